What follows belongs to an exercise in optimizing a design on an open flow for small area; a production flow would make more cautious choices.
Function was checked by simulation only, so behaviour that the tests miss may differ from the original.
Order is by start time. A run may have started before the one above it ended, and the first run may already hold edits.
The series may have gaps, and a smaller design here may also do less where the tests do not look.
No activity file was given, so power comes from the tool's default toggle rates. No driver is modelled on the clock port, so clocking that relies on it looks cheaper here than on a real chip.

**flow/run.sh**
```bash
#!/bin/bash
# synth_recipe.tcl (not shown) runs the flow's synth.tcl, then flattens the netlist and writes it again
# the make line also repeats each setting of config.mk as NAME=value (left out here)
make -C /OpenROAD-flow-scripts/flow DESIGN_CONFIG=/design/flow/config.mk WORK_HOME=/design/flow/orfs CLKGATE_MAP_FILE= SYNTH_SCRIPT=/design/flow/synth_recipe.tcl finish
```
**flow/config.mk**
```make
export PLATFORM = sky130hd
export DESIGN_NAME = gbp_tef
export DESIGN_NICKNAME = gbp_tef
export VERILOG_FILES = /design/flow/design.v
export SDC_FILE = /design/flow/constraint.sdc
export NUM_CORES = 8
export LEC_CHECK = 0
export CAP_MARGIN = 20
export CORE_MARGIN = 2
export CORE_UTILIZATION = 45
export PLACE_DENSITY = 0.6
export SLEW_MARGIN = 20
```
**flow/constraint.sdc**
```tcl
create_clock -name core_clock -period 15.0 [get_ports {clk}]
set_input_delay 3.0000 -clock core_clock [delete_from_list [all_inputs] [get_ports {clk}]]
set_output_delay 3.0000 -clock core_clock [all_outputs]
set_load 0.01 [all_outputs]
```
**flow/design.v**
```verilog
module gbp_tef (
    input  wire        clk,
    input  wire        rst,
    input  wire        cmd_valid,
    input  wire [31:0] cmd_word,
    output wire        cmd_ready,
    output wire        rd_valid,
    output reg  [15:0] rd_data,
    output wire        tx_valid,
    output reg  [7:0]  tx_data,
    input  wire        rx_valid,
    input  wire        rx_fail,
    input  wire [7:0]  rx_data
);
    localparam [1:0] E_IDLE = 2'd0, E_FILL = 2'd1, E_FULL = 2'd2, E_DONE = 2'd3;
    localparam [2:0] S_IDLE = 3'd0, S_READY = 3'd1, S_DATA = 3'd2,
                     S_EMPTIED = 3'd3, S_REPORT = 3'd4, S_DONE = 3'd5;
    localparam [2:0] ERR_DIM = 3'd1, ERR_CHUNKS = 3'd4, ERR_XPORT = 3'd5,
                     ERR_SEQ = 3'd6, ERR_ILL = 3'd7;
    localparam [2:0] K_INIT = 3'd0, K_DATA = 3'd1, K_EMPTY = 3'd2,
                     K_PRINT = 3'd3, K_REPORT = 3'd4, K_DUMP = 3'd5;
    localparam [2:0] C_RDY = 3'd0, C_CLR = 3'd1, C_WLO = 3'd2, C_WHI = 3'd3,
                     C_RDCB = 3'd4, C_TX = 3'd5;
    localparam [1:0] F_HDR = 2'd0, F_PAY = 2'd1, F_TRL = 2'd2;
    reg [7:0]  img_w, img_h;
    reg [1:0]  enc;
    reg [2:0]  seq;
    reg        mode;
    reg [2:0]  err;
    reg        tr0;                 
    reg [4:0]  tc;
    reg [2:0]  y, x;
    reg [3:0]  chunk, rpt;
    reg [15:0] cks;
    reg [7:0]  rsp1, rsp2;
    reg [7:0]  lo, hi;
    wire [3:0] nchunk = (enc == E_IDLE) ? 4'd0 : img_h[7:4];
    wire [3:0] tr_hi  = chunk + {3'd0, enc == E_FULL};
    wire [4:0] tr     = {tr_hi, tr0};
    reg [2:0]  cst;
    reg [2:0]  fk;
    reg [1:0]  fst;
    reg [10:0] cnt;                 
    reg        txv;
    reg [7:0]  txd;                 
    reg [7:0]  t1;                  
    reg        rdv;
    reg        rdcb;
    reg [5119:0] ring;
    reg [4:0]    ph_tc;
    reg [4:0]    ph_hi;
    wire         ph_last = (ph_tc == 5'd19);
    wire [7:0]   head = ring[5119:5112];
    assign cmd_ready = (cst == C_RDY);
    assign tx_valid  = txv;
    assign rd_valid  = rdv;
    wire        accept = cmd_valid && cmd_ready;
    wire [3:0]  opc    = cmd_word[31:28];
    wire [27:0] arg    = cmd_word[27:0];
    wire op_rst   = (opc == 4'h0) && (arg == 28'd0);
    wire op_setw  = (opc == 4'h1) && (arg[27:8] == 20'd0);
    wire op_seth  = (opc == 4'h2) && (arg[27:8] == 20'd0);
    wire op_start = (opc == 4'h3) && (arg[27:1] == 27'd0);
    wire op_pix   = (opc == 4'h4) && (arg[27:3] == 25'd0);
    wire op_row   = (opc == 4'h5) && (arg[27:24] == 4'd0);
    wire op_frame = (opc == 4'h6) && (arg[27:3] == 25'd0) && (arg[2:0] <= 3'd4);
    wire op_dump  = (opc == 4'h7) && (arg == 28'd0);
    wire op_rd    = (opc == 4'h8) && (arg[27:3] == 25'd0);
    wire op_rdcb  = (opc == 4'h9) && (arg[27:10] == 18'd0) && (arg[9:0] < 10'd640);
    wire op_legal = op_rst | op_setw | op_seth | op_start | op_pix | op_row |
                    op_frame | op_dump | op_rd | op_rdcb;
    wire [2:0] k = arg[2:0];
    reg pre;
    always @(*) begin
        pre = 1'b0;
        if (op_setw || op_seth || op_start) pre = (enc == E_IDLE);
        else if (op_pix)  pre = (enc == E_FILL);
        else if (op_row)  pre = (enc == E_FILL) && (x == 3'd0);
        else if (op_dump) pre = mode && (enc == E_FULL);
        else if (op_frame) begin
            case (k)
                K_INIT:   pre = (seq == S_READY);
                K_DATA:   pre = (seq == S_DATA) && (enc == E_FULL);
                K_EMPTY:  pre = (seq == S_DATA) && (enc == E_DONE);
                K_PRINT:  pre = (seq == S_EMPTIED);
                K_REPORT: pre = (seq == S_REPORT);
                default:  pre = 1'b0;
            endcase
        end
    end
    wire dim_bad   = (img_w == 8'd0) || (img_w > 8'd160) || (img_w[2:0] != 3'd0) ||
                     (img_h == 8'd0) || (img_h[3:0] != 4'd0);
    wire chunk_bad = (img_h[7:4] > 4'd9);
    wire       pix_low  = arg[2] & ~arg[0];
    wire       pix_high = arg[2] & ~arg[1];
    reg [7:0] row_lo, row_hi;
    integer j;
    always @(*) begin
        for (j = 0; j < 8; j = j + 1) begin
            row_lo[7-j] = arg[23-3*j] & ~arg[21-3*j];
            row_hi[7-j] = arg[23-3*j] & ~arg[22-3*j];
        end
    end
    wire       at_row  = (ph_tc == tc) && (ph_hi[4:1] == {y, tr0});
    wire [4:0] tc_inc   = tc + 5'd1;
    wire       tc_wrap  = (tc_inc == img_w[7:3]);
    wire [3:0] chunk_inc = chunk + 4'd1;
    wire       cb_kind   = (fk == K_DATA) || (fk == K_DUMP);
    reg [7:0] f_cmd;
    always @(*) begin
        case (fk)
            K_INIT:   f_cmd = 8'h01;
            K_PRINT:  f_cmd = 8'h02;
            K_REPORT: f_cmd = 8'h0F;
            default:  f_cmd = 8'h04;
        endcase
    end
    always @(*) begin
        tx_data = 8'h00;
        case (fst)
            F_HDR: case (cnt[2:0])
                3'd0: tx_data = 8'h88;
                3'd1: tx_data = 8'h33;
                3'd2: tx_data = f_cmd;
                3'd4: tx_data = (fk == K_DATA) ? 8'h80 : (fk == K_PRINT) ? 8'h04 : 8'h00;
                3'd5: tx_data = (fk == K_DATA) ? 8'h02 : 8'h00;
                default: tx_data = 8'h00;
            endcase
            F_PAY: if (cb_kind) tx_data = txd;
                   else case (cnt[1:0])
                       2'd0: tx_data = 8'h01;
                       2'd1: tx_data = 8'h13;
                       2'd2: tx_data = 8'hE4;
                       default: tx_data = 8'h40;
                   endcase
            default: case (cnt[1:0])
                2'd0: tx_data = cks[7:0];
                2'd1: tx_data = cks[15:8];
                default: tx_data = 8'h00;
            endcase
        endcase
    end
    wire xfer    = txv && rx_valid;
    wire summed  = (fst == F_PAY) ? (fk != K_DUMP) : (fst == F_HDR) && (cnt[2:0] >= 3'd2);
    wire want_cb = (cst == C_TX) && (fst == F_PAY) && cb_kind && (!txv || (xfer && !rx_fail));
    wire at_cnt  = (ph_tc == cnt[8:4]) && (ph_hi == {cnt[3:1], cnt[9], cnt[0]});
    wire load_cb = want_cb && !cnt[10] && at_cnt;
    wire [10:0] cnt_inc = (cnt[3:0] != 4'hF) ? cnt + 11'd1 :
                          (cnt[8:4] == 5'd19) ? {cnt[10:9] + 2'd1, 9'd0} :
                          {cnt[10:9], cnt[8:4] + 5'd1, 4'd0};
    wire       a_hi    = (arg[9:0] >= 10'd320);
    wire [3:0] a_96    = arg[9:6] - {1'b0, a_hi, 1'b0, a_hi};
    always @(*) begin
        if (rdcb) rd_data = {8'd0, ring[7:0]};
        else case (cnt[2:0])
            3'd0: rd_data = {8'd0, img_w};
            3'd1: rd_data = {8'd0, img_h};
            3'd2: rd_data = {7'd0, err, mode, seq, enc};
            3'd3: rd_data = {tr, tc, y, x};
            3'd4: rd_data = {4'd0, rpt, nchunk, chunk};
            3'd5: rd_data = cks;
            3'd6: rd_data = {rsp2, rsp1};
            default: rd_data = {hi, lo};
        endcase
    end
    reg [7:0] ins;
    always @(*) begin
        ins = head;
        if (cst == C_CLR)
            ins = 8'h00;
        else if ((cst == C_WLO || cst == C_WHI) && at_row && (ph_hi[0] == (cst == C_WHI)))
            ins = ph_hi[0] ? hi : lo;
    end
    always @(posedge clk)
        ring <= {ring[5111:0], ins};
    wire do_clear = rst || (accept && op_rst);
    always @(posedge clk) begin
        ph_tc <= ph_last ? 5'd0 : ph_tc + 5'd1;
        if (ph_last) ph_hi <= ph_hi + 5'd1;
        if (do_clear) begin
            ph_tc <= 5'd0; ph_hi <= 5'd0;
            img_w <= 8'd0; img_h <= 8'd0;
            enc <= E_IDLE; seq <= S_IDLE; mode <= 1'b0; err <= 3'd0;
            tr0 <= 1'b0; tc <= 5'd0; y <= 3'd0; x <= 3'd0;
            chunk <= 4'd0; rpt <= 4'd0;
            cks <= 16'd0; rsp1 <= 8'd0; rsp2 <= 8'd0; lo <= 8'd0; hi <= 8'd0;
            cst <= C_CLR; txv <= 1'b0; rdv <= 1'b0;
        end else begin
            rdv <= 1'b0;
            case (cst)
            C_RDY: if (accept) begin
                if (op_rd) begin
                    rdv  <= 1'b1;
                    rdcb <= 1'b0;
                    cnt  <= {8'd0, arg[2:0]};
                end else if (op_rdcb) begin
                    rdcb <= 1'b1;
                    cnt  <= {1'b0, a_hi, a_96[2:0], arg[5:0]};
                    cst  <= C_RDCB;
                end else if (err != 3'd0) begin
                end else if (!op_legal) begin
                    err <= ERR_ILL;
                end else if (!pre) begin
                    err <= ERR_SEQ;
                end else if (op_setw) begin
                    img_w <= arg[7:0];
                end else if (op_seth) begin
                    img_h <= arg[7:0];
                end else if (op_start) begin
                    if (dim_bad)
                        err <= ERR_DIM;
                    else if (chunk_bad)
                        err <= ERR_CHUNKS;
                    else begin
                        mode  <= arg[0];
                        chunk <= 4'd0;
                        rpt   <= 4'd0;
                        tr0 <= 1'b0; tc <= 5'd0; y <= 3'd0; x <= 3'd0;
                        enc   <= E_FILL;
                        seq   <= arg[0] ? S_IDLE : S_READY;
                        cst   <= C_CLR;
                        ph_tc <= 5'd0; ph_hi <= 5'd0;
                    end
                end else if (op_pix) begin
                    lo <= {lo[6:0], pix_low};
                    hi <= {hi[6:0], pix_high};
                    x  <= x + 3'd1;
                    if (x == 3'd7) cst <= C_WLO;
                end else if (op_row) begin
                    lo  <= row_lo;
                    hi  <= row_hi;
                    cst <= C_WLO;
                end else begin
                    cst <= C_TX;
                    cnt <= 11'd0;
                    if (op_dump) begin
                        fk  <= K_DUMP;
                        fst <= F_PAY;
                    end else begin
                        fk  <= k;
                        fst <= F_HDR;
                        cks <= 16'd0;
                        txv <= 1'b1;
                    end
                end
            end
            C_CLR: if (ph_last && ph_hi == 5'd31) cst <= C_RDY;
            C_WLO: if (at_row && !ph_hi[0]) cst <= C_WHI;
            C_WHI: if (at_row && ph_hi[0]) begin
                cst <= C_RDY;
                y   <= y + 3'd1;
                if (y == 3'd7) begin
                    tc <= tc_wrap ? 5'd0 : tc_inc;
                    if (tc_wrap) begin
                        tr0 <= ~tr0;
                        if (tr0) enc <= E_FULL;
                    end
                end
            end
            C_RDCB: if (at_cnt) begin
                rdv <= 1'b1;
                cst <= C_RDY;
            end
            default: begin   
                if (load_cb) begin
                    txd <= head;
                    cnt <= cnt_inc;
                    txv <= 1'b1;
                end else if (xfer && fst == F_PAY && cb_kind)
                    txv <= 1'b0;
                if (xfer) begin
                    if (summed)
                        cks <= cks + {8'd0, tx_data};
                    if (rx_fail) begin
                        err <= ERR_XPORT;
                        cst <= C_RDY;
                        txv <= 1'b0;
                    end else case (fst)
                        F_HDR: begin
                            cnt <= cnt + 11'd1;
                            if (cnt[2:0] == 3'd5) begin
                                cnt <= 11'd0;
                                if (fk == K_DATA) begin
                                    fst <= F_PAY;
                                    txv <= 1'b0;
                                end else if (fk == K_PRINT)
                                    fst <= F_PAY;
                                else
                                    fst <= F_TRL;
                            end
                        end
                        F_PAY: begin
                            if (!cb_kind) begin
                                cnt <= cnt + 11'd1;
                                if (cnt[1:0] == 2'd3) begin
                                    cnt <= 11'd0;
                                    fst <= F_TRL;
                                end
                            end else if (cnt[10]) begin
                                if (fk == K_DUMP) begin
                                    txv   <= 1'b0;
                                    chunk <= chunk_inc;
                                    enc   <= (chunk_inc == nchunk) ? E_DONE : E_FILL;
                                    cst   <= C_CLR;
                                    ph_tc <= 5'd0; ph_hi <= 5'd0;
                                end else begin
                                    cnt <= 11'd0;
                                    fst <= F_TRL;
                                    txv <= 1'b1;
                                end
                            end
                        end
                        default: begin
                            cnt <= cnt + 11'd1;
                            if (cnt[1:0] == 2'd2) t1 <= rx_data;
                            if (cnt[1:0] == 2'd3) begin
                                rsp1 <= t1;
                                rsp2 <= rx_data;
                                txv  <= 1'b0;
                                cst  <= C_RDY;
                                case (fk)
                                    K_INIT:  seq <= S_DATA;
                                    K_DATA: begin
                                        chunk <= chunk_inc;
                                        enc   <= (chunk_inc == nchunk) ? E_DONE : E_FILL;
                                        cst   <= C_CLR;
                                        ph_tc <= 5'd0; ph_hi <= 5'd0;
                                    end
                                    K_EMPTY: seq <= S_EMPTIED;
                                    K_PRINT: begin seq <= S_REPORT; rpt <= 4'd0; end
                                    default: begin
                                        rpt <= rpt + 4'd1;
                                        if (rpt == 4'd9) seq <= S_DONE;
                                    end
                                endcase
                            end
                        end
                    endcase
                end
            end
            endcase
        end
    end
endmodule
```
==> results of run 1 <==
[sequential cells by signal, indices dropped and copies added, names as in the netlist, 2 cells and up]
| register | count |
|---|---|
| ring | 5120 |
| cks | 16 |
| cnt | 11 |
| hi | 8 |
| img_h | 8 |
| img_w | 8 |
| lo | 8 |
| rsp1 | 8 |
| rsp2 | 8 |
| t1 | 8 |
| txd | 8 |
| ph_hi | 5 |
| ph_tc | 5 |
| tc | 5 |
| chunk | 4 |
| rpt | 4 |
| cst | 3 |
| err | 3 |
| fk | 3 |
| seq | 3 |
| x | 3 |
| y | 3 |
| enc | 2 |
| fst | 2 |
[logic make-up (layout without fill, tap and decap cells)]
logic type               count (synthesis)  after routing  share of synthesized area (%)
other                                    0              5                              0
adder cells (fa/ha/maj)                 32             32                         0.3627
multiplexers                            55             55                         0.4984
AO/OA/AOI/OAI                          337            337                          1.990
flip-flops                            5261           5261                          93.93
XOR/XNOR                                53             53                         0.4127
AND/OR/NAND/NOR                        528            528                          2.395
buffers and inverters                  115            950                         0.4072
[through the flow]
stage | power, W | instance area (µm²) | cells
2_1_floorplan | 0.01434 | 112500 | 6381
3_3_place_gp | 0.01440 | 117200 | 9720
3_5_place_dp | 0.01439 | 117200 | 9720
4_1_cts | 0.02629 | 132900 | 10550
5_1_grt | 0.02688 | 133000 | 10550
6_report | 0.02592 | 133000 | 10550
[per-layer routing]
| layer | wire length, µm | vias up | global-route usage [%] |
|---|---|---|---|
| met5 | 46 | - | 0 |
| met4 | 5419 | 6 | 5.084 |
| met3 | 8007 | 367 | 3.436 |
| met2 | 66480 | 779 | 18.44 |
| met1 | 80520 | 20580 | 18.21 |
| li1 | - | 21460 | - |
[how the worst max path moves through the flow]
stage,start,end,cells past startpoint
after CTS,cnt[1]$_DFFE_PP_,tx_data[1],8
after detailed placement,cmd_word[13],fk[0]$_SDFFCE_PN1P_,8
final,cnt[0]$_DFFE_PP_,tx_data[2],9
after global routing,cnt[0]$_DFFE_PP_,tx_data[1],9
after global placement,cmd_word[13],fk[1]$_SDFFCE_PN0P_,8
after floorplan,cmd_word[25],cnt[0]$_DFFE_PP_,8
[layout make-up]
| class | count | area [µm²] |
|---|---|---|
| well taps | 3330 | 4167 |
| repair buffers | 95 | 890.9 |
| fillers | 19750 | 115700 |
| diodes | 5 | 12.51 |
| clock buffers | 660 | 13420 |
| flip-flops and latches | 5261 | 105700 |
| clock inverters | 166 | 2302 |
| inverters | 29 | 108.9 |
| multi-input cells | 1005 | 6410 |
[Yosys cell counts, drive strengths merged, types with 15 or more instances]
cell    number
mux2i       47
clkbuf      70
a211oi      22
xor2        19
a22oi       15
buf         16
nand3       55
edfxtp      33
nor2       122
nor2b       15
dfxtp     5228
nand4       21
or3         17
o21ai       99
ha          31
xnor2       34
nand2      153
a31oi       15
a21oi       82
nor4        17
nand2b      18
inv         27
nor3        32
[power groups by stage]
| stage | registers [W] | clock network (W) | logic (W) |
|---|---|---|---|
| after CTS | 0.0140 | 0.0122 | 0.0000912 |
| after global routing | 0.0140 | 0.0128 | 0.0000954 |
| after floorplan | 0.0143 | 0 | 0.0000399 |
| after global placement | 0.0143 | 0 | 0.0000924 |
| after detailed placement | 0.0143 | 0 | 0.0000908 |
| final | 0.0140 | 0.0118 | 0.0000890 |
==> flow_summary.json, run 1 <==
{
  "status": "complete, no violations",
  "vias": 43190,
  "design.core.area_um2": 248700,
  "synth_edf_count": 33,
  "synth_top_cell_by_area": "dfxtp_1",
  "slowest_stage": "clkdlybuf4s50_1",
  "final_util_pct": 53.47,
  "syn_area_per_cell_um2": 17.63,
  "reg2reg_to": "cks[15]$_SDFFE_PP0P_",
  "min_path_type": "reg2reg",
  "cts_sinks": 5261,
  "drc_errors": 0,
  "clk_latency_ns": 1.00,
  "slew_headroom_pct": 27.74,
  "initial_utilization_pct": 45.23,
  "setup_viol": 0,
  "synth_top_area_share_pct": 93.05,
  "clk_path_buf_depth": 4,
  "max_freq_mhz": 127.0,
  "end_kind": "output pin",
  "max_cap_violations": 0,
  "firstDrtPassIters": 6,
  "tns_ns": 0,
  "rsz0062_at_grt": "no",
  "power_switching_w": 0.004866,
  "powerDensity_nw_per_um2": 194.9,
  "netlist-cell-type-count": 84,
  "dpl.hpwl_um": 90860,
  "power_frac_clock_pct": 45.7,
  "gp_congestion": 0.8210,
  "cts.htree.levels": 5,
  "power.leakage_nw": 52.52,
  "crit_fanout": 16,
  "syn_area_um2": 112500,
  "layout_common_cells": "dfxtp_1, clkbuf_16, nand2_1",
  "p_int_w": 0.02106,
  "clkTransAtPathRegs_ns": 0.06,
  "fin_crit_sh_pct": 52.48,
  "fin_crit_ns": 7.872,
  "yosysSeqAreaShare_pct": 93.93,
  "holdPathStages": 0,
  "startpoint_type": "flip-flop",
  "holdPathEnd": "ring[4698]$_DFF_P_",
  "holdBufCountCts": 0,
  "overflow": 0,
  "crit_type": "reg2out",
  "ys_warn_count": 1,
  "worst_pin_slew_ns": 1.084,
  "wl_um": 160500,
  "seq_power_share_pct": 54.0,
  "dieWidth_um": 503.9,
  "peakVddDrop_v": 0.0001312,
  "worstPathArrival_ns": 4.87,
  "antenna_found_initial": 15,
  "finalHoldViolCount": 0,
  "grt_start_max_net_pins": 49,
  "syn-num-nets": 6458,
  "port-buffer-count": 71,
  "grt_pass1_wl_um": 256800,
  "synthFlopType": "dfxtp_1",
  "vias_per_cell": 4.094,
  "synth-async-reset-ratio_pct": 0,
  "wl_per_cell_um": 15.21,
  "cts_resized": 0,
  "reg2regPathDepth": 16,
  "path_buf_inv": 3,
  "hp-start": "ring[4690]$_DFF_P_",
  "cts_tree": "built",
  "slowest_delay_ns": 0.73,
  "io_pins": 72,
  "synthToLayoutAreaGrowth_pct": 18.22,
  "netlist_instances": 6381,
  "fin_nets": 6933,
  "drtIter0Drc": 1802,
  "numCtsBuffers": 464,
  "cts-root-buf": "clkbuf_16",
  "grtUsageTotal_pct": 12.77,
  "netlist_top_cells_area": "dfxtp_1, edfxtp_1, nand2_1",
  "worstReg2RegStart": "cnt[0]$_DFFE_PP_",
  "ant_nets": 0,
  "fin_ws_ns": 7.128,
  "critical-path-top-delay-family": "buffers and inverters",
  "ys_seq_elements": 5261,
  "cts_setup_buffers": 0,
  "grt_pass1_vias": 44520,
  "drive_above_1_share_pct": 11.10,
  "rows": 183,
  "post-place-ws_ns": 7.540,
  "dieHeight_um": 503.9,
  "swShare_pct": 18.77,
  "skew_ns": 0.07656,
  "slew_viol_final": 0,
  "dieArea_um2": 254000,
  "rrSetupSlack_ns": 9.67,
  "final_common_cell": "dfxtp_1",
  "hold_slack_ns": 0.2552,
  "required_ns": 12.00,
  "combinationalPowerShare_pct": 0.3,
  "path_cells": "inv_1 -> ha_1 -> clkinv_1 -> nor2_1 -> o21ai_0 -> nand2_1 -> o211ai_1 -> a221oi_1 -> clkdlybuf4s50_1"
}
==> run 2: changes to the inputs <==
--- a/flow/design.v
+++ b/flow/design.v
@@ -43,7 +43,6 @@
     reg [10:0] cnt;                 
     reg        txv;
     reg [7:0]  txd;                 
-    reg [7:0]  t1;                  
     reg        rdv;
     reg        rdcb;
     reg [5119:0] ring;
@@ -312,9 +311,9 @@
                         end
                         default: begin
                             cnt <= cnt + 11'd1;
-                            if (cnt[1:0] == 2'd2) t1 <= rx_data;
+                            if (cnt[1:0] == 2'd2) txd <= rx_data;
                             if (cnt[1:0] == 2'd3) begin
-                                rsp1 <= t1;
+                                rsp1 <= txd;
                                 rsp2 <= rx_data;
                                 txv  <= 1'b0;
                                 cst  <= C_RDY;
==> flow/flow/run.sh (new file) <==
#!/bin/bash
# Layout flow: the standard ORFS flow, with two changes made through ORFS's own
# variables: the clock tree is built without dummy loads and with small sink clusters
# (about 30 flip-flops within 60 um per leaf buffer), and the port buffers use the
# smallest buffer cell.
set -euo pipefail
export CTS_ARGS="-sink_clustering_enable -repair_clock_nets -dont_use_dummy_load -sink_clustering_size 30 -sink_clustering_max_diameter 60"
export BUFFER_PORTS_ARGS="-buffer_cell sky130_fd_sc_hd__buf_1"
bash standard.sh finish > orfs_flow.log 2>&1
==> flow/standard.sh (new file) <==
#!/bin/bash
# synth_recipe.tcl (not shown) runs the flow's synth.tcl, then flattens the netlist and writes it again
# the make line also repeats each setting of config.mk as NAME=value (left out here)
make -C /OpenROAD-flow-scripts/flow DESIGN_CONFIG=/design/flow/config.mk WORK_HOME=/design/flow/orfs CLKGATE_MAP_FILE= SYNTH_SCRIPT=/design/flow/synth_recipe.tcl "${@:-finish}"
removed: flow/run.sh
==> run 2 against run 1 <==
  * First-iteration DRC count rose by 34%
  * Worst setup slack gained 0.76 ns
  * Critical endpoint is now rd_data[6]
  * Routed wire length shrank 4.7%
  * Flip-flop and latch count shrank 8
  * Clock skew increased by 0.047 ns
  * Non-clock buffer count increased by 7
  * Highest routed layer is now met4
  * Sequential power is essentially flat
  * Global-route usage shrank 0.60 points
  * Still clean on timing, DRC and antenna
  * Via count decreased by 4.6%
  * Die area is 0.12% lower
  * Synthesized cell count grew 0.69%
  * Clock power is 46% lower
==> flow_summary.json, run 2 <==
{
  "vias_per_cell": 4.121,
  "biggestRegsByFlops": "ring (5120), cks (16), cnt (11)",
  "required_ns": 12.00,
  "syn-num-nets": 6502,
  "grt_start_max_net_pins": 51,
  "wl_per_cell_um": 15.29,
  "dieHeight_um": 503.6,
  "grt_pass1_vias": 41100,
  "drc_errors": 0,
  "slowest_stage": "ha_1",
  "overflow": 0,
  "yosysMostFrequentCell": "dfxtp_1",
  "setup_viol": 0,
  "ys_seq_elements": 5253,
  "dieWidth_um": 503.6,
  "crit_type": "reg2out",
  "power.leakage_nw": 47.76,
  "worst_pin_slew_ns": 1.141,
  "grtUsageTotal_pct": 12.16,
  "cts_resized": 0,
  "ys_top_cells_by_count": "dfxtp_1, nand2_1, nor2_1, o21ai_0, a21oi_1",
  "synth_top_area_share_pct": 93.16,
  "min_path_type": "reg2reg",
  "holdPathStages": 0,
  "path_buf_inv": 1,
  "max_cap_violations": 0,
  "wl_um": 152900,
  "netlist_instances": 6425,
  "rows": 183,
  "netlist-cell-type-count": 77,
  "final_common_cell": "dfxtp_1",
  "startpoint_type": "flip-flop",
  "firstDrtPassIters": 7,
  "fin_crit_ns": 7.112,
  "clk_path_buf_depth": 3,
  "slew_viol_final": 0,
  "fin_nets": 6742,
  "cts_setup_buffers": 0,
  "hp-start": "ring[4887]$_DFF_P_",
  "end_kind": "output pin",
  "reg2reg_to": "cks[12]$_SDFFE_PP0P_",
  "tns_ns": 0,
  "max_flop_register": "ring",
  "port-buffer-count": 71,
  "rrSetupSlack_ns": 10.33,
  "fin_crit_sh_pct": 47.42,
  "slew_headroom_pct": 23.95,
  "cp.depth": 7,
  "syn_area_per_cell_um2": 17.48,
  "powerDensity_nw_per_um2": 166.9,
  "cts_tree": "built",
  "ys_warn_count": 1,
  "holdPathEnd": "ring[4895]$_DFF_P_",
  "synthToLayoutAreaGrowth_pct": 8.844,
  "skew_ns": 0.1231,
  "initial_utilization_pct": 45.22,
  "dpl-instance-area_um2": 116700,
  "dpl.hpwl_um": 88750,
  "drtIter0Drc": 2419,
  "critical-path-top-delay-family": "adder cells",
  "path_cells": "ha_1 -> ha_1 -> a222oi_1 -> nand4_1 -> o21ai_0 -> o21ai_0 -> buf_1",
  "max_freq_mhz": 140.6,
  "ant_nets": 0,
  "design.core.area_um2": 248400,
  "antenna_found_initial": 6,
  "crit_fanout": 16,
  "syn_area_um2": 112300,
  "layout_common_cells": "dfxtp_1, clkbuf_16, nand2_1",
  "vias": 41200,
  "stdcell_area_um2": 122300,
  "synth_top_cell_by_area": "dfxtp_1",
  "holdBufCountCts": 0,
  "synth_edf_count": 25,
  "reg2regPathDepth": 17,
  "synthFlopType": "dfxtp_1",
  "grt_pass1_wl_um": 241400,
  "numCtsBuffers": 221,
  "drive_above_1_share_pct": 4.382,
  "cts-root-buf": "clkbuf_16",
  "netlist_top_cells_area": "dfxtp_1, edfxtp_1, mux2i_1",
  "cts.htree.levels": 4,
  "dieArea_um2": 253700,
  "fin_cells": 9998,
  "finalHoldViolCount": 0,
  "clk_latency_ns": 0.86,
  "yosysSeqAreaShare_pct": 93.83,
  "slowest_delay_ns": 0.92,
  "worstReg2RegStart": "cnt[1]$_DFFE_PP_",
  "status": "complete, no violations",
  "cts_sinks": 5253,
  "clkTransAtPathRegs_ns": 0.09,
  "synth-async-reset-ratio_pct": 0,
  "io_pins": 72,
  "peakVddDrop_v": 0.0001073,
  "dp_cells": 9771,
  "gp_congestion": 0.8121,
  "rsz0062_at_grt": "no",
  "worstPathArrival_ns": 4.11,
  "largest_reg_flops": 5120,
  "final_util_pct": 49.22
}
## run 2: layer usage
metal | share of wire, % | global-route usage [%]
met2 | 38 | 16.65
met4 | 2.6 | 3.637
met3 | 3.9 | 2.443
met5 | 0 | 0
met1 | 55 | 19.17
## run 2: stage by stage
step | hold slack (ns) | setup slack, ns | power (W)
global route | 0.2090 | 7.732 | 0.02118
CTS | 0.2045 | 7.767 | 0.02068
global placement | 0.3099 | 7.929 | 0.01437
finish | 0.2210 | 7.888 | 0.02040
detailed placement | 0.3121 | 7.956 | 0.01437
floorplan | 0.3096 | 8.800 | 0.01432
## run 2: where the power goes
part / switching (W) / internal (W)
registers: 0.00000761 / 0.0140
clock network: 0.00373 / 0.00262
logic: 0.0000633 / 0.0000241
## run 2: cell type report
type / count / area (µm²)
fillers: 20510 / 126200
diodes: 5 / 12.51
clock buffers: 221 / 5530
flip-flops and latches: 5253 / 105400
repair buffers: 102 / 506.7
well taps: 3330 / 4167
inverters: 35 / 131.4
multi-input cells: 1052 / 6518
## run 2: cell families after synthesis
group,after synthesis,synth area share (%)
DFF,5253,93.83
and+or+nand+nor,560,2.408
buffers and inverters,120,0.4121
adders and majority gates,32,0.3631
AOI/OAI and AO/OA,335,1.906
muxes,80,0.7284
xor gates and xnor gates,45,0.3508
## run 2: how the worst max path moves through the flow
stage	slack [ns]	endpoint	from
floorplan	8.80	cnt[0]$_DFFE_PP_	cmd_word[25]
global placement	7.93	cks[15]$_SDFFE_PP0P_	cmd_word[17]
detailed placement	7.96	ph_tc[0]$_SDFF_PP0_	cmd_word[17]
CTS	7.77	rd_data[4]	cnt[1]$_DFFE_PP_
global route	7.73	rd_data[4]	cnt[1]$_DFFE_PP_
finish	7.89	rd_data[6]	cnt[1]$_DFFE_PP_
==> run 3: changes to the inputs <==
==> flow/design.v (replaced) <==
module gbp_tef (
    input  wire        clk,
    input  wire        rst,
    input  wire        cmd_valid,
    input  wire [31:0] cmd_word,
    output wire        cmd_ready,
    output wire        rd_valid,
    output reg  [15:0] rd_data,
    output wire        tx_valid,
    output reg  [7:0]  tx_data,
    input  wire        rx_valid,
    input  wire        rx_fail,
    input  wire [7:0]  rx_data
);
    localparam [1:0] E_IDLE = 2'd0, E_FILL = 2'd1, E_FULL = 2'd2, E_DONE = 2'd3;
    localparam [2:0] S_IDLE = 3'd0, S_READY = 3'd1, S_DATA = 3'd2,
                     S_EMPTIED = 3'd3, S_REPORT = 3'd4, S_DONE = 3'd5;
    localparam [2:0] ERR_DIM = 3'd1, ERR_CHUNKS = 3'd4, ERR_XPORT = 3'd5,
                     ERR_SEQ = 3'd6, ERR_ILL = 3'd7;
    localparam [2:0] K_INIT = 3'd0, K_DATA = 3'd1, K_EMPTY = 3'd2,
                     K_PRINT = 3'd3, K_REPORT = 3'd4, K_DUMP = 3'd5;
    localparam [2:0] C_RDY = 3'd0, C_CLR = 3'd1, C_WLO = 3'd2, C_WHI = 3'd3,
                     C_RDCB = 3'd4, C_HDR = 3'd5, C_PAY = 3'd6, C_TRL = 3'd7;
    reg [7:0]  img_w, img_h;
    reg [1:0]  enc;
    reg [2:0]  seq;
    reg        mode;
    reg [2:0]  err;
    reg        tr0;                 
    reg [4:0]  tc;
    reg [2:0]  y, x;
    reg [3:0]  chunk, rpt;
    reg [15:0] cks;
    reg [7:0]  rsp1, rsp2;
    reg [7:0]  lo, hi;
    wire [3:0] nchunk = (enc == E_IDLE) ? 4'd0 : img_h[7:4];
    wire [3:0] tr_hi  = chunk + {3'd0, enc == E_FULL};
    wire [4:0] tr     = {tr_hi, tr0};
    reg [2:0]  cst;
    reg [2:0]  fk;
    reg [9:0]  cnt;
    wire       cnt_end = cnt[9] & cnt[7];    
    reg        txv;
    reg [7:0]  txd;                 
    reg        rdv;
    reg [5119:0] ring;
    reg [4:0]    ph_u;
    reg [4:0]    ph_v;
    wire         ph_last = (ph_u == 5'd19);
    wire [7:0]   head = ring[5119:5112];
    assign cmd_ready = (cst == C_RDY);
    assign tx_valid  = txv;
    assign rd_valid  = rdv;
    wire        accept = cmd_valid && cmd_ready;
    wire [3:0]  opc    = cmd_word[31:28];
    wire [27:0] arg    = cmd_word[27:0];
    wire z_27_24 = (arg[27:24] == 4'd0);
    wire z_23_10 = (arg[23:10] == 14'd0);
    wire z_9_8   = (arg[9:8] == 2'd0);
    wire z_7_3   = (arg[7:3] == 5'd0);
    wire z_27_8  = z_27_24 && z_23_10 && z_9_8;
    wire z_27_3  = z_27_8 && z_7_3;
    wire op_rst   = (opc == 4'h0) && z_27_3 && (arg[2:0] == 3'd0);
    wire op_setw  = (opc == 4'h1) && z_27_8;
    wire op_seth  = (opc == 4'h2) && z_27_8;
    wire op_start = (opc == 4'h3) && z_27_3 && (arg[2:1] == 2'd0);
    wire op_pix   = (opc == 4'h4) && z_27_3;
    wire op_row   = (opc == 4'h5) && z_27_24;
    wire op_frame = (opc == 4'h6) && z_27_3 && (arg[2:0] <= 3'd4);
    wire op_dump  = (opc == 4'h7) && z_27_3 && (arg[2:0] == 3'd0);
    wire op_rd    = (opc == 4'h8) && z_27_3;
    wire op_rdcb  = (opc == 4'h9) && z_27_24 && z_23_10 &&
                    ((arg[9:7] <= 3'd4));           
    wire op_legal = op_rst | op_setw | op_seth | op_start | op_pix | op_row |
                    op_frame | op_dump | op_rd | op_rdcb;
    wire [2:0] k = arg[2:0];
    reg pre;
    always @(*) begin
        pre = 1'b0;
        if (op_setw || op_seth || op_start) pre = (enc == E_IDLE);
        else if (op_pix)  pre = (enc == E_FILL);
        else if (op_row)  pre = (enc == E_FILL) && (x == 3'd0);
        else if (op_dump) pre = mode && (enc == E_FULL);
        else if (op_frame) begin
            case (k)
                K_INIT:   pre = (seq == S_READY);
                K_DATA:   pre = (seq == S_DATA) && (enc == E_FULL);
                K_EMPTY:  pre = (seq == S_DATA) && (enc == E_DONE);
                K_PRINT:  pre = (seq == S_EMPTIED);
                K_REPORT: pre = (seq == S_REPORT);
                default:  pre = 1'b0;
            endcase
        end
    end
    wire dim_bad   = (img_w == 8'd0) || (img_w > 8'd160) || (img_w[2:0] != 3'd0) ||
                     (img_h == 8'd0) || (img_h[3:0] != 4'd0);
    wire chunk_bad = (img_h[7:4] > 4'd9);
    wire       pix_low  = arg[2] & ~arg[0];
    wire       pix_high = arg[2] & ~arg[1];
    reg [7:0] row_lo, row_hi;
    integer j;
    always @(*) begin
        for (j = 0; j < 8; j = j + 1) begin
            row_lo[7-j] = arg[23-3*j] & ~arg[21-3*j];
            row_hi[7-j] = arg[23-3*j] & ~arg[22-3*j];
        end
    end
    wire [4:0] row_u   = {1'b0, tc[4:1]} + {1'b0, tr0, 1'b0, tr0, 1'b0};
    wire       at_row  = (ph_u == row_u) && (ph_v[4:1] == {y, tc[0]});
    wire [4:0] tc_inc   = tc + 5'd1;
    wire       tc_wrap  = (tc_inc == img_w[7:3]);
    wire [3:0] chunk_inc = chunk + 4'd1;
    wire       cb_kind   = (fk == K_DATA) || (fk == K_DUMP);
    wire       is_data   = (fk == K_DATA);
    wire       is_print  = (fk == K_PRINT);
    always @(*) begin
        tx_data = 8'h00;
        case (cst)
            C_HDR: case (cnt[2:0])
                3'd0: tx_data = 8'h88;
                3'd1: tx_data = 8'h33;
                3'd2: tx_data = (fk == K_INIT)   ? 8'h01 :
                                (fk == K_PRINT)  ? 8'h02 :
                                (fk == K_REPORT) ? 8'h0F : 8'h04;
                3'd4: tx_data = {is_data, 4'd0, is_print, 2'd0};
                3'd5: tx_data = {6'd0, is_data, 1'b0};
                default: tx_data = 8'h00;
            endcase
            C_PAY: if (cb_kind) tx_data = txd;
                   else case (cnt[1:0])
                       2'd0: tx_data = 8'h01;
                       2'd1: tx_data = 8'h13;
                       2'd2: tx_data = 8'hE4;
                       default: tx_data = 8'h40;
                   endcase
            C_TRL: case (cnt[1:0])
                2'd0: tx_data = cks[7:0];
                2'd1: tx_data = cks[15:8];
                default: tx_data = 8'h00;
            endcase
            default: tx_data = 8'h00;
        endcase
    end
    wire xfer    = txv && rx_valid;
    wire ok      = xfer && !rx_fail;
    wire summed  = ((cst == C_PAY) && (fk != K_DUMP)) ||
                   ((cst == C_HDR) && (cnt[2:1] != 2'd0));
    wire at_cnt  = (ph_u == cnt[9:5]) && (ph_v == {cnt[3:1], cnt[4], cnt[0]});
    wire load_cb = (cst == C_PAY) && cb_kind && (!txv || ok) && at_cnt;
    wire [9:0] cnt_inc = cnt + 10'd1;
    always @(*) begin
        if (!cnt_end) rd_data = {8'd0, ring[7:0]};
        else case (cnt[2:0])
            3'd0: rd_data = {8'd0, img_w};
            3'd1: rd_data = {8'd0, img_h};
            3'd2: rd_data = {7'd0, err, mode, seq, enc};
            3'd3: rd_data = {tr, tc, y, x};
            3'd4: rd_data = {4'd0, rpt, nchunk, chunk};
            3'd5: rd_data = cks;
            3'd6: rd_data = {rsp2, rsp1};
            default: rd_data = {hi, lo};
        endcase
    end
    reg [7:0] ins;
    always @(*) begin
        ins = head;
        if (cst == C_CLR)
            ins = 8'h00;
        else if (cst == C_WLO && at_row && !ph_v[0])
            ins = lo;
        else if (cst == C_WHI && at_row && ph_v[0])
            ins = hi;
    end
    always @(posedge clk)
        ring <= {ring[5111:0], ins};
    wire do_clear = rst || (accept && op_rst);
    always @(posedge clk) begin
        ph_u <= ph_last ? 5'd0 : ph_u + 5'd1;
        if (ph_last) ph_v <= ph_v + 5'd1;
        rdv <= 1'b0;
        if (do_clear) begin
            ph_u <= 5'd0; ph_v <= 5'd0;
            img_w <= 8'd0; img_h <= 8'd0;
            enc <= E_IDLE; seq <= S_IDLE; mode <= 1'b0; err <= 3'd0;
            tr0 <= 1'b0; tc <= 5'd0; y <= 3'd0; x <= 3'd0;
            chunk <= 4'd0; rpt <= 4'd0;
            cks <= 16'd0; rsp1 <= 8'd0; rsp2 <= 8'd0; lo <= 8'd0; hi <= 8'd0;
            cst <= C_CLR; txv <= 1'b0;
        end else begin
            case (cst)
            C_RDY: if (accept) begin
                if (op_rd) begin
                    rdv  <= 1'b1;
                    cnt  <= {7'b1010000, arg[2:0]};
                end else if (op_rdcb) begin
                    cnt  <= arg[9:0];
                    cst  <= C_RDCB;
                end else if (err != 3'd0) begin
                end else if (!op_legal) begin
                    err <= ERR_ILL;
                end else if (!pre) begin
                    err <= ERR_SEQ;
                end else if (op_setw) begin
                    img_w <= arg[7:0];
                end else if (op_seth) begin
                    img_h <= arg[7:0];
                end else if (op_start) begin
                    if (dim_bad)
                        err <= ERR_DIM;
                    else if (chunk_bad)
                        err <= ERR_CHUNKS;
                    else begin
                        mode  <= arg[0];
                        chunk <= 4'd0;
                        rpt   <= 4'd0;
                        tr0 <= 1'b0; tc <= 5'd0; y <= 3'd0; x <= 3'd0;
                        enc   <= E_FILL;
                        seq   <= arg[0] ? S_IDLE : S_READY;
                        cst   <= C_CLR;
                        ph_u <= 5'd0; ph_v <= 5'd0;
                    end
                end else if (op_pix) begin
                    lo <= {lo[6:0], pix_low};
                    hi <= {hi[6:0], pix_high};
                    x  <= x + 3'd1;
                    if (x == 3'd7) cst <= C_WLO;
                end else if (op_row) begin
                    lo  <= row_lo;
                    hi  <= row_hi;
                    cst <= C_WLO;
                end else begin
                    cnt <= 10'd0;
                    if (op_dump) begin
                        fk  <= K_DUMP;
                        cst <= C_PAY;
                    end else begin
                        fk  <= k;
                        cst <= C_HDR;
                        cks <= 16'd0;
                        txv <= 1'b1;
                    end
                end
            end
            C_CLR: if (ph_last && ph_v == 5'd31) cst <= C_RDY;
            C_WLO: if (at_row && !ph_v[0]) cst <= C_WHI;
            C_WHI: if (at_row && ph_v[0]) begin
                cst <= C_RDY;
                y   <= y + 3'd1;
                if (y == 3'd7) begin
                    tc <= tc_wrap ? 5'd0 : tc_inc;
                    if (tc_wrap) begin
                        tr0 <= ~tr0;
                        if (tr0) enc <= E_FULL;
                    end
                end
            end
            C_RDCB: if (at_cnt) begin
                rdv <= 1'b1;
                cst <= C_RDY;
            end
            default: begin   
                if (xfer && summed)
                    cks <= cks + {8'd0, tx_data};
                if (xfer && rx_fail) begin
                    err <= ERR_XPORT;
                    cst <= C_RDY;
                    txv <= 1'b0;
                end else if (load_cb) begin
                    txd <= head;
                    cnt <= cnt_inc;
                    txv <= 1'b1;
                end else if (ok) begin
                    if (cst != C_PAY || !cb_kind)
                        cnt <= cnt_inc;
                    case (cst)
                    C_HDR: if (cnt[2:0] == 3'd5) begin
                        cnt <= 10'd0;
                        if (is_data) begin
                            cst <= C_PAY;
                            txv <= 1'b0;
                        end else
                            cst <= is_print ? C_PAY : C_TRL;
                    end
                    C_PAY: if (!cb_kind) begin
                        if (cnt[1:0] == 2'd3) begin
                            cnt <= 10'd0;
                            cst <= C_TRL;
                        end
                    end else if (!cnt_end)
                        txv <= 1'b0;
                    else if (fk == K_DUMP) begin
                        txv   <= 1'b0;
                        chunk <= chunk_inc;
                        enc   <= (chunk_inc == nchunk) ? E_DONE : E_FILL;
                        cst   <= C_CLR;
                        ph_u <= 5'd0; ph_v <= 5'd0;
                    end else begin
                        cnt <= 10'd0;
                        cst <= C_TRL;
                    end
                    default: begin   
                        if (cnt[1:0] == 2'd2) txd <= rx_data;
                        if (cnt[1:0] == 2'd3) begin
                            rsp1 <= txd;
                            rsp2 <= rx_data;
                            txv  <= 1'b0;
                            cst  <= C_RDY;
                            case (fk)
                                K_INIT:  seq <= S_DATA;
                                K_DATA: begin
                                    chunk <= chunk_inc;
                                    enc   <= (chunk_inc == nchunk) ? E_DONE : E_FILL;
                                    cst   <= C_CLR;
                                    ph_u <= 5'd0; ph_v <= 5'd0;
                                end
                                K_EMPTY: seq <= S_EMPTIED;
                                K_PRINT: begin seq <= S_REPORT; rpt <= 4'd0; end
                                default: begin
                                    rpt <= rpt + 4'd1;
                                    if (rpt == 4'd9) seq <= S_DONE;
                                end
                            endcase
                        end
                    end
                    endcase
                end
            end
            endcase
        end
    end
endmodule
==> flow/flow/run.sh (replaced) <==
#!/bin/bash
# Layout flow: the standard ORFS flow, with two changes made through ORFS's own
# variables: the clock tree is built without dummy loads and with small sink clusters
# (at most 30 flip-flops within 80 um per leaf buffer), and the port buffers use the
# smallest buffer cell.
set -euo pipefail
export CTS_ARGS="-sink_clustering_enable -repair_clock_nets -dont_use_dummy_load -sink_clustering_size 30 -sink_clustering_max_diameter 80"
export BUFFER_PORTS_ARGS="-buffer_cell sky130_fd_sc_hd__buf_1"
bash standard.sh finish > orfs_flow.log 2>&1
--- a/flow/config.mk
+++ b/flow/config.mk
@@ -7,6 +7,6 @@
 export LEC_CHECK = 0
 export CAP_MARGIN = 20
 export CORE_MARGIN = 2
-export CORE_UTILIZATION = 45
-export PLACE_DENSITY = 0.6
+export CORE_UTILIZATION = 55
+export PLACE_DENSITY = 0.75
 export SLEW_MARGIN = 20
==> run 3 against run 2 <==
  * Highest routed layer unchanged
  * Non-clock buffer count shrank 8
  * Global-route usage increased by 3.0 points
  * Die area shrank 18%
  * Critical path type unchanged
  * Sequential share of layout area increased by 1.2 points
  * Still clean
  * Via count fell by 3.0%
  * Cell count down 8.1%
  * Fmax shrank 3.7%
  * Critical path depth unchanged
  * Routed wire length increased by 2.0%
  * First-iteration DRC count shrank 10%
==> flow_summary.json, run 3 <==
{
  "status": "complete, no violations",
  "antenna_found_initial": 12,
  "max_freq_mhz": 135.4,
  "synthFlopType": "dfxtp_1",
  "drive_above_1_share_pct": 4.497,
  "vias_per_cell": 4.348,
  "ys_warn_count": 1,
  "netlist-cell-type-count": 87,
  "reg2regPathDepth": 16,
  "finalHoldViolCount": 0,
  "ys_seq_elements": 5249,
  "fin_nets": 6595,
  "cts.htree.levels": 4,
  "drc_errors": 0,
  "slowest_delay_ns": 1.06,
  "startpoint_type": "flip-flop",
  "overflow": 0,
  "ant_nets": 0,
  "netlist_instances": 6288,
  "holdPathStages": 0,
  "critical-path-top-delay-family": "compound AO/OA/AOI/OAI gates",
  "slew_headroom_pct": 16.11,
  "biggestRegsByFlops": "ring (5120), cks (16), cnt (10)",
  "numCtsBuffers": 204,
  "max_flop_register": "ring",
  "ys_top_cells_by_count": "dfxtp_1, nand2_1, nor2_1, a21oi_1, o21ai_0",
  "worstPathArrival_ns": 4.38,
  "n_fill_cell": 14440,
  "met3_usage_pct": 2.606,
  "port-buffer-count": 71,
  "clk_latency_ns": 0.87,
  "firstDrtPassIters": 8,
  "tns_ns": 0,
  "worst_pin_slew_ns": 1.251,
  "wl_um": 156000,
  "dpl.hpwl_um": 88860,
  "holdBufCountCts": 0,
  "synth_top_area_share_pct": 93.63,
  "power.leakage_nw": 47.20,
  "gp_congestion": 0.8319,
  "cts_setup_buffers": 0,
  "dieWidth_um": 454.8,
  "rrSetupSlack_ns": 10.37,
  "grt_use_met2_pct": 23.48,
  "cts_sinks": 5249,
  "drtIter0Drc": 2167,
  "dieHeight_um": 454.8,
  "setup_viol": 0,
  "crit_fanout": 21,
  "grtUsageTotal_pct": 15.20,
  "grt_util_met1_pct": 21.62,
  "fin_crit_ns": 7.384,
  "layout_common_cells": "dfxtp_1, clkbuf_16, nand2_1",
  "netlist_top_cells_area": "dfxtp_1, edfxtp_1, nand2_1",
  "worstReg2RegStart": "cnt[0]$_DFFE_PP_",
  "cts_tree": "built",
  "clk_path_buf_depth": 3,
  "cts_resized": 0,
  "rows": 165,
  "grt_pass1_vias": 40740,
  "syn-num-nets": 6365,
  "vias": 39960,
  "syn_area_um2": 111800,
  "yosysSeqAreaShare_pct": 94.20,
  "holdPathEnd": "ring[2519]$_DFF_P_",
  "fin_crit_sh_pct": 49.23,
  "hp-start": "ring[2511]$_DFF_P_",
  "clkTransAtPathRegs_ns": 0.10,
  "rsz0062_at_grt": "no",
  "synth_edf_count": 21,
  "max_cap_violations": 0,
  "wl_per_cell_um": 16.98,
  "cts-root-buf": "clkbuf_16",
  "slew_viol_final": 0,
  "reg2reg_to": "cks[9]$_SDFFE_PP0P_",
  "final_common_cell": "dfxtp_1",
  "end_kind": "output pin",
  "grt_start_max_net_pins": 54,
  "path_cells": "inv_1 -> ha_1 -> nor2b_1 -> a32o_1 -> a221oi_1 -> a211oi_1 -> buf_1",
  "dieArea_um2": 206900,
  "initial_utilization_pct": 55.30,
  "design.core.area_um2": 202100,
  "largest_reg_flops": 5120,
  "synth-async-reset-ratio_pct": 0,
  "grt_pass1_wl_um": 242100,
  "yosysMostFrequentCell": "dfxtp_1",
  "io_pins": 72,
  "synth_top_cell_by_area": "dfxtp_1",
  "path_buf_inv": 2,
  "peakVddDrop_v": 0.0001110,
  "skew_ns": 0.1240,
  "required_ns": 12.00,
  "crit_type": "reg2out",
  "syn_area_per_cell_um2": 17.78,
  "hold_slack_ns": 0.2638,
  "top_usage_layer": "met2",
  "min_path_type": "reg2reg",
  "synthToLayoutAreaGrowth_pct": 7.715,
  "slowest_stage": "a211oi_1",
  "powerDensity_nw_per_um2": 168.7
}
## run 3: changes by cell type in the layout (fill, tap and decap cells not counted), sizes merged, moves of 10 or more
cell	change
mux2i	-25
nor2b	+13
nand2	-31
o21ai	-35
nand4	+10
inv	-15
clkbuf	-17
nor3	-11
nor2	-24
a211oi	+12
## run 3: cell families (layout without fill, tap and decap cells)
group	after synthesis	count (layout)	synth area share [%]
and+or+nand+nor	493	493	2.223
muxes	58	58	0.5384
xor gates and xnor gates	56	56	0.4388
AOI/OAI and AO/OA	310	310	1.914
adders and majority gates	32	32	0.3649
other	0	1	0
DFF	5249	5249	94.20
buffers and inverters	90	318	0.3224
## run 3: power breakdown
group | total [W] | internal [W] | switching [W]
sequential | 0.0140 | 0.0139 | 0.0000164
combinational | 0.000181 | 0.0000559 | 0.000125
clock | 0.00617 | 0.00244 | 0.00373
total | 0.0203 | 0.0164 | 0.00387
## run 3: worst max-delay path by stage
stage / slack (ns) / to / depth (start not counted) / startpoint
3_5_place_dp: 8.22 / txd[2]$_DFFE_PP_ / 7 / cmd_word[18]
5_1_grt: 7.57 / rd_data[4] / 8 / cnt[1]$_DFFE_PP_
4_1_cts: 7.64 / rd_data[7] / 9 / cnt[1]$_DFFE_PP_
3_3_place_gp: 8.18 / txd[2]$_DFFE_PP_ / 7 / cmd_word[11]
2_1_floorplan: 8.88 / cnt[0]$_DFFE_PP_ / 9 / cmd_word[18]
6_report: 7.62 / rd_data[8] / 7 / cnt[0]$_DFFE_PP_
## run 3: final cells by class
cell class                 instances  area, µm²  share of cell area [%]
clock buffer                     204       5105                   4.240
inverter                          20      75.07                 0.06235
sequential                      5249     105300                   87.45
tap                             2672       3343                   2.777
multi-input combinational        949       6145                   5.104
timing repair buffer              94      439.2                  0.3648
antenna                            1      2.502                0.002078
## run 3: through the flow
| stage | util, % | area (µm²) | cells | worst slack (ns) | power (W) |
|---|---|---|---|---|---|
| 2_1_floorplan | - | 111800 | 6288 | 8.882 | 0.01439 |
| 3_3_place_gp | 57.04 | 115300 | 8984 | 8.177 | 0.01447 |
| 3_5_place_dp | 57.04 | 115300 | 8984 | 8.218 | 0.01446 |
| 4_1_cts | 59.57 | 120400 | 9188 | 7.643 | 0.02052 |
| 5_1_grt | 59.57 | 120400 | 9189 | 7.567 | 0.02098 |
| 6_report | 59.57 | 120400 | 9189 | 7.616 | 0.02031 |
## run 3: per-layer routing
metal / part of all wire, % / routed length, µm / vias to the layer above
li1: - / - / 20200
met4: 3.6 / 5667 / 0
met2: 44 / 68710 / 497
met5: 0 / 0 / -
met1: 49 / 76620 / 19000
met3: 3.2 / 5041 / 264
==> run 4: changes to the inputs <==
==> flow/flow/run.sh (replaced) <==
#!/bin/bash
# Layout flow: the standard ORFS flow with three changes.
#  1. After the standard synthesis, the combinational logic is mapped again by ABC
#     with an area-oriented script (flow/area.abc); every flip-flop instance of the
#     standard synthesis is kept as it is (same name, same cell).
#  2. The clock tree is built without dummy loads and with small sink clusters (at
#     most 30 flip-flops within 80 um per leaf buffer).
#  3. The port buffers use the smallest buffer cell.
# Each tool's output goes to a log file of its own in this folder.
set -euo pipefail
here=$(pwd)
export CTS_ARGS="-sink_clustering_enable -repair_clock_nets -dont_use_dummy_load -sink_clustering_size 30 -sink_clustering_max_diameter 80"
export BUFFER_PORTS_ARGS="-buffer_cell sky130_fd_sc_hd__buf_1"
res=$here/orfs/results/sky130hd/gbp_tef/base
lib=$FLOW_HOME/platforms/sky130hd/lib/sky130_fd_sc_hd__tt_025C_1v80.lib
yosys_bin=$(command -v yosys || echo "$FLOW_HOME/../tools/install/yosys/bin/yosys")

bash standard.sh synth > orfs_synth.log 2>&1

# The platform's dont-use cells, from its config.mk
dont_use=$(sed -n '/^export DONT_USE_CELLS/,/^#/p' "$FLOW_HOME/platforms/sky130hd/config.mk" \
  | grep -o 'sky130_fd_sc_hd__[a-z0-9_]*' | sed 's/^/-dont_use /' | tr '\n' ' ')
seq_cells=$(grep -oE '^\s*sky130_fd_sc_hd__[a-z0-9_]+' "$res/1_2_yosys.v" | sort -u \
  | grep -E '__(e?s?df|dl|sdf|conb)' | tr '\n' ' ')
cp "$res/1_2_yosys.v" "$here/standard_1_2_yosys.v"
cat > "$here/resynth.ys" <<EOS
read_liberty -ignore_miss_func $lib
read_verilog $here/standard_1_2_yosys.v
hierarchy -top gbp_tef
setattr -mod -set keep_hierarchy 1 $seq_cells
flatten
opt_clean
abc -liberty $lib -script $here/flow/area.abc $dont_use
opt_clean -purge
splitnets
hilomap -singleton -hicell sky130_fd_sc_hd__conb_1 HI -locell sky130_fd_sc_hd__conb_1 LO
insbuf -buf sky130_fd_sc_hd__buf_4 A X
opt_clean -purge
rename -hide w:*.*
select gbp_tef
tee -o $here/resynth_stat.txt stat -liberty $lib
write_verilog -noattr -noexpr -nohex -nodec -selected $here/resynth_1_2_yosys.v
EOS
"$yosys_bin" -s "$here/resynth.ys" > resynth.log 2>&1
# the flip-flops must be exactly those of the standard synthesis
diff <(grep -oE '^\s*sky130_fd_sc_hd__[a-z0-9_]+ \S+' "$here/standard_1_2_yosys.v" | grep -E "$(echo $seq_cells | tr ' ' '|')" | sort) \
     <(grep -oE '^\s*sky130_fd_sc_hd__[a-z0-9_]+ \S+' "$here/resynth_1_2_yosys.v" | grep -E "$(echo $seq_cells | tr ' ' '|')" | sort) > resynth_regs.diff
cp "$here/resynth_1_2_yosys.v" "$res/1_2_yosys.v"
touch "$res/1_2_yosys.v"

bash standard.sh finish > orfs_flow.log 2>&1
==> flow/flow/area.abc (new file) <==
strash
dch
amap
strash
dch
amap
topo
==> run 4 against run 3 <==
  * Non-clock buffer count shrank 2
  * Utilization grew 0.17 points
  * Worst setup slack got worse by 1.0 ns
  * Sequential power about the same
  * Cell area down 0.93%
  * Via count unchanged
  * Flip-flop and latch count unchanged
==> flow_summary.json, run 4 <==
{
  "status": "complete, no violations",
  "min_path_type": "reg2reg",
  "dieArea_um2": 204300,
  "slew_headroom_pct": 24.61,
  "crit_type": "in2reg",
  "slew_viol_final": 0,
  "ant_nets": 0,
  "routed.top_layer": "met4",
  "grt_start_max_net_pins": 34,
  "initial_utilization_pct": 55.30,
  "final_common_cell": "dfxtp_1",
  "hold_slack_ns": 0.2675,
  "power_w": 0.02018,
  "regArea_um2": 105300,
  "vias": 39960,
  "max_freq_mhz": 118.9,
  "dieWidth_um": 452.0,
  "design.core.area_um2": 199700,
  "firstDrtPassIters": 5,
  "syn_area_um2": 110400,
  "cts-root-buf": "clkbuf_16",
  "drtIter0Drc": 2150,
  "worst_pin_slew_ns": 1.119,
  "drive_above_1_share_pct": 3.498,
  "gp_congestion": 0.8635,
  "netlist_instances": 6224,
  "syn-num-nets": 6269,
  "end_kind": "flip-flop",
  "grtUsageTotal_pct": 16.07,
  "path_buf_inv": 2,
  "stdcell_area_um2": 119300,
  "dieHeight_um": 452.0,
  "multi_input_area_um2": 4551,
  "rows": 164,
  "max_cap_violations": 0,
  "required_ns": 15.63,
  "crit_fanout": 14,
  "peakVddDrop_v": 0.0001115,
  "wl_um": 162800,
  "slowest_stage": "nor4_1",
  "max_flop_register": "ring",
  "overflow": 0,
  "setup_viol": 0,
  "grt_pass1_vias": 40930,
  "critical-path-top-delay-family": "simple AND/OR/NAND/NOR gates",
  "dpl-instance-area_um2": 114200,
  "fin_nets": 6565,
  "skew_ns": 0.1041,
  "dr_wl_met2_um": 71110,
  "dr_wl_met3_um": 5285,
  "grt_pass1_wl_um": 249700,
  "syn_area_per_cell_um2": 17.74,
  "clkTransAtPathRegs_ns": 0.10,
  "powerDensity_nw_per_um2": 169.2,
  "slowest_delay_ns": 0.87,
  "rsz0062_at_grt": "no",
  "cts.htree.levels": 4,
  "fin_ws_ns": 6.588,
  "largest_reg_flops": 5120,
  "n_fill_cell": 14270,
  "port-buffer-count": 71,
  "cts_tree": "built",
  "vias_per_cell": 4.350,
  "startpoint_type": "input pin",
  "fin_crit_ns": 8.412,
  "antenna_found_initial": 20,
  "finalHoldViolCount": 0,
  "path_cells": "buf_1 -> nor4_1 -> nand4_1 -> nor4_1 -> nand4_1 -> or3_1 -> nor2_1 -> nor2_1 -> o41ai_1 -> clkinv_1 -> nor3_1 -> o21ai_0 -> a2111oi_0 -> nand2_1 -> nand2_1 -> o21ai_0",
  "layout_common_cells": "dfxtp_1, nor2_1, clkbuf_16",
  "post-place-ws_ns": 5.966,
  "fin_crit_sh_pct": 56.08,
  "biggestRegsByFlops": "ring (5120), cks (16), cnt (10)",
  "drc_errors": 0,
  "worstPathArrival_ns": 9.04,
  "io_pins": 72,
  "wl_per_cell_um": 17.72,
  "holdBufCountCts": 0,
  "ys_warn_count": 1,
  "tns_ns": 0,
  "cts_sinks": 5249,
  "clk_latency_ns": 0.86,
  "clk_path_buf_depth": 3,
  "synthToLayoutAreaGrowth_pct": 8.037,
  "cts_setup_buffers": 0,
  "dpl.hpwl_um": 99120,
  "cts_resized": 0,
  "drt-met1-wl_um": 79970,
  "power.leakage_nw": 46.23,
  "numCtsBuffers": 202
}
run 4: final timing paths:
path,slack (ns),depth (start not counted),startpoint,endpoint
worst min-delay path,0.27,0,ring[130]$_DFF_P_,ring[138]$_DFF_P_
worst max-delay path,6.59,16,cmd_word[11],chunk[2]$_SDFFE_PP0P_
worst max register to register,9.58,26,fk[0]$_SDFFCE_PP1P_,cks[13]$_SDFFE_PP0P_
worst min register to register,0.27,0,ring[130]$_DFF_P_,ring[138]$_DFF_P_
run 4: area by class of cell:
class | count | area share, %
Antenna cell | 12 | 0.02517
Sequential cell | 5249 | 88.27
Clock buffer | 202 | 4.238
Multi-Input combinational cell | 813 | 3.815
Tap cell | 2656 | 2.786
Inverter | 162 | 0.5098
Timing Repair Buffer | 92 | 0.3556
run 4: through the flow:
stage                     std cells  util (%)
final                          9186     59.74
after global routing           9177     59.73
after CTS                      9174     59.72
after global placement         8972     57.19
after detailed placement       8972     57.19
after floorplan                6224         -
run 4: per-layer routing:
metal | vias up | GRT usage [%]
li1 | 20170 | -
met1 | 18990 | 22.88
met2 | 481 | 24.82
met3 | 321 | 2.574
met4 | 0 | 6.271
met5 | - | 0
run 4: worst reg2reg max path, cell delays in order (launching register included):
cell and delay [ns]:
edfxtp_1 0.49, clkinv_1 0.19, nor2_1 0.17, clkinv_1 0.43, nor2_1 0.59, nor2_1 0.13
nor2_1 0.11, nor3_1 0.09, o221ai_1 0.55, clkinv_1 0.18, a21oi_1 0.21, and3_1 0.19
nor2_1 0.07, nor2_1 0.16, o21a_1 0.15, nor2_1 0.07, nor2_1 0.09, nor2_1 0.07
nor2_1 0.20, nor3_1 0.08, nor3_1 0.24, clkinv_1 0.19, nor2_1 0.21, nand2_1 0.11
clkinv_1 0.09, a21oi_1 0.07, nor3b_1 0.19
run 4: power breakdown:
group          leakage, nW  internal (W)  switching (W)
clock network         2.49       0.00242        0.00372
registers             42.3        0.0139     0.00000555
logic                 1.47     0.0000253      0.0000752
==> run 5: changes to the inputs <==
--- a/flow/flow/run.sh
+++ b/flow/flow/run.sh
@@ -1,15 +1,15 @@
 #!/bin/bash
 # Layout flow: the standard ORFS flow with three changes.
 #  1. After the standard synthesis, the combinational logic is mapped again by ABC
-#     with an area-oriented script (flow/area.abc); every flip-flop instance of the
+#     with an area-oriented script (flow/area.abc, with a time-limited deep resynthesis); every flip-flop instance of the
 #     standard synthesis is kept as it is (same name, same cell).
 #  2. The clock tree is built without dummy loads and with small sink clusters (at
-#     most 30 flip-flops within 80 um per leaf buffer).
+#     most 32 flip-flops within 130 um per leaf buffer).
 #  3. The port buffers use the smallest buffer cell.
 # Each tool's output goes to a log file of its own in this folder.
 set -euo pipefail
 here=$(pwd)
-export CTS_ARGS="-sink_clustering_enable -repair_clock_nets -dont_use_dummy_load -sink_clustering_size 30 -sink_clustering_max_diameter 80"
+export CTS_ARGS="-sink_clustering_enable -repair_clock_nets -dont_use_dummy_load -sink_clustering_size 32 -sink_clustering_max_diameter 130"
 export BUFFER_PORTS_ARGS="-buffer_cell sky130_fd_sc_hd__buf_1"
 res=$here/orfs/results/sky130hd/gbp_tef/base
 lib=$FLOW_HOME/platforms/sky130hd/lib/sky130_fd_sc_hd__tt_025C_1v80.lib
@@ -30,7 +30,7 @@
 setattr -mod -set keep_hierarchy 1 $seq_cells
 flatten
 opt_clean
-abc -liberty $lib -script $here/flow/area.abc $dont_use
+abc -liberty $lib -script $here/flow/area.abc $dont_use gbp_tef
 opt_clean -purge
 splitnets
 hilomap -singleton -hicell sky130_fd_sc_hd__conb_1 HI -locell sky130_fd_sc_hd__conb_1 LO
==> flow/flow/area.abc (replaced) <==
strash
&get -n
&deepsyn -T 150 -S 1
&put
dch
amap
strash
dch
amap
topo
==> run 5 against run 4 <==
  * Die area decreased by 0.52%
  * Synthesized cell count decreased by 1.6%
  * Register-to-register slack got worse by 1.4 ns
  * Hold slack improved by 0.016 ns
  * Flip-flop and latch count unchanged
  * Cell count decreased by 1.5%
  * First-iteration DRC count increased by 0.79%
  * Global-route usage decreased by 1.8 points
  * Cell area decreased by 0.98%
  * Critical endpoint is now rd_data[14]
==> flow_summary.json, run 5 <==
{
  "crit_fanout": 10,
  "syn_area_um2": 109800,
  "startpoint_type": "flip-flop",
  "dieHeight_um": 450.9,
  "biggestRegsByFlops": "ring (5120), cks (16), cnt (10)",
  "drtIter0Drc": 2167,
  "cts_resized": 0,
  "slew_headroom_pct": 32.89,
  "status": "complete, no violations",
  "end_kind": "output pin",
  "cts.htree.levels": 4,
  "startpoint": "cnt[1]$_DFFE_PP_",
  "dieArea_um2": 203300,
  "worstReg2RegStart": "cnt[0]$_DFFE_PP_",
  "max_freq_mhz": 124.2,
  "rsz0062_at_grt": "no",
  "ys_warn_count": 1,
  "rrSetupSlack_ns": 8.18,
  "wl_per_cell_um": 15.91,
  "layout_common_cells": "dfxtp_1, nor2_1, clkbuf_16",
  "initial_utilization_pct": 55.18,
  "grt_pass1_wl_um": 229300,
  "hp-start": "ring[3792]$_DFF_P_",
  "netlist_instances": 6122,
  "synthToLayoutAreaGrowth_pct": 7.540,
  "fin_crit_sh_pct": 53.68,
  "grt_start_max_net_pins": 33,
  "cts_setup_buffers": 0,
  "cts_tree": "built",
  "grtUsageTotal_pct": 14.29,
  "setup_viol": 0,
  "worstPathArrival_ns": 5.05,
  "power.leakage_nw": 45.81,
  "worst_pin_slew_ns": 0.9812,
  "dpl.hpwl_um": 81660,
  "rows": 164,
  "powerDensity_nw_per_um2": 172.1,
  "drc_errors": 0,
  "crit_type": "reg2out",
  "clk_latency_ns": 0.84,
  "fin_crit_ns": 8.052,
  "design.core.area_um2": 199000,
  "peakVddDrop_v": 0.0001365,
  "max_flop_register": "ring",
  "largest_reg_flops": 5120,
  "fin_cells": 9048,
  "syn-num-nets": 6167,
  "clk_path_buf_depth": 3,
  "antenna_found_initial": 3,
  "port-buffer-count": 71,
  "wl_um": 144000,
  "clkTransAtPathRegs_ns": 0.11,
  "dieWidth_um": 450.9,
  "min_path_type": "reg2reg",
  "overflow": 0,
  "final_common_cell": "dfxtp_1",
  "tns_ns": 0,
  "max_cap_violations": 0,
  "holdBufCountCts": 0,
  "final_util_pct": 59.34,
  "required_ns": 12.00,
  "drive_above_1_share_pct": 3.130,
  "firstDrtPassIters": 5,
  "skew_ns": 0.06721,
  "cts_sinks": 5249,
  "fin_nets": 6437,
  "syn_area_per_cell_um2": 17.94,
  "ant_nets": 0,
  "dp_cells": 8863,
  "io_pins": 72,
  "numCtsBuffers": 182,
  "power_w": 0.02032,
  "cts-root-buf": "clkbuf_16",
  "grt_pass1_vias": 39330,
  "gp_congestion": 0.8327,
  "vias_per_cell": 4.237,
  "finalHoldViolCount": 0,
  "n_fill_cell": 14310,
  "vias": 38340,
  "slew_viol_final": 0
}
==> run 5: path summary, 6_finish.rpt <==
kind | cells past startpoint | end
max | 9 | rd_data[14]
min | 0 | ring[3800]$_DFF_P_
max reg2reg | 31 | cks[15]$_SDFFE_PP0P_
min reg2reg | 0 | ring[3800]$_DFF_P_
==> run 5: where the power goes <==
group,internal [W],switching (W),total (W)
Sequential,0.0142,0.0000742,0.0143
Combinational,0.0000577,0.000150,0.000207
Clock,0.00220,0.00367,0.00586
==> run 5: worst max-delay path, cell delays in order (launching register included) <==
cell and delay [ns]:
edfxtp_1 0.63, clkinv_1 0.31, nor2_1 0.58, clkinv_1 0.26, nor2_1 0.29, clkinv_1 0.17
nor2_1 0.52, clkinv_1 0.56, o21ai_0 0.69, buf_1 0.22
==> run 5: stage by stage <==
stage | hold WS [ns] | setup WS [ns] | area [µm²]
finish | 0.2837 | 6.948 | 118100
global route | 0.2854 | 6.663 | 118100
CTS | 0.2722 | 6.772 | 118100
detailed placement | 0.3121 | 7.689 | 113500
global placement | 0.3097 | 7.661 | 113500
floorplan | 0.3096 | 8.271 | 109800
==> run 5: routing by layer <==
metal | share of wire [%] | wire [µm] | up-vias | track usage, %
met4 | 1.8 | 2609 | 0 | 3.486
met2 | 42 | 60260 | 379 | 21.11
met3 | 3.1 | 4523 | 196 | 2.513
li1 | - | - | 19650 | -
met1 | 53 | 76570 | 18120 | 21.93
met5 | 0 | 0 | - | 0
==> run 5: cell type report <==
| cell class | count | area, µm² | area share [%] |
|---|---|---|---|
| Clock buffer | 182 | 4554 | 3.856 |
| Timing Repair Buffer | 86 | 381.6 | 0.3231 |
| Antenna cell | 2 | 5.005 | 0.004237 |
| Sequential cell | 5249 | 105300 | 89.15 |
| Multi-Input combinational cell | 698 | 3896 | 3.299 |
| Inverter | 175 | 656.9 | 0.5562 |
| Tap cell | 2656 | 3323 | 2.814 |
==> run 6: changes to the inputs <==
--- a/flow/flow/run.sh
+++ b/flow/flow/run.sh
@@ -4,12 +4,12 @@
 #     with an area-oriented script (flow/area.abc, with a time-limited deep resynthesis); every flip-flop instance of the
 #     standard synthesis is kept as it is (same name, same cell).
 #  2. The clock tree is built without dummy loads and with small sink clusters (at
-#     most 32 flip-flops within 130 um per leaf buffer).
+#     most 33 flip-flops within 140 um per leaf buffer).
 #  3. The port buffers use the smallest buffer cell.
 # Each tool's output goes to a log file of its own in this folder.
 set -euo pipefail
 here=$(pwd)
-export CTS_ARGS="-sink_clustering_enable -repair_clock_nets -dont_use_dummy_load -sink_clustering_size 32 -sink_clustering_max_diameter 130"
+export CTS_ARGS="-sink_clustering_enable -repair_clock_nets -dont_use_dummy_load -sink_clustering_size 33 -sink_clustering_max_diameter 140"
 export BUFFER_PORTS_ARGS="-buffer_cell sky130_fd_sc_hd__buf_1"
 res=$here/orfs/results/sky130hd/gbp_tef/base
 lib=$FLOW_HOME/platforms/sky130hd/lib/sky130_fd_sc_hd__tt_025C_1v80.lib
==> flow/flow/area.abc (replaced) <==
strash
&get -n
&deepsyn -T 150 -S 1
&put
dch
amap -F 4 -A 10
strash
dch
amap -F 4 -A 10
topo
==> run 6 against run 5 <==
  * Clock skew is 0.033 ns higher
  * Global-route usage rose by 0.65 points
  * Sequential share of layout area is 0.20 points higher
  * Power fell by 1.6%
  * Hold slack worse by 0.0058 ns
  * Cell count is 0.73% lower
==> flow_summary.json, run 6 <==
{
  "status": "complete, no violations",
  "crit_end": "rd_data[1]",
  "worstReg2RegStart": "cnt[0]$_DFFE_PP_",
  "port-buffer-count": 71,
  "startpoint": "cnt[1]$_DFFE_PP_",
  "skew_ns": 0.1004,
  "cts.htree.levels": 4,
  "initial_utilization_pct": 55.44,
  "cts_tree": "built",
  "p_int_w": 0.01615,
  "syn_area_um2": 109700,
  "fin_nets": 6384,
  "top_usage_layer": "met2",
  "grtUsageTotal_pct": 14.94,
  "rows": 163,
  "holdPathStages": 0,
  "layout_common_cells": "dfxtp_1, clkbuf_16, clkinv_1",
  "max_cap_violations": 0,
  "wl_um": 150500,
  "power_frac_clock_pct": 29.1,
  "overflow": 0,
  "fin_crit_ns": 7.509,
  "max_flop_register": "ring",
  "clk_latency_ns": 0.85,
  "drive_above_1_share_pct": 3.061,
  "rsz0062_at_grt": "no",
  "grt_pass1_vias": 39570,
  "fin_crit_sh_pct": 50.06,
  "final_common_cell": "dfxtp_1",
  "finalHoldViolCount": 0,
  "cts_setup_buffers": 0,
  "vias_per_cell": 4.287,
  "drc_errors": 0,
  "tns_ns": 0,
  "syn-num-nets": 6120,
  "io_pins": 72,
  "grt_use_met2_pct": 23.29,
  "combinationalPowerShare_pct": 0.9,
  "powerDensity_nw_per_um2": 169.6,
  "vias": 38510,
  "power.leakage_nw": 45.75,
  "holdBufCountCts": 0,
  "worstPathArrival_ns": 4.51,
  "dieWidth_um": 450.6,
  "biggestRegsByFlops": "ring (5120), cks (16), cnt (10)",
  "drtIter0Drc": 2207,
  "max_freq_mhz": 133.2,
  "crit_type": "reg2out",
  "stdcell_area_um2": 117800,
  "rrSetupSlack_ns": 7.87,
  "slew_viol_final": 0,
  "hold_slack_ns": 0.2780,
  "crit_fanout": 9,
  "grt_pass1_wl_um": 235700,
  "fin_cells": 8982,
  "cts_sinks": 5249,
  "dpl-instance-area_um2": 113400,
  "grt_start_max_net_pins": 34,
  "required_ns": 12.00,
  "dieHeight_um": 450.6,
  "swShare_pct": 19.19,
  "numCtsBuffers": 178,
  "ant_nets": 0,
  "netlist_instances": 6075,
  "dpl.hpwl_um": 86640,
  "met3_usage_pct": 2.534,
  "firstDrtPassIters": 7,
  "dp_cells": 8799,
  "peakVddDrop_v": 0.0001260,
  "cts-root-buf": "clkbuf_16",
  "synthToLayoutAreaGrowth_pct": 7.435,
  "clk_path_buf_depth": 3,
  "slew_headroom_pct": 29.57,
  "clkTransAtPathRegs_ns": 0.11,
  "setup_viol": 0,
  "gp_congestion": 0.8750,
  "reg2regPathDepth": 37,
  "largest_reg_flops": 5120,
  "reg2reg_to": "cks[15]$_SDFFE_PP0P_",
  "power_switching_w": 0.003835,
  "worst_pin_slew_ns": 1.051,
  "dieArea_um2": 203000,
  "ys_warn_count": 1,
  "design.core.area_um2": 197800,
  "power_w": 0.01999,
  "startpoint_type": "flip-flop",
  "syn_area_per_cell_um2": 18.05,
  "grt_util_met1_pct": 21.80,
  "cts_resized": 0,
  "wl_per_cell_um": 16.76,
  "seq_power_share_pct": 69.9,
  "end_kind": "output pin",
  "min_path_type": "reg2reg",
  "antenna_found_initial": 6
}
## run 6: metal layers
metal  part of all wire [%]  up-vias
met4                    2.3        0
met5                      0        -
met2                     44      379
li1                       -    19560
met1                     51    18330
met3                    3.0      230
## run 6: cell type report
| cell class | instances | area, µm² |
|---|---|---|
| sequential | 5249 | 105300 |
| fill | 14140 | 79990 |
| clock buffer | 178 | 4454 |
| multi-input combinational | 667 | 3817 |
| tap | 2640 | 3303 |
| inverter | 159 | 596.8 |
| timing repair buffer | 84 | 364.1 |
| antenna | 5 | 12.51 |
## run 6: worst min path at each step
stage / slack (ns) / start / end
floorplan: 0.31 / ring[992]$_DFF_P_ / ring[1000]$_DFF_P_
global placement: 0.31 / ring[723]$_DFF_P_ / ring[731]$_DFF_P_
detailed placement: 0.31 / ring[1004]$_DFF_P_ / ring[1012]$_DFF_P_
CTS: 0.28 / ring[443]$_DFF_P_ / ring[451]$_DFF_P_
global route: 0.28 / ring[427]$_DFF_P_ / ring[435]$_DFF_P_
finish: 0.28 / ring[443]$_DFF_P_ / ring[451]$_DFF_P_
## run 6: per-stage QoR
step	util, %	setup slack [ns]
2_1_floorplan	-	8.302
4_1_cts	59.56	7.354
5_1_grt	59.56	6.771
3_5_place_dp	57.31	7.166
3_3_place_gp	57.30	7.068
6_report	59.57	7.491
## run 6: critical path, cell delays in order, from the launching register on
cell,delay [ns]
edfxtp_1,0.57
clkinv_1,0.38
nor2_1,0.69
clkinv_1,0.29
nor2_1,0.64
nor2_1,0.27
o221ai_1,0.14
a221oi_1,0.15
a21oi_1,0.41
buf_1,0.19
## run 6: power groups by stage
stage | sequential [W] | combinational [W] | clock [W]
after floorplan | 0.0143 | 0.0000969 | 0
after global placement | 0.0143 | 0.000191 | 0
after detailed placement | 0.0143 | 0.000186 | 0
after CTS | 0.0140 | 0.000186 | 0.00601
after global routing | 0.0140 | 0.000199 | 0.00646
final | 0.0140 | 0.000186 | 0.00583

==> re-timing with driven ports <==
The flow's constraints put no driver on any port. The routed layouts listed below were extracted and timed again, unchanged, in two steps. Step 1, drivers: a clkbuf_16 drives clk and a buf_2 each remaining input, both assumed. Step 2 also shifts input and output timing later by t, the mid clock arrival at the registers, as if the neighbouring blocks saw the same clock. Slacks: ideal / step 1 / step 2; pairs: ideal / step 1.
run	t, ns	slack for setup (ns)	clock arrival spread, ns
run 1	1.036	7.128 / 7.045 / 7.544	0.153 / 0.153
run 2	0.894	7.888 / 7.799 / 7.965	0.156 / 0.156
run 3	0.884	7.616 / 7.539 / 8.278	0.133 / 0.132
run 4	0.894	6.588 / 6.643 / 5.748	0.133 / 0.133
run 5	0.889	6.948 / 6.871 / 7.754	0.092 / 0.093
run 6	0.875	7.491 / 7.413 / 7.084	0.103 / 0.103
After both steps setup and hold are still met in every run listed. The setup slack of run 4, which loses most, moves by +0.055 ns with the drivers and by -0.840 ns with both steps.
